Source: an optimization exercise on an open RTL-to-GDS flow (aim: small area, a short achievable clock period and few clock cycles). Production flows keep margins and buffers that such runs may drop. In this exercise RTL edits were held to simulation tests only and were not proved equivalent to the original. The runs stand in the order in which they began. Some may have run side by side, so a run need not build on the results above it, and the first need not be the original design. Some runs may be left out. An edit can pass the tests and still lose a function that they never use. No activity file was given, so power comes from the tool's default toggle rates.

## run.sh

```bash
#!/bin/bash
# synth_recipe.tcl (not shown) runs the flow's synth.tcl, then flattens the netlist and writes it again
# the make line also repeats each setting of config.mk as NAME=value (left out here)
make -C /OpenROAD-flow-scripts/flow DESIGN_CONFIG=/design/flow/config.mk WORK_HOME=/design/flow/orfs CLKGATE_MAP_FILE= SYNTH_SCRIPT=/design/flow/synth_recipe.tcl finish
```

## config.mk

```make
export PLATFORM = sky130hd
export DESIGN_NAME = b64core
export DESIGN_NICKNAME = b64core
export VERILOG_FILES = /design/flow/design.v
export SDC_FILE = /design/flow/constraint.sdc
export NUM_CORES = 4
export LEC_CHECK = 0
export CAP_MARGIN = 20
export CORE_MARGIN = 2
export CORE_UTILIZATION = 40
export SLEW_MARGIN = 20
```

## constraint.sdc

```tcl
create_clock -name core_clock -period 5.0 [get_ports {clk}]
set_input_delay 1.0000 -clock core_clock [delete_from_list [all_inputs] [get_ports {clk}]]
set_output_delay 1.0000 -clock core_clock [all_outputs]
set_load 0.01 [all_outputs]
```

## design.v

```verilog
module b64_alpha (
    input  wire [5:0] idx,
    output reg  [7:0] code
);
    always @(*) begin
        if (idx < 6'd26)
            code = 8'h41 + {2'b00, idx};
        else if (idx < 6'd52)
            code = 8'h61 + {2'b00, idx} - 8'd26;
        else if (idx < 6'd62)
            code = 8'h30 + {2'b00, idx} - 8'd52;
        else if (idx == 6'd62)
            code = 8'h2B;
        else
            code = 8'h2F;
    end
endmodule
module b64_rev (
    input  wire [20:0] c,
    output reg         is_val,
    output reg         is_pad,
    output reg  [5:0]  val
);
    always @(*) begin
        is_val = 1'b0;
        is_pad = 1'b0;
        val    = 6'd0;
        if (c >= 21'h41 && c <= 21'h5A) begin
            is_val = 1'b1;
            val    = c[5:0] - 6'h01;           
        end else if (c >= 21'h61 && c <= 21'h7A) begin
            is_val = 1'b1;
            val    = c[5:0] - 6'h21 + 6'd26;   
        end else if (c >= 21'h30 && c <= 21'h39) begin
            is_val = 1'b1;
            val    = c[5:0] - 6'h30 + 6'd52;   
        end else if (c == 21'h2B) begin
            is_val = 1'b1;
            val    = 6'd62;
        end else if (c == 21'h2F) begin
            is_val = 1'b1;
            val    = 6'd63;
        end else if (c == 21'h3D) begin
            is_pad = 1'b1;
        end
    end
endmodule
module b64_outq #(
    parameter W = 33
) (
    input  wire         clk,
    input  wire         rst,
    input  wire [1:0]   push_n,    
    input  wire [W-1:0] push_d0,   
    input  wire [W-1:0] push_d1,   
    input  wire         pop,
    output wire         out_valid,
    output wire [W-1:0] out_data,
    output wire         room2      
);
    reg [W-1:0] ent0, ent1;
    reg [1:0]   count;
    assign out_valid = (count != 2'd0);
    assign out_data  = out_valid ? ent0 : {W{1'b0}};
    assign room2     = (count == 2'd0);
    wire [1:0]   cnt_p  = count - {1'b0, pop && out_valid};
    wire [W-1:0] e0_p   = (pop && out_valid) ? ent1 : ent0;
    always @(posedge clk) begin
        if (rst) begin
            ent0  <= {W{1'b0}};
            ent1  <= {W{1'b0}};
            count <= 2'd0;
        end else begin
            count <= cnt_p + push_n;
            case (cnt_p)
                2'd0: begin
                    ent0 <= push_d0;
                    ent1 <= push_d1;
                end
                2'd1: begin
                    ent0 <= e0_p;
                    ent1 <= push_d0;
                end
                default: begin
                    ent0 <= e0_p;
                    ent1 <= ent1;
                end
            endcase
        end
    end
endmodule
module b64_enc (
    input  wire        clk,
    input  wire        rst,
    input  wire        in_valid,
    input  wire [9:0]  in_data,
    output wire        in_ready,
    output wire        out_valid,
    output wire [32:0] out_data,
    input  wire        out_ready,
    output wire        busy
);
    localparam [7:0]  PAD_CODE = 8'h3D;
    localparam [32:0] END_BEAT = {1'b1, 32'h0};
    reg [1:0] e_cnt;
    reg [7:0] e_b0, e_b1;
    reg       e_active;
    wire       q_room2;
    wire       accept  = in_valid && in_ready;
    wire       is_last = in_data[9];
    wire       is_byte = !in_data[8];
    wire [7:0] byte_in = in_data[7:0];
    assign in_ready = q_room2;
    assign busy     = e_active;
    reg  [1:0] cnt_b;
    reg  [7:0] b0_b, b1_b;
    reg        full_grp;      
    always @(*) begin
        cnt_b    = e_cnt;
        b0_b     = e_b0;
        b1_b     = e_b1;
        full_grp = 1'b0;
        if (is_byte) begin
            case (e_cnt)
                2'd0: begin b0_b = byte_in; cnt_b = 2'd1; end
                2'd1: begin b1_b = byte_in; cnt_b = 2'd2; end
                default: begin
                    full_grp = 1'b1;
                    b0_b     = 8'h00;
                    b1_b     = 8'h00;
                    cnt_b    = 2'd0;
                end
            endcase
        end
    end
    reg  [23:0] pk_w;
    reg  [1:0]  pk_npad;
    always @(*) begin
        if (full_grp) begin
            pk_w    = {e_b0, e_b1, byte_in};
            pk_npad = 2'd0;
        end else if (cnt_b == 2'd2) begin
            pk_w    = {b0_b, b1_b, 8'h00};
            pk_npad = 2'd1;
        end else begin
            pk_w    = {b0_b, 16'h0000};
            pk_npad = 2'd2;
        end
    end
    wire [7:0] a0, a1, a2, a3;
    b64_alpha u_a0 (.idx(pk_w[23:18]), .code(a0));
    b64_alpha u_a1 (.idx(pk_w[17:12]), .code(a1));
    b64_alpha u_a2 (.idx(pk_w[11:6]),  .code(a2));
    b64_alpha u_a3 (.idx(pk_w[5:0]),   .code(a3));
    wire [7:0]  c2 = (pk_npad == 2'd2) ? PAD_CODE : a2;
    wire [7:0]  c3 = (pk_npad != 2'd0) ? PAD_CODE : a3;
    wire [32:0] data_beat = {1'b0, a0, a1, c2, c3};
    wire pad_grp = is_last && !full_grp && (cnt_b != 2'd0);
    reg  [1:0]  push_n;
    reg  [32:0] push_d0, push_d1;
    always @(*) begin
        push_n  = 2'd0;
        push_d0 = END_BEAT;
        push_d1 = END_BEAT;
        if (accept) begin
            if (full_grp || pad_grp) begin
                push_d0 = data_beat;
                push_n  = is_last ? 2'd2 : 2'd1;
            end else if (is_last) begin
                push_n  = 2'd1;
            end
        end
    end
    always @(posedge clk) begin
        if (rst) begin
            e_cnt    <= 2'd0;
            e_b0     <= 8'h00;
            e_b1     <= 8'h00;
            e_active <= 1'b0;
        end else if (accept) begin
            if (is_last) begin
                e_cnt    <= 2'd0;
                e_b0     <= 8'h00;
                e_b1     <= 8'h00;
                e_active <= 1'b0;
            end else begin
                e_cnt    <= cnt_b;
                e_b0     <= b0_b;
                e_b1     <= b1_b;
                if (is_byte)
                    e_active <= 1'b1;
            end
        end
    end
    b64_outq #(.W(33)) u_q (
        .clk(clk), .rst(rst),
        .push_n(push_n), .push_d0(push_d0), .push_d1(push_d1),
        .pop(out_ready), .out_valid(out_valid), .out_data(out_data),
        .room2(q_room2)
    );
endmodule
module b64_dec (
    input  wire        clk,
    input  wire        rst,
    input  wire        in_valid,
    input  wire [22:0] in_data,
    output wire        in_ready,
    output wire        out_valid,
    output wire [27:0] out_data,
    input  wire        out_ready,
    output wire        busy
);
    localparam [1:0] ST_OK       = 2'b01;
    localparam [1:0] ST_LEN_ERR  = 2'b10;
    localparam [1:0] ST_CHAR_ERR = 2'b11;
    reg  [1:0]  d_pos;
    reg  [5:0]  d_v0, d_v1, d_v2;
    reg         d_pad2;
    reg         d_err;
    reg         d_hold_valid;
    reg  [1:0]  d_hold_n;
    reg  [15:0] d_hold_bytes;
    reg         d_active;
    wire        q_room2;
    wire        accept  = in_valid && in_ready;
    wire        is_last = in_data[22];
    wire        is_char = !in_data[21];
    wire [20:0] char_in = in_data[20:0];
    assign in_ready = q_room2;
    assign busy     = d_active;
    wire       k_val, k_pad;
    wire [5:0] k_v;
    b64_rev u_rev (.c(char_in), .is_val(k_val), .is_pad(k_pad), .val(k_v));
    wire [23:0] w_full = {d_v0, d_v1, d_v2, k_v};
    wire [23:0] w_pad  = {d_v0, d_v1, d_v2, 6'd0};
    reg  [1:0]  pos_c;
    reg  [5:0]  v0_c, v1_c, v2_c;
    reg         pad2_c, err_c, hv_c;
    reg  [1:0]  hn_c;
    reg  [15:0] hb_c;
    reg         push_full;
    always @(*) begin
        pos_c     = d_pos;
        v0_c      = d_v0;
        v1_c      = d_v1;
        v2_c      = d_v2;
        pad2_c    = d_pad2;
        err_c     = d_err;
        hv_c      = d_hold_valid;
        hn_c      = d_hold_n;
        hb_c      = d_hold_bytes;
        push_full = 1'b0;
        if (is_char) begin
            if (!d_err) begin
                if (d_hold_valid) begin
                    err_c = 1'b1;
                    hv_c  = 1'b0;
                    hn_c  = 2'd0;
                    hb_c  = 16'h0000;
                end else begin
                    case (d_pos)
                        2'd0: if (k_val) v0_c = k_v; else err_c = 1'b1;
                        2'd1: if (k_val) v1_c = k_v; else err_c = 1'b1;
                        2'd2: if (k_val) v2_c = k_v;
                              else if (k_pad) pad2_c = 1'b1;
                              else err_c = 1'b1;
                        default: begin
                            if (k_val && !d_pad2) begin
                                push_full = 1'b1;
                            end else if (k_pad) begin
                                hv_c = 1'b1;
                                if (d_pad2) begin
                                    hn_c = 2'd1;
                                    hb_c = {w_pad[23:16], 8'h00};
                                end else begin
                                    hn_c = 2'd2;
                                    hb_c = w_pad[23:8];
                                end
                            end else begin
                                err_c = 1'b1;
                            end
                        end
                    endcase
                end
            end
            if (d_pos == 2'd3) begin
                v0_c   = 6'd0;
                v1_c   = 6'd0;
                v2_c   = 6'd0;
                pad2_c = 1'b0;
            end
            pos_c = d_pos + 2'd1;
        end
    end
    wire [1:0]  status = (pos_c != 2'd0) ? ST_LEN_ERR :
                         err_c           ? ST_CHAR_ERR : ST_OK;
    wire        push_hold = (status == ST_OK) && hv_c;
    wire [27:0] full_beat = {2'b00, 2'd3, w_full};
    wire [27:0] hold_beat = {2'b00, hn_c, hb_c, 8'h00};
    wire [27:0] end_beat  = {status, 2'b00, 24'h000000};
    reg  [1:0]  push_n;
    reg  [27:0] push_d0, push_d1;
    always @(*) begin
        push_n  = 2'd0;
        push_d0 = end_beat;
        push_d1 = end_beat;
        if (accept) begin
            if (is_last) begin
                if (push_full) begin
                    push_d0 = full_beat;
                    push_n  = 2'd2;
                end else if (push_hold) begin
                    push_d0 = hold_beat;
                    push_n  = 2'd2;
                end else begin
                    push_n  = 2'd1;
                end
            end else if (push_full) begin
                push_d0 = full_beat;
                push_n  = 2'd1;
            end
        end
    end
    always @(posedge clk) begin
        if (rst || (accept && is_last)) begin
            d_pos        <= 2'd0;
            d_v0         <= 6'd0;
            d_v1         <= 6'd0;
            d_v2         <= 6'd0;
            d_pad2       <= 1'b0;
            d_err        <= 1'b0;
            d_hold_valid <= 1'b0;
            d_hold_n     <= 2'd0;
            d_hold_bytes <= 16'h0000;
            d_active     <= 1'b0;
        end else if (accept) begin
            d_pos        <= pos_c;
            d_v0         <= v0_c;
            d_v1         <= v1_c;
            d_v2         <= v2_c;
            d_pad2       <= pad2_c;
            d_err        <= err_c;
            d_hold_valid <= hv_c;
            d_hold_n     <= hn_c;
            d_hold_bytes <= hb_c;
            if (is_char)
                d_active <= 1'b1;
        end
    end
    b64_outq #(.W(28)) u_q (
        .clk(clk), .rst(rst),
        .push_n(push_n), .push_d0(push_d0), .push_d1(push_d1),
        .pop(out_ready), .out_valid(out_valid), .out_data(out_data),
        .room2(q_room2)
    );
endmodule
module b64core (
    input  wire        clk,
    input  wire        rst,
    input  wire        enc_in_valid,
    input  wire [9:0]  enc_in_data,
    output wire        enc_in_ready,
    output wire        enc_out_valid,
    output wire [32:0] enc_out_data,
    input  wire        enc_out_ready,
    output wire        enc_busy,
    input  wire        dec_in_valid,
    input  wire [22:0] dec_in_data,
    output wire        dec_in_ready,
    output wire        dec_out_valid,
    output wire [27:0] dec_out_data,
    input  wire        dec_out_ready,
    output wire        dec_busy
);
    b64_enc u_enc (
        .clk(clk), .rst(rst),
        .in_valid(enc_in_valid), .in_data(enc_in_data), .in_ready(enc_in_ready),
        .out_valid(enc_out_valid), .out_data(enc_out_data), .out_ready(enc_out_ready),
        .busy(enc_busy)
    );
    b64_dec u_dec (
        .clk(clk), .rst(rst),
        .in_valid(dec_in_valid), .in_data(dec_in_data), .in_ready(dec_in_ready),
        .out_valid(dec_out_valid), .out_data(dec_out_data), .out_ready(dec_out_ready),
        .busy(dec_busy)
    );
endmodule
```

==> impl_metrics.csv, run 1 <==
group,metric,value,unit
timing,fmax,0.2394,GHz
floorplanning,die_height,172.6,um
critical_path,most_frequent_cell_on_the_critical_path,"sky130_fd_sc_hd__ha_1",
power_and_ir_drop,part_of_the_power_in_the_clock_network,30.5,%
logic_synthesis,postSynthAreaPerCell,7.741,um2
route,post-route-drc-count,0,
clock_network,cts_buffer_depth,2,
logic_synthesis,ys_seq_elements,187,
min_path,min_path_type,"flip-flop to flip-flop",
layout,num_antenna_cells,0,
logic_synthesis,synth_compound_area_share,25.56,%
power_and_ir_drop,p_sw,1862,uW
power_and_ir_drop,part_of_the_power_in_combinational_logic,33.7,%
placement,buffer_ports.inserted,105,
critical_path,max_stage_delay,0.63,ns
critical_path,crit_family,"compound AO/OA/AOI/OAI gates",
route,mean_number_of_vias_per_cell,5.814,
global_routing,grt_first_pass_wirelength,57270,um
global_routing,gr-usage-all-layers,23.53,%
timing,post-route-period-util,83.55,%
global_routing,grt_pass1_vias,10330,
floorplanning,floorplan.rows,61,
clock_network,clk_transition_reported_paths,0.08,ns
logic_synthesis,post_synth_mux_area_share,3.719,%
logic_synthesis,synth-edff-count,0,
layout,growth_of_design_area_from_synthesis_to_finish,18.33,%
timing,slew_headroom,33.21,%
layout,num-nets-final,1619,
timing,setup_ws,0.8224,ns
logic_synthesis,asyncSetResetFlopFracSynth,0,%
placement,detailed_place_hpwl,25510,um
layout,drive_gt1_share,7.786,%
route,vias_after_detailed_routing,11230,
timing,timing.final.hold_violations,0,
route,avgRoutedWirePerCell,18.54,um
logic_synthesis,synth_seq_area_share,32.92,%
timing,fin_skew,0.01222,ns
route,wirelength,35820,um
logic_synthesis,dominantRegCellSynth,"sky130_fd_sc_hd__dfxtp_1",
critical_path,critical_path_buf_inv_count,2,
floorplanning,number_of_top_level_pins,106,
timing,grt_setup_unrepaired,"false",
timing,fin_worst_hold_slack,0.4559,ns
power_and_ir_drop,worst_ir_drop_vdd,236.2,uV
timing,worst_pin_slew,0.9740,ns
logic_synthesis,count_of_different_cell_masters_after_synthesis,95,
route,drt_iter0_markers,1192,
critical_path,worst_setup_startpoint,"dec_in_data[1]",
critical_path,cp.required,5.38,ns
clock_network,post-cts-setup-buffer-count,0,
placement,routabilityCongestion,0.9575,
global_routing,grt_start_max_net_pins,82,
critical_path,path_cells,"clkdlybuf4s50_1 -> inv_1 -> ha_1 -> a2111o_1 -> and3_1 -> o31ai_2 -> o21ai_0 -> mux2_2 -> nor2_1 -> ha_1 -> xnor2_1 -> nand3_1 -> a21oi_1",
logic_synthesis,synth_comb_area_leader,"simple AND/OR/NAND/NOR gates",
power_and_ir_drop,p_leak,0.004836,uW
logic_synthesis,ys_warn_count,6,
timing,finalMaxSlewViolations,0,
clock_network,cts_resized,0,
min_path,worst_hold_startpoint,"u_dec.u_q.ent1[2]",
critical_path,crit_path_top_delay_cell,"sky130_fd_sc_hd__clkdlybuf4s50_1",
floorplanning,start_util,40.82,%
clock_network,cts_max_level,4,
clock_network,root_buffer,"sky130_fd_sc_hd__clkbuf_16",
critical_path,timing.critical_path.to_type,"flip-flop",
clock_network,postCtsHoldBufs,0,
timing,finalSetupViolCount,0,
clock_network,tritoncts_clock_tree,"done",
floorplanning,die-width,172.6,um
layout,layoutNonFillerInstCount,1932,
clock_network,clock_latency,0.45,ns
critical_path,worst_setup_path_start_kind,"input port",
status,run_status,"timing/DRC/antenna clean",
route,drt.antenna.violating_nets,0,
power_and_ir_drop,power-per-cell-area,346.6,mW/mm2
power_and_ir_drop,internal,2802,uW
critical_path,reg2reg_start,"u_dec.d_pos[0]",
power_and_ir_drop,switching_share,39.92,%
logic_synthesis,post_synth_inst_count,1469,
timing,period_needed,4.178,ns
critical_path,arrival,4.55,ns
logic_synthesis,yosys.area_share.adder,4.291,%
logic_synthesis,netlist_area,0.01137,mm2
floorplanning,die-area,0.02979,mm2
logic_synthesis,post_synth_and_or_nand_nor_area_fraction,27.54,%
clock_network,cts.sink_count,187,
power_and_ir_drop,power.sequential.fraction,35.8,%
logic_synthesis,synth_xor_area_share,1.386,%
floorplanning,core,0.02786,mm2
job,max_cap_violations,0,
timing,setup_tns,0,ns
placement,detailed_place.area,0.01283,mm2
critical_path,path_max_fanout,9,
global_routing,initial_antenna_violation_count,0,
global_routing,grt-ovfl-total,0,
placement,dp_worst_setup_slack,0.4283,ns
placement,dpl.cell_count,1900,
clock_network,inserted_clock_buffers,17,
layout,finish.instance_area,0.01346,mm2
critical_path,type_of_the_worst_setup_path,"input port to flip-flop",
route,firstDrtPassIters,5,
## Yosys cell counts (12+ instances only)
master	instances	area share, %
sky130_fd_sc_hd__nor3_1	12	0.53
sky130_fd_sc_hd__a22oi_1	67	4.4
sky130_fd_sc_hd__dfxtp_1	187	33
sky130_fd_sc_hd__buf_2	16	0.70
sky130_fd_sc_hd__nand3_1	59	2.6
sky130_fd_sc_hd__nor2b_1	48	2.6
sky130_fd_sc_hd__a31oi_1	27	1.5
sky130_fd_sc_hd__inv_1	40	1.3
sky130_fd_sc_hd__a21o_1	15	0.99
sky130_fd_sc_hd__o22ai_1	17	0.94
sky130_fd_sc_hd__nand2b_1	12	0.66
sky130_fd_sc_hd__and3_1	16	0.88
sky130_fd_sc_hd__o21ai_0	70	3.1
sky130_fd_sc_hd__ha_1	39	4.3
sky130_fd_sc_hd__and2_1	38	2.1
sky130_fd_sc_hd__a21oi_1	110	4.8
sky130_fd_sc_hd__nand2_1	211	7.0
sky130_fd_sc_hd__nor2_1	150	5.0
sky130_fd_sc_hd__xnor2_1	14	1.1
sky130_fd_sc_hd__mux2i_1	40	3.5
sky130_fd_sc_hd__clkbuf_1	71	2.3
## per-layer routing
metal	global-route usage, %	wire, um	vias to the layer above
met5	0	0	-
met4	4.950	391	0
met3	3.672	2067	35
met2	35.12	15330	345
met1	35.53	18030	5415
li1	-	-	5438
## worst paths after layout
kind                            cells after the start                 end  slack [ns]
worst min register to register                      2   u_dec.u_q.ent1[2]        0.46
worst max register to register                     12  u_dec.u_q.count[1]        1.49
worst max-delay path                               13  u_dec.u_q.count[1]        0.82
worst min-delay path                                2   u_dec.u_q.ent1[2]        0.46
## cells in the final DEF (no fill, tap or decap), drive strengths merged, types with 8 or more instances in the layout
cell / n
or3: 8
xnor2: 14
nor4: 12
and3: 16
nor2b: 48
o21ai: 81
clkbuf: 17
a21o: 15
buf: 40
o31ai: 8
nand3: 61
o211ai: 9
a21oi: 111
a22oi: 67
inv: 48
clkdlybuf4s50: 104
a22o: 10
mux2i: 40
o22ai: 18
nor3: 17
nand2b: 12
a221o: 11
and2: 38
dfxtp: 187
or2: 9
a311oi: 9
nand2: 211
ha: 39
nor2: 150
a31oi: 29
## power by group through the flow
| stage | clock network [uW] | logic, uW | registers, uW |
|---|---|---|---|
| 2_1_floorplan | 0 | 1030 | 1680 |
| 3_3_place_gp | 0 | 1540 | 1700 |
| 5_1_grt | 1500 | 1720 | 1680 |
| 4_1_cts | 1440 | 1560 | 1670 |
| 3_5_place_dp | 0 | 1550 | 1700 |
| 6_report | 1420 | 1570 | 1670 |
## cell families after synthesis
kind of cell / count (synthesis)
xor+xnor: 18
simple gates: 623
compound gates: 429
fa+ha+maj: 39
buf+inv: 131
mux: 42
flops: 187
## through the flow
stage | power, uW | utilization, %
6_report | 4664 | 48.30
5_1_grt | 4906 | 48.30
4_1_cts | 4669 | 48.29
3_5_place_dp | 3256 | 46.07
3_3_place_gp | 3245 | 46.07
2_1_floorplan | 2704 | -
## worst register-to-register path: cells and delay by family (launching register included)
kind                       cells  cell delay [ns]
AOI/OAI and AO/OA              4             1.06
xor gates and xnor gates       1             0.21
adders and majority gates      2             0.55
DFF                            1             0.48
muxes                          1             0.22
and+or+nand+nor                4             0.93
## registers in the layout (all words and copies together), names as in the netlist, 2 cells and up
signal              cells
u_dec.d_hold_bytes     16
u_enc.e_b0              8
u_dec.u_q.count         2
u_enc.u_q.count         2
u_dec.d_v0              6
u_dec.u_q.ent1         28
u_enc.e_cnt             2
u_dec.d_pos             2
u_dec.u_q.ent0         28
u_enc.u_q.ent0         33
u_dec.d_v1              6
u_dec.d_hold_n          2
u_enc.e_b1              8
u_enc.u_q.ent1         33
u_dec.d_v2              6
## layout make-up
| cell class | count | area [um2] |
|---|---|---|
| well taps | 378 | 473.0 |
| clock inverters | 15 | 192.7 |
| inverters | 40 | 150.1 |
| repair buffers | 144 | 1351 |
| fillers | 2775 | 14400 |
| flip-flops and latches | 187 | 3744 |
| clock buffers | 17 | 425.4 |
| multi-input cells | 1151 | 7119 |
Testbench counts, summed over its fixed seeds: cycles 26,807.
==> inputs of run 2 (changes only) <==
==> design.v (replaced) <==
module b64_alpha (
    input  wire [5:0] idx,
    output reg  [7:0] code
);
    always @(*) begin
        if (idx < 6'd26)
            code = 8'h41 + {2'b00, idx};
        else if (idx < 6'd52)
            code = 8'h61 + {2'b00, idx} - 8'd26;
        else if (idx < 6'd62)
            code = 8'h30 + {2'b00, idx} - 8'd52;
        else if (idx == 6'd62)
            code = 8'h2B;
        else
            code = 8'h2F;
    end
endmodule
module b64_rev (
    input  wire [20:0] c,
    output wire        is_val,
    output wire        is_pad,
    output wire [5:0]  val
);
    wire       lo7   = (c[20:7] == 14'd0);
    wire [6:0] x     = c[6:0];
    wire       upper = (x >= 7'h41) && (x <= 7'h5A);
    wire       lower = (x >= 7'h61) && (x <= 7'h7A);
    wire       digit = (x >= 7'h30) && (x <= 7'h39);
    wire       plus  = (x == 7'h2B);
    wire       slash = (x == 7'h2F);
    assign is_val = lo7 && (upper || lower || digit || plus || slash);
    assign is_pad = lo7 && (x == 7'h3D);
    assign val = x[6] ? (x[5] ? x[5:0] - 6'd7 : x[5:0] - 6'd1)
                      : (x[4] ? x[5:0] + 6'd4 : {5'b11111, x[2]});
endmodule
module b64_outq #(
    parameter W = 33
) (
    input  wire         clk,
    input  wire         rst,
    input  wire         load,      
    input  wire [W-1:0] d,
    input  wire         pop,
    output reg          out_valid,
    output reg  [W-1:0] out_data,
    output wire         free
);
    assign free = !out_valid || pop;
    always @(posedge clk) begin
        if (rst)
            out_valid <= 1'b0;
        else if (free)
            out_valid <= load;
    end
    always @(posedge clk) begin
        if (free)
            out_data <= d;
    end
endmodule
module b64_enc (
    input  wire        clk,
    input  wire        rst,
    input  wire        in_valid,
    input  wire [9:0]  in_data,
    output wire        in_ready,
    output wire        out_valid,
    output wire [32:0] out_data,
    input  wire        out_ready,
    output wire        busy
);
    localparam [7:0] PAD_CODE = 8'h3D;
    reg [1:0] e_cnt;
    reg [7:0] e_b0, e_b1;
    reg       e_close;       
    reg       e_pend;        
    reg       e_ready;
    reg       e_active;
    wire       q_free;
    wire       accept  = in_valid && e_ready;
    wire       is_last = in_data[9];
    wire       is_byte = !in_data[8];
    wire [7:0] byte_in = in_data[7:0];
    assign in_ready = e_ready;
    assign busy     = e_active;
    wire       add     = accept && is_byte;
    wire [1:0] n       = e_cnt + {1'b0, add};
    wire       grp3    = add && (e_cnt == 2'd2);
    wire       closing = (accept && is_last) || e_close;
    wire [7:0] g0 = (e_cnt == 2'd0) ? byte_in : e_b0;
    wire [7:0] g1 = (n == 2'd1) ? 8'h00 : (e_cnt == 2'd1) ? byte_in : e_b1;
    wire [7:0] g2 = grp3 ? byte_in : 8'h00;
    wire [7:0] a0, a1, a2, a3;
    b64_alpha u_a0 (.idx(g0[7:2]),             .code(a0));
    b64_alpha u_a1 (.idx({g0[1:0], g1[7:4]}),  .code(a1));
    b64_alpha u_a2 (.idx({g1[3:0], g2[7:6]}),  .code(a2));
    b64_alpha u_a3 (.idx(g2[5:0]),             .code(a3));
    wire        has_data  = grp3 || (closing && (n != 2'd0));
    wire [31:0] chars     = {a0, a1, (n == 2'd1) ? PAD_CODE : a2, grp3 ? a3 : PAD_CODE};
    wire        push_end  = e_pend || (closing && !has_data);
    wire        push      = e_pend || has_data || closing;
    wire        to_q      = q_free && push;
    wire [32:0] q_d       = e_pend   ? {1'b1, 32'h0} :
                            has_data ? {1'b0, chars} : {1'b1, 32'h0};
    wire        done      = q_free && !e_pend && closing;
    wire [1:0] cnt_nx   = done ? 2'd0 : (grp3 ? 2'd0 : n);
    wire       close_nx = closing && !done;
    wire       pend_nx  = done ? has_data : (e_pend && !q_free);
    wire       valid_nx = to_q || (!q_free);
    always @(posedge clk) begin
        if (rst) begin
            e_cnt    <= 2'd0;
            e_close  <= 1'b0;
            e_pend   <= 1'b0;
            e_ready  <= 1'b1;
            e_active <= 1'b0;
        end else begin
            e_cnt    <= cnt_nx;
            e_close  <= close_nx;
            e_pend   <= pend_nx;
            e_ready  <= !close_nx && !((cnt_nx == 2'd2) && (valid_nx || pend_nx));
            if (accept && is_last)
                e_active <= 1'b0;
            else if (add)
                e_active <= 1'b1;
        end
    end
    always @(posedge clk) begin
        if (e_cnt == 2'd0) e_b0 <= byte_in;
        if (e_cnt == 2'd1) e_b1 <= byte_in;
    end
    b64_outq #(.W(33)) u_q (
        .clk(clk), .rst(rst),
        .load(push), .d(q_d), .pop(out_ready),
        .out_valid(out_valid), .out_data(out_data), .free(q_free)
    );
endmodule
module b64_dec (
    input  wire        clk,
    input  wire        rst,
    input  wire        in_valid,
    input  wire [22:0] in_data,
    output wire        in_ready,
    output wire        out_valid,
    output wire [27:0] out_data,
    input  wire        out_ready,
    output wire        busy
);
    localparam [1:0] ST_OK       = 2'b01;
    localparam [1:0] ST_LEN_ERR  = 2'b10;
    localparam [1:0] ST_CHAR_ERR = 2'b11;
    reg  [1:0] d_pos;
    reg  [5:0] d_v0, d_v1, d_v2;
    reg        d_pad2;       
    reg        d_err;
    reg        d_hold;       
    reg        d_close;
    reg        d_pend;
    reg        d_ready;
    reg        d_active;
    wire        q_free;
    wire        accept  = in_valid && d_ready;
    wire        is_last = in_data[22];
    wire        is_char = !in_data[21];
    assign in_ready = d_ready;
    assign busy     = d_active;
    wire       k_val, k_pad;
    wire [5:0] k_v;
    b64_rev u_rev (.c(in_data[20:0]), .is_val(k_val), .is_pad(k_pad), .val(k_v));
    wire add   = accept && is_char;
    wire live  = add && !d_err && !d_hold;           
    wire full  = live && (d_pos == 2'd3) && k_val && !d_pad2;
    wire hold3 = live && (d_pos == 2'd3) && k_pad;
    wire bad   = live && ((d_pos == 2'd3) ? !full && !hold3 :
                          (d_pos == 2'd2) ? !k_val && !k_pad : !k_val);
    wire [1:0] pos_a  = d_pos + {1'b0, add};
    wire       err_a  = d_err || bad || (add && d_hold);
    wire       hold_a = (d_hold && !add) || hold3;
    wire closing = (accept && is_last) || d_close;
    wire [1:0] status = (pos_a != 2'd0) ? ST_LEN_ERR :
                        err_a           ? ST_CHAR_ERR : ST_OK;
    wire       ok_hold  = closing && (pos_a == 2'd0) && !err_a && hold_a;
    wire       has_data = full || ok_hold;
    wire [23:0] full_b = {d_v0, d_v1, d_v2, k_v};
    wire [23:0] hold_b = {d_v0, d_v1[5:4], d_pad2 ? 8'h00 : {d_v1[3:0], d_v2[5:2]}, 8'h00};
    wire [1:0]  hold_n = d_pad2 ? 2'd1 : 2'd2;
    wire        push  = d_pend || has_data || closing;
    wire [27:0] q_d   = d_pend ? {ST_OK, 26'h0} :
                        full   ? {2'b00, 2'd3, full_b} :
                        ok_hold ? {2'b00, hold_n, hold_b} : {status, 26'h0};
    wire done      = q_free && !d_pend && closing;
    wire close_nx  = closing && !done;
    wire pend_nx   = done ? has_data : (d_pend && !q_free);
    wire valid_nx  = push || !q_free;
    wire [1:0] pos_nx = done ? 2'd0 : pos_a;
    always @(posedge clk) begin
        if (rst) begin
            d_pos    <= 2'd0;
            d_err    <= 1'b0;
            d_hold   <= 1'b0;
            d_close  <= 1'b0;
            d_pend   <= 1'b0;
            d_ready  <= 1'b1;
            d_active <= 1'b0;
        end else begin
            d_pos    <= pos_nx;
            d_err    <= !done && err_a;
            d_hold   <= !done && hold_a;
            d_close  <= close_nx;
            d_pend   <= pend_nx;
            d_ready  <= !close_nx && !((pos_nx == 2'd3) && (valid_nx || pend_nx));
            if (accept && is_last)
                d_active <= 1'b0;
            else if (add)
                d_active <= 1'b1;
        end
    end
    always @(posedge clk) begin
        if (d_pos == 2'd0 && !d_hold) d_v0 <= k_v;
        if (d_pos == 2'd1) d_v1 <= k_v;
        if (d_pos == 2'd2) begin
            d_v2   <= k_v;
            d_pad2 <= k_pad;
        end
    end
    b64_outq #(.W(28)) u_q (
        .clk(clk), .rst(rst),
        .load(push), .d(q_d), .pop(out_ready),
        .out_valid(out_valid), .out_data(out_data), .free(q_free)
    );
endmodule
module b64core (
    input  wire        clk,
    input  wire        rst,
    input  wire        enc_in_valid,
    input  wire [9:0]  enc_in_data,
    output wire        enc_in_ready,
    output wire        enc_out_valid,
    output wire [32:0] enc_out_data,
    input  wire        enc_out_ready,
    output wire        enc_busy,
    input  wire        dec_in_valid,
    input  wire [22:0] dec_in_data,
    output wire        dec_in_ready,
    output wire        dec_out_valid,
    output wire [27:0] dec_out_data,
    input  wire        dec_out_ready,
    output wire        dec_busy
);
    b64_enc u_enc (
        .clk(clk), .rst(rst),
        .in_valid(enc_in_valid), .in_data(enc_in_data), .in_ready(enc_in_ready),
        .out_valid(enc_out_valid), .out_data(enc_out_data), .out_ready(enc_out_ready),
        .busy(enc_busy)
    );
    b64_dec u_dec (
        .clk(clk), .rst(rst),
        .in_valid(dec_in_valid), .in_data(dec_in_data), .in_ready(dec_in_ready),
        .out_valid(dec_out_valid), .out_data(dec_out_data), .out_ready(dec_out_ready),
        .busy(dec_busy)
    );
endmodule
==> run 2 against run 1 <==
Net effect: first-iteration DRC count down 69%; synthesized area shrank 45%; non-clock buffer count is 26 lower; critical path type unchanged; fmax fell by 2.5%; combinational power decreased by 59%; clock skew down 0.0040 ns; clock power down about 50%; sequential share of layout area rose by 11 points; die area decreased by 44%.
==> impl_metrics.csv, run 2 <==
group,metric,value,unit
global_routing,gr-usage-all-layers,19.30,%
status,run_status,"timing/DRC/antenna clean",
logic_synthesis,synth_seq_area_share,48.45,%
clock_network,tritoncts_clock_tree,"done",
route,wirelength,15720,um
route,post-route-drc-count,0,
placement,buffer_ports.inserted,105,
clock_network,post-cts-setup-buffer-count,0,
logic_synthesis,post_synth_main_area_contributors,"sky130_fd_sc_hd__edfxtp_1, sky130_fd_sc_hd__dfxtp_1, sky130_fd_sc_hd__ha_1, sky130_fd_sc_hd__a21oi_1, sky130_fd_sc_hd__nand2_1",
logic_synthesis,synth-edff-count,80,
global_routing,grt_pass1_vias,4921,
floorplanning,floorplan.rows,45,
critical_path,timing.reg2reg.worst_path_depth,10,
floorplanning,number_of_top_level_pins,106,
critical_path,cp.required,5.21,ns
layout,drive_gt1_share,7.778,%
global_routing,grt-ovfl-total,0,
critical_path,arrival,4.50,ns
layout,register_area,0.003043,mm2
logic_synthesis,most_numerous_cell_in_the_yosys_netlist,"sky130_fd_sc_hd__edfxtp_1",
layout,largest_reg_flops,33,
route,mean_number_of_vias_per_cell,5.526,
layout,final_common_cell,"sky130_fd_sc_hd__clkdlybuf4s50_1",
critical_path,worst_setup_path_start_kind,"input port",
placement,routabilityCongestion,0.8729,
clock_network,cts_buffer_depth,2,
clock_network,cts_max_level,3,
logic_synthesis,count_of_different_cell_masters_after_synthesis,75,
logic_synthesis,post-synth-top-area-fraction,38.25,%
logic_synthesis,post_synth_inst_count,614,
timing,timing.final.hold_violations,0,
timing,grt_setup_unrepaired,"false",
route,drt_iter0_markers,368,
logic_synthesis,ys_seq_elements,112,
logic_synthesis,dominantRegCellSynth,"sky130_fd_sc_hd__edfxtp_1",
layout,num_antenna_cells,0,
power_and_ir_drop,p_total,2467,uW
floorplanning,core,0.01526,mm2
clock_network,root_buffer,"sky130_fd_sc_hd__clkbuf_16",
timing,period_needed,4.286,ns
global_routing,grt_first_pass_wirelength,25230,um
layout,final_cell_mix,"sky130_fd_sc_hd__clkdlybuf4s50_1, sky130_fd_sc_hd__edfxtp_1, sky130_fd_sc_hd__nand2_1",
clock_network,clock_latency,0.36,ns
timing,finalSetupViolCount,0,
layout,fill_cells,1375,
placement,detailed_place_hpwl,11660,um
critical_path,type_of_the_worst_setup_path,"input port to flip-flop",
layout,growth_of_design_area_from_synthesis_to_finish,25.18,%
clock_network,postCtsHoldBufs,0,
timing,slew_headroom,30.56,%
min_path,hold_depth,1,
floorplanning,die-width,129.3,um
logic_synthesis,asyncSetResetFlopFracSynth,0,%
clock_network,cts_resized,0,
job,max_cap_violations,0,
route,drt.antenna.violating_nets,0,
timing,finalMaxSlewViolations,0,
timing,fin_skew,0.008201,ns
global_routing,grt_start_max_net_pins,29,
global_routing,initial_antenna_violation_count,0,
logic_synthesis,yosys-top-cells-count,"sky130_fd_sc_hd__edfxtp_1, sky130_fd_sc_hd__nand2_1, sky130_fd_sc_hd__a21oi_1, sky130_fd_sc_hd__inv_1, sky130_fd_sc_hd__nor2_1",
logic_synthesis,netlist_area,0.006281,mm2
timing,fmax,0.2333,GHz
timing,worst_pin_slew,1.034,ns
clock_network,clk_transition_reported_paths,0.08,ns
clock_network,inserted_clock_buffers,9,
logic_synthesis,synthDominantAreaCellType,"sky130_fd_sc_hd__edfxtp_1",
route,firstDrtPassIters,5,
power_and_ir_drop,p_leak,0.003066,uW
floorplanning,die_height,129.3,um
route,vias_after_detailed_routing,5145,
route,avgRoutedWirePerCell,16.89,um
critical_path,path_max_fanout,7,
layout,multiInputGateArea,0.002972,mm2
power_and_ir_drop,worst_ir_drop_vdd,182.0,uV
layout,largest_register,"u_enc.u_q.out_data",
min_path,min_path_type,"flip-flop to flip-flop",
layout,reg_top3,"u_enc.u_q.out_data (33), u_dec.u_q.out_data (28)",
logic_synthesis,ys_warn_count,5,
floorplanning,die-area,0.01672,mm2
layout,num-nets-final,783,
timing,setup_tns,0,ns
timing,post-route-period-util,85.71,%
clock_network,cts.sink_count,112,
logic_synthesis,postSynthAreaPerCell,10.23,um2
critical_path,timing.critical_path.to_type,"flip-flop",
power_and_ir_drop,power-per-cell-area,313.8,mW/mm2
floorplanning,start_util,41.16,%
[run 2: cell count changes after synthesis, moves of 57 or more]
| cell | delta |
|---|---|
| sky130_fd_sc_hd__a22oi_1 | -65 |
| sky130_fd_sc_hd__edfxtp_1 | +80 |
| sky130_fd_sc_hd__nand2_1 | -159 |
| sky130_fd_sc_hd__nor2_1 | -117 |
| sky130_fd_sc_hd__dfxtp_1 | -155 |
| sky130_fd_sc_hd__a21oi_1 | -69 |
| sky130_fd_sc_hd__o21ai_0 | -57 |
[run 2: area by class of cell]
| class | instances | share of cell area (%) |
|---|---|---|
| tap | 211 | 3.358 |
| clock inverter | 6 | 0.7638 |
| multi-input combinational | 435 | 37.79 |
| timing repair buffer | 118 | 14.61 |
| clock buffer | 9 | 2.864 |
| sequential | 112 | 38.70 |
| inverter | 40 | 1.910 |
[run 2: per-layer routing]
| layer | part of all wire (%) | wire [um] | track usage [%] |
|---|---|---|---|
| met3 | 5.4 | 845 | 3.344 |
| met2 | 46 | 7212 | 30.31 |
| met1 | 48 | 7474 | 27.15 |
| met4 | 1.2 | 187 | 6.394 |
| met5 | 0 | 0 | 0 |
[run 2: cell families after synthesis]
group,after synthesis,share of synthesized area (%)
AND/OR/NAND/NOR,219,18.59
AO/OA/AOI/OAI,148,16.47
adder cells (fa/ha/maj),28,5.697
flip-flops,112,48.45
multiplexers,24,4.203
buffers and inverters,67,4.243
XOR/XNOR,16,2.351
[run 2: worst paths after layout]
check | startpoint | endpoint | slack, ns
setup / recovery | enc_in_valid | u_enc.u_q.out_data[13] | 0.71
hold / removal | u_dec.d_ready | u_dec.d_active | 0.52
setup reg to reg | u_enc.e_cnt[1] | u_enc.u_q.out_data[3] | 1.16
hold reg to reg | u_dec.d_ready | u_dec.d_active | 0.52
[run 2: critical path, stage by stage]
cell,delay (ns)
sky130_fd_sc_hd__clkdlybuf4s50_1,0.51
sky130_fd_sc_hd__nand3b_1,0.18
sky130_fd_sc_hd__inv_1,0.17
sky130_fd_sc_hd__ha_1,0.30
sky130_fd_sc_hd__nor2b_2,0.21
sky130_fd_sc_hd__o32a_1,0.35
sky130_fd_sc_hd__or2_4,0.25
sky130_fd_sc_hd__ha_1,0.20
sky130_fd_sc_hd__a41o_1,0.22
sky130_fd_sc_hd__a32oi_2,0.38
sky130_fd_sc_hd__inv_1,0.15
sky130_fd_sc_hd__or3_1,0.40
sky130_fd_sc_hd__a31oi_1,0.17
[run 2: through the flow]
step	hold WS [ns]	util [%]	setup slack, ns	std cells	instance area [um2]
after global routing	0.5464	51.53	0.4849	931	7863
after floorplan	0.4636	-	1.014	614	6281
final	0.5229	51.53	0.7143	931	7863
after global placement	0.4874	49.66	0.4647	916	7577
after detailed placement	0.5039	49.66	0.3228	916	7577
after CTS	0.5239	51.53	0.7218	931	7863
[run 2: where the power goes]
group	total (uW)	leakage [uW]	switching [uW]	internal, uW
logic	640	0.00177	352	287
clock network	706	0.000140	358	348
registers	1120	0.00116	42.8	1080
total	2470	0.00307	753	1710
Testbench counts for the RTL of run 2, summed over its fixed seeds: cycles 20,370.
==> inputs of run 3 (changes only) <==
==> design.v (replaced) <==
module b64_alpha (
    input  wire [5:0] idx,
    output reg  [7:0] code
);
    always @(*) begin
        case (idx)
            6'd0: code = 8'h41;
            6'd1: code = 8'h42;
            6'd2: code = 8'h43;
            6'd3: code = 8'h44;
            6'd4: code = 8'h45;
            6'd5: code = 8'h46;
            6'd6: code = 8'h47;
            6'd7: code = 8'h48;
            6'd8: code = 8'h49;
            6'd9: code = 8'h4A;
            6'd10: code = 8'h4B;
            6'd11: code = 8'h4C;
            6'd12: code = 8'h4D;
            6'd13: code = 8'h4E;
            6'd14: code = 8'h4F;
            6'd15: code = 8'h50;
            6'd16: code = 8'h51;
            6'd17: code = 8'h52;
            6'd18: code = 8'h53;
            6'd19: code = 8'h54;
            6'd20: code = 8'h55;
            6'd21: code = 8'h56;
            6'd22: code = 8'h57;
            6'd23: code = 8'h58;
            6'd24: code = 8'h59;
            6'd25: code = 8'h5A;
            6'd26: code = 8'h61;
            6'd27: code = 8'h62;
            6'd28: code = 8'h63;
            6'd29: code = 8'h64;
            6'd30: code = 8'h65;
            6'd31: code = 8'h66;
            6'd32: code = 8'h67;
            6'd33: code = 8'h68;
            6'd34: code = 8'h69;
            6'd35: code = 8'h6A;
            6'd36: code = 8'h6B;
            6'd37: code = 8'h6C;
            6'd38: code = 8'h6D;
            6'd39: code = 8'h6E;
            6'd40: code = 8'h6F;
            6'd41: code = 8'h70;
            6'd42: code = 8'h71;
            6'd43: code = 8'h72;
            6'd44: code = 8'h73;
            6'd45: code = 8'h74;
            6'd46: code = 8'h75;
            6'd47: code = 8'h76;
            6'd48: code = 8'h77;
            6'd49: code = 8'h78;
            6'd50: code = 8'h79;
            6'd51: code = 8'h7A;
            6'd52: code = 8'h30;
            6'd53: code = 8'h31;
            6'd54: code = 8'h32;
            6'd55: code = 8'h33;
            6'd56: code = 8'h34;
            6'd57: code = 8'h35;
            6'd58: code = 8'h36;
            6'd59: code = 8'h37;
            6'd60: code = 8'h38;
            6'd61: code = 8'h39;
            6'd62: code = 8'h2B;
            6'd63: code = 8'h2F;
            default: code = 8'h00;
        endcase
    end
endmodule
module b64_rev (
    input  wire [20:0] c,
    output wire        is_val,
    output wire        is_pad,
    output wire [5:0]  val
);
    wire       lo7   = (c[20:7] == 14'd0);
    wire [6:0] x     = c[6:0];
    wire       upper = (x >= 7'h41) && (x <= 7'h5A);
    wire       lower = (x >= 7'h61) && (x <= 7'h7A);
    wire       digit = (x >= 7'h30) && (x <= 7'h39);
    wire       plus  = (x == 7'h2B);
    wire       slash = (x == 7'h2F);
    assign is_val = lo7 && (upper || lower || digit || plus || slash);
    assign is_pad = lo7 && (x == 7'h3D);
    assign val = x[6] ? (x[5] ? x[5:0] - 6'd7 : x[5:0] - 6'd1)
                      : (x[4] ? x[5:0] + 6'd4 : {5'b11111, x[2]});
endmodule
module b64_outq #(
    parameter W = 33
) (
    input  wire         clk,
    input  wire         rst,
    input  wire         load,      
    input  wire [W-1:0] d,
    input  wire         pop,
    output reg          out_valid,
    output reg  [W-1:0] out_data,
    output wire         free
);
    assign free = !out_valid || pop;
    always @(posedge clk) begin
        if (rst)
            out_valid <= 1'b0;
        else if (free)
            out_valid <= load;
    end
    always @(posedge clk) begin
        if (free)
            out_data <= d;
    end
endmodule
module b64_enc (
    input  wire        clk,
    input  wire        rst,
    input  wire        in_valid,
    input  wire [9:0]  in_data,
    output wire        in_ready,
    output wire        out_valid,
    output wire [32:0] out_data,
    input  wire        out_ready,
    output wire        busy
);
    localparam [6:0] PAD_CODE = 7'h3D;
    reg       r_byte, r_last;
    reg [7:0] r_x;
    reg [1:0] e_cnt;
    reg [6:0] e_c0, e_c1;    
    reg [1:0] e_lo0;         
    reg [3:0] e_lo1;         
    reg       e_close;       
    reg       e_pend;        
    reg       e_ready;
    reg       e_active;
    wire q_free;
    wire accept = in_valid && e_ready;
    wire k_byte = accept && !in_data[8];
    wire k_last = accept && in_data[9];
    assign in_ready = e_ready;
    assign busy     = e_active;
    always @(posedge clk) begin
        if (rst) begin
            r_byte <= 1'b0;
            r_last <= 1'b0;
        end else begin
            r_byte <= k_byte;
            r_last <= k_last;
        end
        r_x <= in_data[7:0];
    end
    wire cnt0 = (e_cnt == 2'd0);
    wire cnt1 = (e_cnt == 2'd1);
    wire cnt2 = (e_cnt == 2'd2);
    wire [3:0] xh = r_byte ? r_x[7:4] : 4'h0;
    wire [5:0] ia = cnt0 ? r_x[7:2] : cnt1 ? {e_lo0, xh} : {e_lo1, xh[3:2]};
    wire [5:0] ib = cnt0 ? {r_x[1:0], 4'h0} : cnt1 ? {r_x[3:0], 2'b00} : r_x[5:0];
    wire [7:0] ca, cb;
    b64_alpha u_a (.idx(ia), .code(ca));
    b64_alpha u_b (.idx(ib), .code(cb));
    wire [6:0] l0 = cnt0 ? ca[6:0] : e_c0;
    wire [6:0] l1 = cnt0 ? cb[6:0] : cnt1 ? ca[6:0] : e_c1;
    wire [6:0] l2 = cnt0 ? PAD_CODE : cnt1 ? (r_byte ? cb[6:0] : PAD_CODE) : ca[6:0];
    wire [6:0] l3 = (cnt2 && r_byte) ? cb[6:0] : PAD_CODE;
    wire [1:0] n        = e_cnt + {1'b0, r_byte};
    wire       grp3     = r_byte && cnt2;
    wire       closing  = r_last || e_close;
    wire       has_data = grp3 || (closing && (n != 2'd0));
    wire       push     = e_pend || has_data || closing;
    wire       done     = q_free && !e_pend && closing;    
    wire [32:0] q_d = (e_pend || !has_data) ? {1'b1, 32'h0} :
                      {1'b0, 1'b0, l0, 1'b0, l1, 1'b0, l2, 1'b0, l3};
    wire [1:0] cnt_nx   = (done || grp3) ? 2'd0 : n;
    wire       close_nx = closing && !done;
    wire       pend_nx  = done ? has_data : (e_pend && !q_free);
    wire       valid_nx = push || !q_free;
    wire       risk = close_nx || k_last ||
                      ((cnt_nx == 2'd1) && k_byte) || ((cnt_nx == 2'd2) && !k_byte);
    always @(posedge clk) begin
        if (rst) begin
            e_cnt    <= 2'd0;
            e_close  <= 1'b0;
            e_pend   <= 1'b0;
            e_ready  <= 1'b1;
            e_active <= 1'b0;
        end else begin
            e_cnt    <= cnt_nx;
            e_close  <= close_nx;
            e_pend   <= pend_nx;
            e_ready  <= !(valid_nx && risk);
            if (k_last)
                e_active <= 1'b0;
            else if (k_byte)
                e_active <= 1'b1;
        end
    end
    always @(posedge clk) begin
        if (cnt0) begin
            e_c0  <= ca[6:0];
            e_lo0 <= r_x[1:0];
        end
        if (cnt1) begin
            e_c1  <= ca[6:0];
            e_lo1 <= r_x[3:0];
        end
    end
    wire [32:0] q_out;
    b64_outq #(.W(33)) u_q (
        .clk(clk), .rst(rst),
        .load(push), .d(q_d), .pop(out_ready),
        .out_valid(out_valid), .out_data(q_out), .free(q_free)
    );
    assign out_data = {q_out[32], 1'b0, q_out[30:24], 1'b0, q_out[22:16],
                       1'b0, q_out[14:8], 1'b0, q_out[6:0]};
endmodule
module b64_dec (
    input  wire        clk,
    input  wire        rst,
    input  wire        in_valid,
    input  wire [22:0] in_data,
    output wire        in_ready,
    output wire        out_valid,
    output wire [27:0] out_data,
    input  wire        out_ready,
    output wire        busy
);
    localparam [1:0] ST_OK       = 2'b01;
    localparam [1:0] ST_LEN_ERR  = 2'b10;
    localparam [1:0] ST_CHAR_ERR = 2'b11;
    reg        r_chr, r_last;
    reg        r_val, r_pad;
    reg  [5:0] r_v;
    reg  [1:0] d_pos;
    reg  [5:0] d_v0, d_v1, d_v2;
    reg        d_pad2;       
    reg        d_err;
    reg        d_hold;       
    reg        d_close;
    reg        d_pend;
    reg        d_ready;
    reg        d_active;
    wire q_free;
    wire accept = in_valid && d_ready;
    wire k_chr  = accept && !in_data[21];
    wire k_last = accept && in_data[22];
    assign in_ready = d_ready;
    assign busy     = d_active;
    wire       k_val, k_pad;
    wire [5:0] k_v;
    b64_rev u_rev (.c(in_data[20:0]), .is_val(k_val), .is_pad(k_pad), .val(k_v));
    always @(posedge clk) begin
        if (rst) begin
            r_chr  <= 1'b0;
            r_last <= 1'b0;
        end else begin
            r_chr  <= k_chr;
            r_last <= k_last;
        end
        r_val <= k_val;
        r_pad <= k_pad;
        r_v   <= k_v;
    end
    wire live  = r_chr && !d_err && !d_hold;     
    wire full  = live && (d_pos == 2'd3) && r_val && !d_pad2;
    wire hold3 = live && (d_pos == 2'd3) && r_pad;
    wire bad   = live && ((d_pos == 2'd3) ? !full && !hold3 :
                          (d_pos == 2'd2) ? !r_val && !r_pad : !r_val);
    wire [1:0] pos_a  = d_pos + {1'b0, r_chr};
    wire       err_a  = d_err || bad || (r_chr && d_hold);
    wire       hold_a = (d_hold && !r_chr) || hold3;
    wire       closing = r_last || d_close;
    wire [1:0] status = (pos_a != 2'd0) ? ST_LEN_ERR :
                        err_a           ? ST_CHAR_ERR : ST_OK;
    wire       ok_hold  = closing && (pos_a == 2'd0) && !err_a && hold_a;
    wire       has_data = full || ok_hold;
    wire [23:0] full_b = {d_v0, d_v1, d_v2, r_v};
    wire [23:0] hold_b = {d_v0, d_v1[5:4], d_pad2 ? 8'h00 : {d_v1[3:0], d_v2[5:2]}, 8'h00};
    wire [1:0]  hold_n = d_pad2 ? 2'd1 : 2'd2;
    wire [27:0] q_d   = d_pend  ? {ST_OK, 26'h0} :
                        full    ? {2'b00, 2'd3, full_b} :
                        ok_hold ? {2'b00, hold_n, hold_b} : {status, 26'h0};
    wire push     = d_pend || has_data || closing;
    wire done     = q_free && !d_pend && closing;
    wire close_nx = closing && !done;
    wire pend_nx  = done ? has_data : (d_pend && !q_free);
    wire valid_nx = push || !q_free;
    wire [1:0] pos_nx = done ? 2'd0 : pos_a;
    wire risk = close_nx || k_last ||
                ((pos_nx == 2'd2) && k_chr) || ((pos_nx == 2'd3) && !k_chr);
    always @(posedge clk) begin
        if (rst) begin
            d_pos    <= 2'd0;
            d_err    <= 1'b0;
            d_hold   <= 1'b0;
            d_close  <= 1'b0;
            d_pend   <= 1'b0;
            d_ready  <= 1'b1;
            d_active <= 1'b0;
        end else begin
            d_pos    <= pos_nx;
            d_err    <= !done && err_a;
            d_hold   <= !done && hold_a;
            d_close  <= close_nx;
            d_pend   <= pend_nx;
            d_ready  <= !(valid_nx && risk);
            if (k_last)
                d_active <= 1'b0;
            else if (k_chr)
                d_active <= 1'b1;
        end
    end
    always @(posedge clk) begin
        if (d_pos == 2'd0 && !d_hold) d_v0 <= r_v;
        if (d_pos == 2'd1) d_v1 <= r_v;
        if (d_pos == 2'd2) begin
            d_v2   <= r_v;
            d_pad2 <= r_pad;
        end
    end
    b64_outq #(.W(28)) u_q (
        .clk(clk), .rst(rst),
        .load(push), .d(q_d), .pop(out_ready),
        .out_valid(out_valid), .out_data(out_data), .free(q_free)
    );
endmodule
module b64core (
    input  wire        clk,
    input  wire        rst,
    input  wire        enc_in_valid,
    input  wire [9:0]  enc_in_data,
    output wire        enc_in_ready,
    output wire        enc_out_valid,
    output wire [32:0] enc_out_data,
    input  wire        enc_out_ready,
    output wire        enc_busy,
    input  wire        dec_in_valid,
    input  wire [22:0] dec_in_data,
    output wire        dec_in_ready,
    output wire        dec_out_valid,
    output wire [27:0] dec_out_data,
    input  wire        dec_out_ready,
    output wire        dec_busy
);
    b64_enc u_enc (
        .clk(clk), .rst(rst),
        .in_valid(enc_in_valid), .in_data(enc_in_data), .in_ready(enc_in_ready),
        .out_valid(enc_out_valid), .out_data(enc_out_data), .out_ready(enc_out_ready),
        .busy(enc_busy)
    );
    b64_dec u_dec (
        .clk(clk), .rst(rst),
        .in_valid(dec_in_valid), .in_data(dec_in_data), .in_ready(dec_in_ready),
        .out_valid(dec_out_valid), .out_data(dec_out_data), .out_ready(dec_out_ready),
        .busy(dec_busy)
    );
endmodule
==> flow/run.sh (new file) <==
#!/bin/bash
# Own layout flow: the standard ORFS flow (standard synthesis unchanged),
# with the ports buffered by buf_2 cells instead of the default delay-buffer
# pick, and gate resizing not tied to cell footprints.
set -euo pipefail
bash standard.sh \
    MATCH_CELL_FOOTPRINT=0 \
    "BUFFER_PORTS_ARGS=-buffer_cell sky130_fd_sc_hd__buf_2" \
    finish > orfs_flow.log 2>&1
==> standard.sh (new file) <==
#!/bin/bash
# synth_recipe.tcl (not shown) runs the flow's synth.tcl, then flattens the netlist and writes it again
# the make line also repeats each setting of config.mk as NAME=value (left out here)
make -C /OpenROAD-flow-scripts/flow DESIGN_CONFIG=/design/flow/config.mk WORK_HOME=/design/flow/orfs CLKGATE_MAP_FILE= SYNTH_SCRIPT=/design/flow/synth_recipe.tcl "${@:-finish}"
--- a/config.mk
+++ b/config.mk
@@ -8,4 +8,5 @@
 export CAP_MARGIN = 20
 export CORE_MARGIN = 2
 export CORE_UTILIZATION = 40
+export SETUP_SLACK_MARGIN = 2.6
 export SLEW_MARGIN = 20
removed: run.sh
==> run 3 against run 2 <==
Net effect: highest routed layer unchanged; count of clock-buffer cells in the layout up 9; setup slack better by 2.0 ns; fmax up 85%.
==> impl_metrics.csv, run 3 <==
group,metric,value,unit
layout,fill_cells,1346,
critical_path,crit_family,"compound AO/OA/AOI/OAI gates",
logic_synthesis,count_of_different_cell_masters_after_synthesis,76,
critical_path,critical_path_buf_inv_count,1,
critical_path,path_cells,"buf_12 -> nand2_1 -> ha_4 -> nor2b_1 -> o21a_1 -> o311ai_2 -> o311a_1 -> o21ai_1 -> o21bai_1",
timing,timing.final.hold_violations,0,
clock_network,cts_max_level,4,
floorplanning,number_of_top_level_pins,106,
timing,post-route-period-util,46.26,%
layout,finish.instance_area,0.007522,mm2
global_routing,grt-ovfl-total,0,
clock_network,cts_buffer_depth,2,
floorplanning,die-area,0.01627,mm2
route,amount_of_wire_on_met3_after_detailed_routing,715,um
power_and_ir_drop,p_leak,0.003153,uW
power_and_ir_drop,p_sw,664.0,uW
logic_synthesis,yosys-top-cells-count,"sky130_fd_sc_hd__edfxtp_1, sky130_fd_sc_hd__dfxtp_1, sky130_fd_sc_hd__nand2_1, sky130_fd_sc_hd__nor2_1, sky130_fd_sc_hd__a21oi_1",
logic_synthesis,synth-edff-count,82,
timing,fmax,0.4323,GHz
critical_path,crit_path_top_delay_cell,"sky130_fd_sc_hd__dfxtp_4",
placement,detailed_place.area,0.006703,mm2
global_routing,grt_start_max_net_pins,32,
floorplanning,floorplan.rows,45,
layout,largest_register,"u_enc.u_q.out_data",
min_path,hold_depth,2,
route,post-route-drc-count,0,
power_and_ir_drop,worst_ir_drop_vdd,229.1,uV
global_routing,grt_first_pass_wirelength,22940,um
critical_path,cp.required,5.15,ns
logic_synthesis,postSynthAreaPerCell,11.02,um2
timing,setup_tns,0,ns
timing,slew_headroom,38.01,%
layout,num-nets-final,714,
floorplanning,die-width,127.5,um
global_routing,grt_pass1_vias,4517,
clock_network,tritoncts_clock_tree,"done",
layout,drive_gt1_share,28.93,%
route,mean_number_of_vias_per_cell,5.411,
job,max_cap_violations,0,
timing,fin_skew,0.006507,ns
clock_network,clock_latency,0.42,ns
placement,routabilityCongestion,0.8675,
power_and_ir_drop,internal,2066,uW
critical_path,cp.depth,9,
floorplanning,die_height,127.5,um
min_path,min_path_type,"flip-flop to flip-flop",
logic_synthesis,ys_seq_elements,132,
power_and_ir_drop,power.sequential.fraction,46.6,%
power_and_ir_drop,switching_share,24.32,%
timing,grt_setup_unrepaired,"true",
layout,num_antenna_cells,0,
timing,setup_ws,2.687,ns
route,drt_iter0_markers,397,
logic_synthesis,most_numerous_cell_in_the_yosys_netlist,"sky130_fd_sc_hd__edfxtp_1",
logic_synthesis,ys_warn_count,5,
logic_synthesis,post-synth-top-area-fraction,40.34,%
timing,finalMaxSlewViolations,0,
layout,largest_reg_flops,29,
floorplanning,start_util,40.61,%
power_and_ir_drop,power-per-cell-area,362.9,mW/mm2
logic_synthesis,post_synth_main_area_contributors,"sky130_fd_sc_hd__edfxtp_1, sky130_fd_sc_hd__dfxtp_1, sky130_fd_sc_hd__and2_1, sky130_fd_sc_hd__a21oi_1, sky130_fd_sc_hd__nand2_1",
floorplanning,core,0.01503,mm2
critical_path,type_of_the_worst_setup_path,"flip-flop to flip-flop",
global_routing,gr-usage-all-layers,18.06,%
critical_path,worst_setup_path_start_kind,"flip-flop",
logic_synthesis,dominantRegCellSynth,"sky130_fd_sc_hd__edfxtp_1",
global_routing,initial_antenna_violation_count,0,
critical_path,timing.reg2reg.worst_path_depth,9,
critical_path,path_max_fanout,31,
status,run_status,"timing/DRC/antenna clean",
critical_path,arrival,2.47,ns
logic_synthesis,netlist_area,0.006105,mm2
layout,final_cell_mix,"sky130_fd_sc_hd__buf_2, sky130_fd_sc_hd__edfxtp_1, sky130_fd_sc_hd__dfxtp_1",
timing,period_needed,2.313,ns
layout,final_common_cell,"sky130_fd_sc_hd__buf_2",
placement,dp_worst_setup_slack,1.804,ns
route,top_signal_layer_used,"met4",
clock_network,postCtsHoldBufs,0,
critical_path,timing.critical_path.to_type,"flip-flop",
timing,worst_pin_slew,0.9228,ns
critical_path,max_stage_delay,0.38,ns
layout,growth_of_design_area_from_synthesis_to_finish,23.22,%
timing,finalSetupViolCount,0,
clock_network,inserted_clock_buffers,17,
power_and_ir_drop,part_of_the_power_in_combinational_logic,9.9,%
layout,reg_top3,"u_enc.u_q.out_data (29), u_dec.u_q.out_data (28), u_enc.r_x (8)",
logic_synthesis,synthDominantAreaCellType,"sky130_fd_sc_hd__edfxtp_1",
power_and_ir_drop,part_of_the_power_in_the_clock_network,43.5,%
logic_synthesis,synth_seq_area_share,56.73,%
placement,detailed_place_hpwl,10030,um
route,wirelength,14500,um
route,drt.antenna.violating_nets,0,
clock_network,root_buffer,"sky130_fd_sc_hd__clkbuf_16",
clock_network,cts.sink_count,132,
route,vias_after_detailed_routing,4664,
logic_synthesis,post_synth_inst_count,554,
logic_synthesis,asyncSetResetFlopFracSynth,0,%
route,detail_route.wirelength.met1,6511,um
clock_network,clk_transition_reported_paths,0.06,ns
route,firstDrtPassIters,5,
route,dr_wl_met2,7113,um
route,avgRoutedWirePerCell,16.82,um
placement,buffer_ports.inserted,101,
-- run 3: cell count changes after synthesis, moves of 8 or more --
cell / change
sky130_fd_sc_hd__nand2_1: -8
sky130_fd_sc_hd__dfxtp_1: +18
sky130_fd_sc_hd__o22ai_1: +8
sky130_fd_sc_hd__o21ai_0: +14
sky130_fd_sc_hd__mux2i_1: -9
sky130_fd_sc_hd__a21oi_1: -8
sky130_fd_sc_hd__inv_1: -18
sky130_fd_sc_hd__nor3_1: -8
sky130_fd_sc_hd__ha_1: -14
sky130_fd_sc_hd__nor4_1: -8
sky130_fd_sc_hd__a31oi_1: -9
sky130_fd_sc_hd__and2_1: +9
sky130_fd_sc_hd__nand3_1: +12
-- run 3: metal layers --
layer	global-route usage, %	up-vias
li1	-	2268
met1	23.54	2221
met2	29.60	164
met3	3.894	11
met4	6.852	0
met5	0	-
-- run 3: worst min-delay path, delay by kind of cell, from the launching register on --
family	cells	cell delay (ns)
AOI/OAI and AO/OA	1	0.06
and+or+nand+nor	1	0.06
DFF	1	0.30
-- run 3: stage by stage --
stage | total power (uW) | hold WS (ns) | util [%] | cells
after global placement | 1533 | 0.4348 | 44.59 | 819
after detailed placement | 1538 | 0.4476 | 44.59 | 819
final | 2730 | 0.4548 | 50.04 | 862
after CTS | 2738 | 0.4589 | 49.20 | 856
after global routing | 2842 | 0.4775 | 50.04 | 862
after floorplan | 1449 | 0.4205 | - | 557
-- run 3: area by class of cell --
type | count | area (um2) | share of cell area [%]
clock inverters | 14 | 138.9 | 1.846
multi-input cells | 376 | 2546 | 33.85
well taps | 188 | 235.2 | 3.127
repair buffers | 113 | 611.8 | 8.134
inverters | 21 | 83.83 | 1.114
clock buffers | 18 | 429.2 | 5.705
flip-flops and latches | 132 | 3477 | 46.22
-- run 3: logic make-up after synthesis --
kind of cell | synth area share (%)
xor+xnor | 1.291
simple gates | 15.86
buf+inv | 3.935
fa+ha+maj | 2.992
mux | 1.189
other cells | 0.06143
flops | 56.73
compound gates | 17.93
-- run 3: power by group through the flow --
stage               Clock, uW  Sequential [uW]  Combinational [uW]
floorplan                   0             1290                 161
global placement            0             1290                 239
detailed placement          0             1300                 242
CTS                      1210             1270                 257
global route             1260             1280                 302
finish                   1190             1270                 271
-- run 3: path summary, 6_finish.rpt --
kind,startpoint,endpoint,slack [ns]
worst max-delay path,u_enc.e_cnt[1],u_enc.u_q.out_data[17],2.69
worst min-delay path,u_enc.e_c0[2],u_enc.e_c0[2],0.45
worst max register to register,u_enc.e_cnt[1],u_enc.u_q.out_data[17],2.69
worst min register to register,u_enc.e_c0[2],u_enc.e_c0[2],0.45
-- run 3: timing repair --
item                       4_1_cts  5_1_grt
setup buffers                    5        6
resized for setup               23       15
pin swaps                        3        7
setup endpoints to repair       58       27
cloned                           0        0
Testbench counts for the RTL of run 3, summed over its fixed seeds: cycles 20,741.
==> inputs of run 4 (changes only) <==
--- a/design.v
+++ b/design.v
@@ -142,20 +142,23 @@
     wire k_last = accept && in_data[9];
     assign in_ready = e_ready;
     assign busy     = e_active;
+    wire stuck;
     always @(posedge clk) begin
         if (rst) begin
             r_byte <= 1'b0;
             r_last <= 1'b0;
-        end else begin
+        end else if (!stuck) begin
             r_byte <= k_byte;
             r_last <= k_last;
         end
-        r_x <= in_data[7:0];
+        if (!stuck)
+            r_x <= in_data[7:0];
     end
     wire cnt0 = (e_cnt == 2'd0);
     wire cnt1 = (e_cnt == 2'd1);
     wire cnt2 = (e_cnt == 2'd2);
-    wire [3:0] xh = r_byte ? r_x[7:4] : 4'h0;
+    wire       byt = r_byte && !e_close;
+    wire [3:0] xh  = byt ? r_x[7:4] : 4'h0;
     wire [5:0] ia = cnt0 ? r_x[7:2] : cnt1 ? {e_lo0, xh} : {e_lo1, xh[3:2]};
     wire [5:0] ib = cnt0 ? {r_x[1:0], 4'h0} : cnt1 ? {r_x[3:0], 2'b00} : r_x[5:0];
     wire [7:0] ca, cb;
@@ -163,22 +166,30 @@
     b64_alpha u_b (.idx(ib), .code(cb));
     wire [6:0] l0 = cnt0 ? ca[6:0] : e_c0;
     wire [6:0] l1 = cnt0 ? cb[6:0] : cnt1 ? ca[6:0] : e_c1;
-    wire [6:0] l2 = cnt0 ? PAD_CODE : cnt1 ? (r_byte ? cb[6:0] : PAD_CODE) : ca[6:0];
-    wire [6:0] l3 = (cnt2 && r_byte) ? cb[6:0] : PAD_CODE;
-    wire [1:0] n        = e_cnt + {1'b0, r_byte};
-    wire       grp3     = r_byte && cnt2;
-    wire       closing  = r_last || e_close;
+    wire [6:0] l2 = cnt0 ? PAD_CODE : cnt1 ? (byt ? cb[6:0] : PAD_CODE) : ca[6:0];
+    wire [6:0] l3 = (cnt2 && byt) ? cb[6:0] : PAD_CODE;
+    wire data_d = e_close ? !cnt0 : ((cnt2 && r_byte) || (r_last && (!cnt0 || r_byte)));
+    wire [32:0] q_d = (e_pend || !data_d) ? {1'b1, 32'h0} :
+                      {1'b0, 1'b0, l0, 1'b0, l1, 1'b0, l2, 1'b0, l3};
+    wire       r_any    = r_byte || r_last;
+    assign     stuck    = r_any && (e_close || (r_byte && cnt2 && !(q_free && !e_pend)));
+    wire       rb       = r_byte && !stuck;
+    wire       rl       = r_last && !stuck;
+    wire [1:0] n        = e_cnt + {1'b0, rb};
+    wire       grp3     = rb && cnt2;
+    wire       closing  = rl || e_close;
     wire       has_data = grp3 || (closing && (n != 2'd0));
     wire       push     = e_pend || has_data || closing;
     wire       done     = q_free && !e_pend && closing;    
-    wire [32:0] q_d = (e_pend || !has_data) ? {1'b1, 32'h0} :
-                      {1'b0, 1'b0, l0, 1'b0, l1, 1'b0, l2, 1'b0, l3};
     wire [1:0] cnt_nx   = (done || grp3) ? 2'd0 : n;
     wire       close_nx = closing && !done;
     wire       pend_nx  = done ? has_data : (e_pend && !q_free);
     wire       valid_nx = push || !q_free;
-    wire       risk = close_nx || k_last ||
-                      ((cnt_nx == 2'd1) && k_byte) || ((cnt_nx == 2'd2) && !k_byte);
+    wire       q_held   = out_valid && !out_ready;
+    wire       busy_nx  = e_pend || r_last || e_close || (r_byte && cnt2) || q_held;
+    wire       shut_nx  = (r_last || e_close) && (q_held || e_pend);
+    wire       two_nx   = (cnt1 && r_byte && !r_last) || (cnt2 && !r_byte && !r_last && !e_close);
+    wire       risk     = stuck || (busy_nx && (k_byte || k_last) && (shut_nx || (two_nx && k_byte)));
     always @(posedge clk) begin
         if (rst) begin
             e_cnt    <= 2'd0;
@@ -282,13 +293,21 @@
     wire [27:0] q_d   = d_pend  ? {ST_OK, 26'h0} :
                         full    ? {2'b00, 2'd3, full_b} :
                         ok_hold ? {2'b00, hold_n, hold_b} : {status, 26'h0};
+    wire end_ok   = r_last && !r_chr && (d_pos == 2'd0) && !d_err && !d_hold;
+    wire queue    = end_ok && !q_free && !d_pend;
     wire push     = d_pend || has_data || closing;
     wire done     = q_free && !d_pend && closing;
-    wire close_nx = closing && !done;
-    wire pend_nx  = done ? has_data : (d_pend && !q_free);
+    wire close_nx = closing && !done && !queue;
+    wire pend_nx  = done ? has_data : ((d_pend && !q_free) || queue);
     wire valid_nx = push || !q_free;
-    wire [1:0] pos_nx = done ? 2'd0 : pos_a;
-    wire risk = close_nx || k_last ||
+    wire [1:0] pos_nx = (done || queue) ? 2'd0 : pos_a;
+    wire err_nx   = !(done || queue) && err_a;
+    wire hold_nx  = !(done || queue) && hold_a;
+    wire clean_nx = !d_err && !d_hold && !d_pend && !d_close && !r_last &&
+                    (((d_pos == 2'd3) && r_chr && r_val && !d_pad2) ||
+                     ((d_pos == 2'd0) && !r_chr));
+    wire k_endok  = k_last && in_data[21] && clean_nx;
+    wire risk = close_nx || (k_last && !k_endok) ||
                 ((pos_nx == 2'd2) && k_chr) || ((pos_nx == 2'd3) && !k_chr);
     always @(posedge clk) begin
         if (rst) begin
@@ -301,8 +320,8 @@
             d_active <= 1'b0;
         end else begin
             d_pos    <= pos_nx;
-            d_err    <= !done && err_a;
-            d_hold   <= !done && hold_a;
+            d_err    <= err_nx;
+            d_hold   <= hold_nx;
             d_close  <= close_nx;
             d_pend   <= pend_nx;
             d_ready  <= !(valid_nx && risk);
--- a/config.mk
+++ b/config.mk
@@ -5,8 +5,10 @@
 export SDC_FILE = /design/flow/constraint.sdc
 export NUM_CORES = 4
 export LEC_CHECK = 0
+export ABC_AREA = 1
 export CAP_MARGIN = 20
 export CORE_MARGIN = 2
 export CORE_UTILIZATION = 40
+export CTS_BUF_LIST = sky130_fd_sc_hd__clkbuf_4
 export SETUP_SLACK_MARGIN = 2.6
 export SLEW_MARGIN = 20
==> run 4 against run 3 <==
Net effect: total power fell by 10%; worst hold slack improved by 0.0093 ns; via count rose by 12%; die area rose by 3.3%; sequential power barely moved; largest power group unchanged.
==> impl_metrics.csv, run 4 <==
group,metric,value,unit
power_and_ir_drop,switching_share,26.17,%
clock_network,cts_buffer_depth,2,
clock_network,postCtsHoldBufs,0,
global_routing,grtUsageMet2,27.87,%
route,drt.antenna.violating_nets,0,
logic_synthesis,ys_warn_count,5,
global_routing,initial_antenna_violation_count,1,
min_path,holdPathEnd,"u_enc.e_c0[0]",
placement,routabilityCongestion,0.8963,
layout,final_cell_mix,"sky130_fd_sc_hd__nand2_1, sky130_fd_sc_hd__buf_2, sky130_fd_sc_hd__inv_1, sky130_fd_sc_hd__nor2_1, sky130_fd_sc_hd__edfxtp_1",
floorplanning,die-width,129.6,um
logic_synthesis,synth_seq_area_share,56.15,%
critical_path,timing.critical_path.to_type,"flip-flop",
logic_synthesis,post_synth_main_area_contributors,"sky130_fd_sc_hd__edfxtp_1, sky130_fd_sc_hd__dfxtp_1, sky130_fd_sc_hd__nand2_1, sky130_fd_sc_hd__inv_1, sky130_fd_sc_hd__nor2_1",
critical_path,max_stage_delay,0.44,ns
logic_synthesis,post_synth_inst_count,711,
logic_synthesis,dominantRegCellSynth,"sky130_fd_sc_hd__edfxtp_1",
logic_synthesis,most_numerous_cell_in_the_yosys_netlist,"sky130_fd_sc_hd__nand2_1",
power_and_ir_drop,part_of_the_power_in_the_clock_network,34.4,%
logic_synthesis,postSynthAreaPerCell,8.876,um2
route,wirelength,14870,um
critical_path,arrival,2.58,ns
route,drt_iter0_markers,352,
global_routing,use_met1,26.17,%
route,mean_number_of_vias_per_cell,4.922,
timing,fmax,0.4363,GHz
timing,setup_tns,0,ns
logic_synthesis,yosys-top-cells-count,"sky130_fd_sc_hd__nand2_1, sky130_fd_sc_hd__inv_1, sky130_fd_sc_hd__nor2_1, sky130_fd_sc_hd__edfxtp_1, sky130_fd_sc_hd__nand3_1",
timing,post-route-period-util,45.84,%
global_routing,grt_pass1_vias,4826,
power_and_ir_drop,worst_ir_drop_vdd,123.8,uV
timing,finalSetupViolCount,0,
critical_path,crit_family,"simple AND/OR/NAND/NOR gates",
power_and_ir_drop,power-per-cell-area,323.5,mW/mm2
critical_path,critical_path_buf_inv_count,2,
floorplanning,start_util,41.21,%
floorplanning,core,0.01531,mm2
power_and_ir_drop,power.sequential.fraction,52.1,%
logic_synthesis,netlist_area,0.006311,mm2
status,run_status,"timing/DRC/antenna clean",
route,avgRoutedWirePerCell,14.05,um
layout,finish.instance_area,0.007577,mm2
job,max_cap_violations,0,
layout,growth_of_design_area_from_synthesis_to_finish,20.06,%
critical_path,crit_path_top_delay_cell,"sky130_fd_sc_hd__dfxtp_4",
min_path,min_path_type,"flip-flop to flip-flop",
timing,worst_pin_slew,0.8743,ns
logic_synthesis,post-synth-top-area-fraction,42.82,%
timing,finalMaxSlewViolations,0,
global_routing,use_met3,4.624,%
critical_path,reg2reg_setup_slack,2.71,ns
logic_synthesis,count_of_different_cell_masters_after_synthesis,45,
min_path,worst_hold_startpoint,"u_enc.e_c0[0]",
global_routing,gr-usage-all-layers,18.39,%
critical_path,path_max_fanout,8,
route,post-route-drc-count,0,
timing,period_needed,2.292,ns
global_routing,grt-busiest-layer,"met2",
layout,reg_top3,"u_enc.u_q.out_data (29), u_dec.u_q.out_data (28), u_enc.r_x (8)",
logic_synthesis,ys_seq_elements,132,
critical_path,cp.required,5.29,ns
logic_synthesis,synthDominantAreaCellType,"sky130_fd_sc_hd__edfxtp_1",
floorplanning,die-area,0.01680,mm2
layout,fill_cells,1495,
logic_synthesis,asyncSetResetFlopFracSynth,0,%
critical_path,path_cells,"buf_4 -> nor2_4 -> buf_4 -> nand2_1 -> nand3_2 -> nor2_1 -> nand2_1 -> nand3_1 -> nand2_1 -> o21ai_1 -> nor2_1",
clock_network,clock_latency,0.53,ns
clock_network,clk_transition_reported_paths,0.11,ns
route,firstDrtPassIters,5,
power_and_ir_drop,part_of_the_power_in_combinational_logic,13.5,%
critical_path,reg2reg_start,"u_enc.e_cnt[1]",
min_path,hold_depth,2,
layout,drive_gt1_share,24.00,%
critical_path,type_of_the_worst_setup_path,"flip-flop to flip-flop",
timing,slew_headroom,41.26,%
layout,num-nets-final,889,
clock_network,inserted_clock_buffers,17,
global_routing,grt-ovfl-total,0,
power_and_ir_drop,p_sw,641.5,uW
floorplanning,number_of_top_level_pins,106,
timing,fin_skew,0.01685,ns
timing,timing.final.hold_violations,0,
power_and_ir_drop,internal,1810,uW
placement,detailed_place_hpwl,10600,um
route,vias_after_detailed_routing,5207,
floorplanning,floorplan.rows,45,
placement,buffer_ports.inserted,101,
timing,grt_setup_unrepaired,"true",
critical_path,worst_setup_path_start_kind,"flip-flop",
layout,largest_reg_flops,29,
global_routing,grt_start_max_net_pins,32,
global_routing,grt_first_pass_wirelength,24050,um
floorplanning,die_height,129.6,um
clock_network,root_buffer,"sky130_fd_sc_hd__clkbuf_4",
critical_path,timing.reg2reg.worst_path_depth,11,
critical_path,most_frequent_cell_on_the_critical_path,"sky130_fd_sc_hd__nand2_1",
clock_network,tritoncts_clock_tree,"done",
critical_path,regToRegEndpoint,"u_enc.u_q.out_data[12]",
logic_synthesis,synth-edff-count,90,
power_and_ir_drop,p_leak,0.003689,uW
clock_network,cts.sink_count,132,
layout,largest_register,"u_enc.u_q.out_data",
layout,final_common_cell,"sky130_fd_sc_hd__nand2_1",
clock_network,cts_max_level,4,
placement,detailed_place.area,0.007008,mm2
[run 4: kinds of logic (layout without fill, tap and decap cells)]
| group | count (synthesis) | after routing | synth area share, % |
|---|---|---|---|
| xor+xnor | 3 | 3 | 0.4164 |
| buf+inv | 122 | 252 | 7.791 |
| compound gates | 100 | 100 | 9.239 |
| flops | 132 | 132 | 56.15 |
| simple gates | 336 | 338 | 22.86 |
| other cells | 1 | 5 | 0.05942 |
| fa+ha+maj | 17 | 17 | 3.489 |
[run 4: metrics by stage]
| step | std cells | total power, uW | setup slack [ns] | hold WS (ns) | utilization [%] |
|---|---|---|---|---|---|
| 2_1_floorplan | 714 | 1509 | 2.722 | 0.4213 | - |
| 3_3_place_gp | 1011 | 1606 | 1.821 | 0.4332 | 45.76 |
| 3_5_place_dp | 1011 | 1612 | 1.711 | 0.4378 | 45.76 |
| 4_1_cts | 1054 | 2458 | 2.615 | 0.4662 | 48.90 |
| 5_1_grt | 1058 | 2575 | 2.588 | 0.4849 | 49.48 |
| 6_report | 1058 | 2451 | 2.708 | 0.4641 | 49.48 |
[run 4: layout make-up]
type                       count  area (um2)  share of cell area (%)
tap                          211       264.0                   3.484
antenna                        1       2.502                 0.03303
clock inverter                14       207.7                   2.741
timing repair buffer         114       603.1                   7.959
multi-input combinational    462        2397                   31.64
clock buffer                  18       135.1                   1.783
sequential                   132        3552                   46.88
inverter                     106       415.4                   5.482
[run 4: how the worst max path moves through the flow]
stage                                  end  slack, ns           start  depth (start not counted)
global placement    u_enc.u_q.out_data[18]       1.82  u_enc.e_cnt[1]                         14
finish              u_enc.u_q.out_data[12]       2.71  u_enc.e_cnt[1]                         11
CTS                 u_enc.u_q.out_data[18]       2.61  u_enc.e_cnt[0]                         14
global route        u_enc.u_q.out_data[12]       2.59  u_enc.e_cnt[1]                         11
detailed placement  u_enc.u_q.out_data[18]       1.71  u_enc.e_cnt[1]                         14
floorplan                     u_enc.r_x[0]       2.72   enc_out_ready                          4
[run 4: power by group through the flow]
stage                     logic [uW]  clock network, uW  registers, uW
after global placement           306                  0           1300
after CTS                        320                861           1280
after floorplan                  207                  0           1300
after detailed placement         310                  0           1300
after global routing             376                912           1290
final                            331                842           1280
[run 4: timing repair]
item                                    CTS  global route
setup buffers                            10             2
pin swaps                                 3             5
gates resized for setup                  15            20
cloned                                    1             1
endpoints found under the setup margin   43            12
endpoints found under the hold margin     0             0
[run 4: metal layers]
metal  wire [um]  vias to the layer above
met2        6733                      185
met1        7088                     2429
met3         936                       11
met5           0                        -
li1            -                     2582
met4         112                        0
[run 4: worst register-to-register path: cells and delay by family (launching register included)]
family,cells,cell delay [ns]
simple gates,8,1.15
flops,1,0.44
buf+inv,2,0.32
compound gates,1,0.18
Testbench counts for the RTL of run 4, summed over its fixed seeds: cycles 20,400.
==> inputs of run 5 (changes only) <==
--- a/design.v
+++ b/design.v
@@ -129,6 +129,8 @@
     reg       r_byte, r_last;
     reg [7:0] r_x;
     reg [1:0] e_cnt;
+    reg [2:0] e_sa;          
+    reg [2:0] e_sl_n;        
     reg [6:0] e_c0, e_c1;    
     reg [1:0] e_lo0;         
     reg [3:0] e_lo1;         
@@ -159,15 +161,20 @@
     wire cnt2 = (e_cnt == 2'd2);
     wire       byt = r_byte && !e_close;
     wire [3:0] xh  = byt ? r_x[7:4] : 4'h0;
-    wire [5:0] ia = cnt0 ? r_x[7:2] : cnt1 ? {e_lo0, xh} : {e_lo1, xh[3:2]};
-    wire [5:0] ib = cnt0 ? {r_x[1:0], 4'h0} : cnt1 ? {r_x[3:0], 2'b00} : r_x[5:0];
+    wire [5:0] ia = ({6{e_sa[0]}} & r_x[7:2]) | ({6{e_sa[1]}} & {e_lo0, xh}) |
+                    ({6{e_sa[2]}} & {e_lo1, xh[3:2]});
+    wire [5:0] ib = ({6{e_sa[0]}} & {r_x[1:0], 4'h0}) | ({6{e_sa[1]}} & {r_x[3:0], 2'b00}) |
+                    ({6{e_sa[2]}} & r_x[5:0]);
     wire [7:0] ca, cb;
     b64_alpha u_a (.idx(ia), .code(ca));
     b64_alpha u_b (.idx(ib), .code(cb));
-    wire [6:0] l0 = cnt0 ? ca[6:0] : e_c0;
-    wire [6:0] l1 = cnt0 ? cb[6:0] : cnt1 ? ca[6:0] : e_c1;
-    wire [6:0] l2 = cnt0 ? PAD_CODE : cnt1 ? (byt ? cb[6:0] : PAD_CODE) : ca[6:0];
-    wire [6:0] l3 = (cnt2 && byt) ? cb[6:0] : PAD_CODE;
+    wire       lc0 = !e_sl_n[0];
+    wire       lc1 = !e_sl_n[1];
+    wire       lc2 = !e_sl_n[2];
+    wire [6:0] l0 = lc0 ? ca[6:0] : e_c0;
+    wire [6:0] l1 = lc0 ? cb[6:0] : lc1 ? ca[6:0] : e_c1;
+    wire [6:0] l2 = lc0 ? PAD_CODE : lc1 ? (byt ? cb[6:0] : PAD_CODE) : ca[6:0];
+    wire [6:0] l3 = (lc2 && byt) ? cb[6:0] : PAD_CODE;
     wire data_d = e_close ? !cnt0 : ((cnt2 && r_byte) || (r_last && (!cnt0 || r_byte)));
     wire [32:0] q_d = (e_pend || !data_d) ? {1'b1, 32'h0} :
                       {1'b0, 1'b0, l0, 1'b0, l1, 1'b0, l2, 1'b0, l3};
@@ -193,12 +200,16 @@
     always @(posedge clk) begin
         if (rst) begin
             e_cnt    <= 2'd0;
+            e_sa     <= 3'b001;
+            e_sl_n   <= 3'b110;
             e_close  <= 1'b0;
             e_pend   <= 1'b0;
             e_ready  <= 1'b1;
             e_active <= 1'b0;
         end else begin
             e_cnt    <= cnt_nx;
+            e_sa     <= {cnt_nx == 2'd2, cnt_nx == 2'd1, cnt_nx == 2'd0};
+            e_sl_n   <= {cnt_nx != 2'd2, cnt_nx != 2'd1, cnt_nx != 2'd0};
             e_close  <= close_nx;
             e_pend   <= pend_nx;
             e_ready  <= !(valid_nx && risk);
@@ -242,7 +253,8 @@
     localparam [1:0] ST_LEN_ERR  = 2'b10;
     localparam [1:0] ST_CHAR_ERR = 2'b11;
     reg        r_chr, r_last;
-    reg        r_val, r_pad;
+    reg        r_pad;
+    reg        r_full, r_h3, r_bad;    
     reg  [5:0] r_v;
     reg  [1:0] d_pos;
     reg  [5:0] d_v0, d_v1, d_v2;
@@ -262,6 +274,14 @@
     wire       k_val, k_pad;
     wire [5:0] k_v;
     b64_rev u_rev (.c(in_data[20:0]), .is_val(k_val), .is_pad(k_pad), .val(k_v));
+    wire       f_end  = r_last || d_close;
+    wire [1:0] f_pos  = f_end ? 2'd0 : d_pos + {1'b0, r_chr};
+    wire       f_pad2 = (r_chr && (d_pos == 2'd2)) ? r_pad : d_pad2;
+    wire       f3     = (f_pos == 2'd3);
+    wire       f2     = (f_pos == 2'd2);
+    wire       k_full = f3 && k_val && !f_pad2;
+    wire       k_h3   = f3 && k_pad;
+    wire       k_bad  = f3 ? !k_full && !k_pad : f2 ? !k_val && !k_pad : !k_val;
     always @(posedge clk) begin
         if (rst) begin
             r_chr  <= 1'b0;
@@ -270,15 +290,16 @@
             r_chr  <= k_chr;
             r_last <= k_last;
         end
-        r_val <= k_val;
-        r_pad <= k_pad;
-        r_v   <= k_v;
+        r_full <= k_full;
+        r_h3   <= k_h3;
+        r_bad  <= k_bad;
+        r_pad  <= k_pad;
+        r_v    <= k_v;
     end
     wire live  = r_chr && !d_err && !d_hold;     
-    wire full  = live && (d_pos == 2'd3) && r_val && !d_pad2;
-    wire hold3 = live && (d_pos == 2'd3) && r_pad;
-    wire bad   = live && ((d_pos == 2'd3) ? !full && !hold3 :
-                          (d_pos == 2'd2) ? !r_val && !r_pad : !r_val);
+    wire full  = live && r_full;
+    wire hold3 = live && r_h3;
+    wire bad   = live && r_bad;
     wire [1:0] pos_a  = d_pos + {1'b0, r_chr};
     wire       err_a  = d_err || bad || (r_chr && d_hold);
     wire       hold_a = (d_hold && !r_chr) || hold3;
@@ -304,7 +325,7 @@
     wire err_nx   = !(done || queue) && err_a;
     wire hold_nx  = !(done || queue) && hold_a;
     wire clean_nx = !d_err && !d_hold && !d_pend && !d_close && !r_last &&
-                    (((d_pos == 2'd3) && r_chr && r_val && !d_pad2) ||
+                    ((r_chr && r_full) ||
                      ((d_pos == 2'd0) && !r_chr));
     wire k_endok  = k_last && in_data[21] && clean_nx;
     wire risk = close_nx || (k_last && !k_endok) ||
==> run 5 against run 4 <==
Net effect: still clean; register-to-register slack improved by 0.11 ns; combinational power fell by 18%; synthesized cell count up 4.5%; critical path type unchanged; largest cell class unchanged.
==> impl_metrics.csv, run 5 <==
group,metric,value,unit
critical_path,type_of_the_worst_setup_path,"flip-flop to flip-flop",
clock_network,cts_buffer_depth,2,
logic_synthesis,synth-edff-count,104,
logic_synthesis,most_numerous_cell_in_the_yosys_netlist,"sky130_fd_sc_hd__nand2_1",
logic_synthesis,post-synth-top-area-fraction,46.85,%
timing,slew_headroom,40.02,%
floorplanning,core,0.01641,mm2
floorplanning,number_of_top_level_pins,106,
layout,num-nets-final,912,
critical_path,arrival,2.48,ns
floorplanning,die_height,133.1,um
logic_synthesis,count_of_different_cell_masters_after_synthesis,43,
placement,buffer_ports.inserted,101,
timing,finalSetupViolCount,0,
layout,reg_top3,"u_enc.u_q.out_data (29), u_dec.u_q.out_data (28), u_enc.r_x (8)",
timing,post-route-period-util,43.59,%
timing,timing.final.hold_violations,0,
layout,drive_gt1_share,18.71,%
critical_path,max_stage_delay,0.41,ns
clock_network,tritoncts_clock_tree,"done",
power_and_ir_drop,worst_ir_drop_vdd,135.1,uV
critical_path,worst_setup_path_start_kind,"flip-flop",
logic_synthesis,postSynthAreaPerCell,8.972,um2
timing,fin_skew,0.01229,ns
layout,final_common_cell,"sky130_fd_sc_hd__nand2_1",
power_and_ir_drop,p_total,2195,uW
route,vias_after_detailed_routing,5167,
critical_path,crit_path_top_delay_cell,"sky130_fd_sc_hd__dfxtp_4",
floorplanning,start_util,40.63,%
layout,largest_register,"u_enc.u_q.out_data",
logic_synthesis,netlist_area,0.006666,mm2
power_and_ir_drop,power-per-cell-area,287.2,mW/mm2
logic_synthesis,asyncSetResetFlopFracSynth,0,%
critical_path,cp.required,5.30,ns
route,mean_number_of_vias_per_cell,4.732,
global_routing,grt_pass1_vias,4664,
timing,setup_ws,2.821,ns
clock_network,root_buffer,"sky130_fd_sc_hd__clkbuf_4",
clock_network,cts_max_level,4,
power_and_ir_drop,p_leak,0.003728,uW
critical_path,most_frequent_cell_on_the_critical_path,"sky130_fd_sc_hd__nand2_1",
timing,fmax,0.4589,GHz
timing,setup_tns,0,ns
clock_network,clk_transition_reported_paths,0.11,ns
route,avgRoutedWirePerCell,12.88,um
global_routing,gr-usage-all-layers,16.60,%
logic_synthesis,synth_seq_area_share,57.66,%
route,post-route-drc-count,0,
min_path,min_path_type,"flip-flop to flip-flop",
logic_synthesis,yosys-top-cells-count,"sky130_fd_sc_hd__nand2_1, sky130_fd_sc_hd__inv_1, sky130_fd_sc_hd__edfxtp_1, sky130_fd_sc_hd__nor2_1, sky130_fd_sc_hd__nand3_1",
route,firstDrtPassIters,5,
global_routing,grt-ovfl-total,0,
layout,growth_of_design_area_from_synthesis_to_finish,14.64,%
critical_path,crit_family,"simple AND/OR/NAND/NOR gates",
placement,dp_worst_setup_slack,2.254,ns
layout,final_cell_mix,"sky130_fd_sc_hd__nand2_1, sky130_fd_sc_hd__inv_1, sky130_fd_sc_hd__edfxtp_1",
floorplanning,floorplan.rows,47,
global_routing,initial_antenna_violation_count,1,
logic_synthesis,ys_seq_elements,140,
route,wirelength,14060,um
route,drt.antenna.violating_nets,0,
clock_network,inserted_clock_buffers,17,
timing,period_needed,2.179,ns
placement,routabilityCongestion,0.8763,
global_routing,grt_first_pass_wirelength,23040,um
logic_synthesis,ys_warn_count,5,
logic_synthesis,synthDominantAreaCellType,"sky130_fd_sc_hd__edfxtp_1",
logic_synthesis,post_synth_inst_count,743,
placement,detailed_place_hpwl,10410,um
clock_network,postCtsHoldBufs,0,
clock_network,cts.sink_count,140,
logic_synthesis,dominantRegCellSynth,"sky130_fd_sc_hd__edfxtp_1",
critical_path,timing.critical_path.to_type,"flip-flop",
floorplanning,die-area,0.01771,mm2
floorplanning,die-width,133.1,um
timing,worst_pin_slew,0.8996,ns
critical_path,path_max_fanout,6,
placement,dpl.cell_count,1057,
global_routing,grt_start_max_net_pins,31,
timing,grt_setup_unrepaired,"true",
layout,layoutNonFillerInstCount,1092,
logic_synthesis,post_synth_main_area_contributors,"sky130_fd_sc_hd__edfxtp_1, sky130_fd_sc_hd__dfxtp_1, sky130_fd_sc_hd__nand2_1, sky130_fd_sc_hd__inv_1, sky130_fd_sc_hd__nor2_1",
status,run_status,"timing/DRC/antenna clean",
clock_network,clock_latency,0.54,ns
job,max_cap_violations,0,
timing,finalMaxSlewViolations,0,
critical_path,critical_path_buf_inv_count,3,
layout,largest_reg_flops,29,
route,drt_iter0_markers,273,
critical_path,path_cells,"inv_2 -> nor2_4 -> nand3_1 -> nand3_2 -> inv_1 -> ha_1 -> inv_1 -> nand2_1 -> nand3_1 -> nand2_1 -> nand2_2 -> o21ai_1 -> nand2_1",
[run 5: cell count changes after synthesis, moves of 5 or more]
cell	change
sky130_fd_sc_hd__nor4_1	-6
sky130_fd_sc_hd__nand2_1	+11
sky130_fd_sc_hd__nand3_1	+11
sky130_fd_sc_hd__nor3_1	+6
sky130_fd_sc_hd__o21ai_1	-5
sky130_fd_sc_hd__a21oi_1	-13
sky130_fd_sc_hd__edfxtp_1	+14
sky130_fd_sc_hd__inv_2	-7
sky130_fd_sc_hd__o21ai_0	+5
sky130_fd_sc_hd__inv_1	+23
sky130_fd_sc_hd__dfxtp_1	-6
[run 5: worst reg2reg max path, delay by kind of cell (launching register included)]
family          cells  cell delay, ns
simple gates        8            0.85
flops               1            0.41
fa+ha+maj           1            0.32
buf+inv             3            0.22
compound gates      1            0.15
[run 5: timing repair]
item,4_1_cts,5_1_grt
setup buffers,0,1
resized for setup,0,4
setup endpoints to repair,0,14
[run 5: report_power, final]
part	leakage [uW]	switching, uW	internal, uW
Sequential	0.00143	32.3	1310
Combinational	0.00219	182	88.6
Clock	0.000110	388	190
Total	0.00373	602	1590
[run 5: per-layer routing]
layer | part of all wire [%] | up-vias | GRT usage (%) | routed length, um
met5 | 0 | - | 0 | 0
met4 | 1.9 | 0 | 6.324 | 272
met3 | 4.6 | 21 | 3.957 | 643
met2 | 44 | 155 | 25.01 | 6193
met1 | 49 | 2338 | 23.37 | 6955
li1 | - | 2653 | - | -
[run 5: through the flow]
step	util, %	instance area, um2	hold WS (ns)
after global routing	46.58	7642	0.4763
after CTS	46.40	7614	0.4544
after detailed placement	45.08	7397	0.4265
after floorplan	-	6678	0.4086
after global placement	45.07	7395	0.4142
final	46.58	7642	0.4495
[run 5: layout make-up]
cell class                 instances  area (um2)
multi-input combinational        472        2306
tap                              220       275.3
sequential                       140        3849
antenna                            1       2.502
inverter                         123       461.7
fill                            1594        8765
timing repair buffer             104       531.8
clock buffer                      18       135.1
clock inverter                    14       81.33
[run 5: worst paths after layout]
check                           slack [ns]         start                endpoint  cells past startpoint
worst max-delay path                  2.82  u_enc.r_byte  u_enc.u_q.out_data[17]                     13
worst min register to register        0.45   u_dec.r_pad            u_dec.d_pad2                      0
worst max register to register        2.82  u_enc.r_byte  u_enc.u_q.out_data[17]                     13
worst min-delay path                  0.45   u_dec.r_pad            u_dec.d_pad2                      0
[run 5: cells by family after synthesis]
group           after synthesis  synth area share, %
simple gates                366                23.59
flops                       140                57.66
buf+inv                     134                7.996
fa+ha+maj                    15                2.928
compound gates               84                7.376
other cells                   1              0.05625
xor+xnor                      3               0.3942
Testbench counts for the RTL of run 5, summed over its fixed seeds: cycles 20,400.
==> inputs of run 6 (changes only) <==
--- a/config.mk
+++ b/config.mk
@@ -9,6 +9,6 @@
 export CAP_MARGIN = 20
 export CORE_MARGIN = 2
 export CORE_UTILIZATION = 40
-export CTS_BUF_LIST = sky130_fd_sc_hd__clkbuf_4
-export SETUP_SLACK_MARGIN = 2.6
+export CTS_BUF_LIST = sky130_fd_sc_hd__clkbuf_8
+export SETUP_SLACK_MARGIN = 2.8
 export SLEW_MARGIN = 20
==> run 6 against run 5 <==
Net effect: clock power up about 70%; largest cell class unchanged; critical path depth down 12; clock skew is essentially flat.
==> impl_metrics.csv, run 6 <==
group,metric,value,unit
critical_path,worst_setup_path_start_kind,"flip-flop",
route,post-route-drc-count,0,
critical_path,critical_path_buf_inv_count,1,
timing,period_needed,2.042,ns
logic_synthesis,synth-edff-count,104,
global_routing,grtUsageMet2,26.34,%
logic_synthesis,synth_seq_area_share,57.66,%
timing,timing.final.hold_violations,0,
floorplanning,die-area,0.01771,mm2
route,mean_number_of_vias_per_cell,4.690,
power_and_ir_drop,p_leak,0.003871,uW
critical_path,reg2reg_start,"u_enc.r_byte",
timing,slew_headroom,49.17,%
clock_network,tritoncts_clock_tree,"done",
placement,routabilityCongestion,0.8763,
floorplanning,floorplan.rows,47,
min_path,worst_hold_startpoint,"u_dec.r_pad",
critical_path,timing.reg2reg.worst_path_depth,15,
clock_network,cts.sink_count,140,
global_routing,grt_first_pass_wirelength,23030,um
power_and_ir_drop,p_sw,630.3,uW
floorplanning,core,0.01641,mm2
clock_network,clock_latency,0.45,ns
clock_network,cts_max_level,4,
logic_synthesis,asyncSetResetFlopFracSynth,0,%
global_routing,use_met3,3.881,%
placement,buffer_ports.inserted,101,
critical_path,max_stage_delay,0.43,ns
timing,worst_pin_slew,0.7616,ns
critical_path,regToRegEndpoint,"u_enc.u_q.out_data[18]",
logic_synthesis,post-synth-top-area-fraction,46.85,%
power_and_ir_drop,power-per-cell-area,327.9,mW/mm2
route,wirelength,14240,um
critical_path,reg2reg_setup_slack,2.99,ns
logic_synthesis,count_of_different_cell_masters_after_synthesis,43,
power_and_ir_drop,internal,1969,uW
placement,dp_worst_setup_slack,2.239,ns
critical_path,cp.required,4.00,ns
clock_network,cts_buffer_depth,2,
layout,final_common_cell,"sky130_fd_sc_hd__nand2_1",
layout,fill_cells,1591,
logic_synthesis,ys_seq_elements,140,
layout,reg_top3,"u_enc.u_q.out_data (29), u_dec.u_q.out_data (28), u_enc.r_x (8)",
global_routing,gr-usage-all-layers,16.61,%
power_and_ir_drop,power.sequential.fraction,51.8,%
logic_synthesis,dominantRegCellSynth,"sky130_fd_sc_hd__edfxtp_1",
power_and_ir_drop,part_of_the_power_in_combinational_logic,10.5,%
min_path,hold_depth,0,
logic_synthesis,yosys-top-cells-count,"sky130_fd_sc_hd__nand2_1, sky130_fd_sc_hd__inv_1, sky130_fd_sc_hd__edfxtp_1, sky130_fd_sc_hd__nor2_1, sky130_fd_sc_hd__nand3_1",
layout,num_antenna_cells,0,
global_routing,grt-busiest-layer,"met2",
logic_synthesis,post_synth_inst_count,743,
timing,grt_setup_unrepaired,"true",
status,run_status,"timing/DRC/antenna clean",
critical_path,path_max_fanout,1,
logic_synthesis,ys_warn_count,5,
critical_path,crit_family,"flip-flops",
min_path,min_path_type,"flip-flop to flip-flop",
layout,largest_reg_flops,29,
route,firstDrtPassIters,5,
critical_path,type_of_the_worst_setup_path,"flip-flop to primary output",
critical_path,crit_path_top_delay_cell,"sky130_fd_sc_hd__edfxtp_1",
layout,growth_of_design_area_from_synthesis_to_finish,18.90,%
power_and_ir_drop,part_of_the_power_in_the_clock_network,37.7,%
clock_network,clk_transition_reported_paths,0.08,ns
timing,post-route-period-util,40.84,%
logic_synthesis,most_numerous_cell_in_the_yosys_netlist,"sky130_fd_sc_hd__nand2_1",
power_and_ir_drop,worst_ir_drop_vdd,187.6,uV
placement,detailed_place_hpwl,10450,um
logic_synthesis,netlist_area,0.006666,mm2
route,vias_after_detailed_routing,5131,
timing,setup_ws,2.958,ns
layout,largest_register,"u_enc.u_q.out_data",
floorplanning,start_util,40.63,%
timing,fmax,0.4897,GHz
min_path,holdPathEnd,"u_dec.d_pad2",
power_and_ir_drop,switching_share,24.25,%
timing,fin_skew,0.01209,ns
timing,finalMaxSlewViolations,0,
layout,drive_gt1_share,20.59,%
critical_path,path_cells,"buf_2",
clock_network,inserted_clock_buffers,17,
route,drt.antenna.violating_nets,0,
global_routing,initial_antenna_violation_count,0,
timing,finalSetupViolCount,0,
global_routing,grt_pass1_vias,4696,
logic_synthesis,post_synth_main_area_contributors,"sky130_fd_sc_hd__edfxtp_1, sky130_fd_sc_hd__dfxtp_1, sky130_fd_sc_hd__nand2_1, sky130_fd_sc_hd__inv_1, sky130_fd_sc_hd__nor2_1",
timing,setup_tns,0,ns
route,drt_iter0_markers,280,
job,max_cap_violations,0,
floorplanning,die-width,133.1,um
global_routing,grt-ovfl-total,0,
critical_path,timing.critical_path.to_type,"primary output",
logic_synthesis,synthDominantAreaCellType,"sky130_fd_sc_hd__edfxtp_1",
clock_network,root_buffer,"sky130_fd_sc_hd__clkbuf_8",
layout,final_cell_mix,"sky130_fd_sc_hd__nand2_1, sky130_fd_sc_hd__inv_1, sky130_fd_sc_hd__edfxtp_1",
floorplanning,number_of_top_level_pins,106,
floorplanning,die_height,133.1,um
critical_path,arrival,1.04,ns
logic_synthesis,postSynthAreaPerCell,8.972,um2
global_routing,grt_start_max_net_pins,31,
global_routing,use_met1,22.50,%
route,avgRoutedWirePerCell,13.01,um
layout,num-nets-final,915,
==> run 6: cell counts after synthesis <==
Identical to the previous run, type by type.
==> run 6: power by group through the flow <==
stage                     Clock, uW  Sequential, uW  Combinational, uW
after CTS                      1010            1350                271
after global placement            0            1370                267
after global routing           1050            1350                311
after detailed placement          0            1370                269
final                           980            1350                274
after floorplan                   0            1370                171
==> run 6: per-layer routing <==
metal / share of wire, % / wire, um / up-vias
li1: - / - / 2666
met1: 48 / 6783 / 2321
met2: 46 / 6600 / 125
met3: 4.6 / 654 / 19
met4: 1.4 / 199 / 0
met5: 0 / 0 / -
==> run 6: final cells by class <==
cell class | instances | area (um2) | area share, %
clock inverters | 13 | 172.7 | 2.178
clock buffers | 19 | 261.5 | 3.299
multi-input cells | 472 | 2349 | 29.63
flip-flops and latches | 140 | 3851 | 48.59
repair inverters | 1 | 5.005 | 0.06314
well taps | 220 | 275.3 | 3.473
repair buffers | 106 | 543.0 | 6.851
inverters | 123 | 469.2 | 5.919
==> run 6: stage by stage <==
step | std cells | hold slack [ns] | total power (uW) | util, % | instance area (um2)
CTS | 1090 | 0.4359 | 2626 | 47.94 | 7866
finish | 1094 | 0.4358 | 2599 | 48.31 | 7926
floorplan | 746 | 0.4086 | 1544 | - | 6700
global placement | 1056 | 0.4140 | 1640 | 45.16 | 7410
global route | 1094 | 0.4395 | 2712 | 48.31 | 7926
detailed placement | 1056 | 0.4165 | 1642 | 45.16 | 7410
==> run 6: kinds of logic after synthesis <==
family,synth area share [%]
AO/OA/AOI/OAI,7.376
XOR/XNOR,0.3942
adder cells (fa/ha/maj),2.928
buffers and inverters,7.996
flip-flops,57.66
other,0.05625
AND/OR/NAND/NOR,23.59
==> run 6: worst reg2reg max path, stage by stage (launching register included) <==
cell and delay (ns):
sky130_fd_sc_hd__dfxtp_4 0.35, sky130_fd_sc_hd__inv_2 0.04, sky130_fd_sc_hd__nor2_4 0.14, sky130_fd_sc_hd__nand3_1 0.12
sky130_fd_sc_hd__nand3_2 0.13, sky130_fd_sc_hd__inv_1 0.09, sky130_fd_sc_hd__ha_1 0.19, sky130_fd_sc_hd__inv_1 0.07
sky130_fd_sc_hd__nand2_1 0.08, sky130_fd_sc_hd__inv_1 0.10, sky130_fd_sc_hd__nand2_1 0.05, sky130_fd_sc_hd__nand3_1 0.10
sky130_fd_sc_hd__nand2_1 0.09, sky130_fd_sc_hd__inv_2 0.07, sky130_fd_sc_hd__nor2_1 0.04, sky130_fd_sc_hd__o21ai_1 0.17
==> run 6: worst max-delay path by stage <==
stage,startpoint,endpoint,slack (ns),depth (start not counted)
2_1_floorplan,dec_out_ready,u_dec.d_pend,2.76,9
3_3_place_gp,dec_out_ready,u_dec.d_pend,2.35,10
3_5_place_dp,enc_out_ready,u_enc.u_q.out_data[24],2.24,3
4_1_cts,u_enc.r_byte,u_enc.u_q.out_data[17],2.82,13
5_1_grt,u_enc.r_byte,u_enc.u_q.out_data[18],2.78,15
6_report,u_dec.u_q.out_data[27],dec_out_data[27],2.96,1
==> run 6: timing repair <==
action	CTS	global route
setup buffers	2	3
hold buffers	0	0
pin swaps	1	0
gates cloned	0	1
gates resized for setup	3	10
endpoints found under the setup margin	43	48
==> inputs of run 7 (changes only) <==
--- a/config.mk
+++ b/config.mk
@@ -6,9 +6,9 @@
 export NUM_CORES = 4
 export LEC_CHECK = 0
 export ABC_AREA = 1
-export CAP_MARGIN = 20
+export CAP_MARGIN = 10
 export CORE_MARGIN = 2
 export CORE_UTILIZATION = 40
 export CTS_BUF_LIST = sky130_fd_sc_hd__clkbuf_8
 export SETUP_SLACK_MARGIN = 2.8
-export SLEW_MARGIN = 20
+export SLEW_MARGIN = 10
==> run 7 against run 6 <==
Net effect: still clean on timing, DRC and antenna; clock power down 11%; fmax up 0.15%; global-route usage down 0.14 points; cell area down 0.65%; worst hold slack better by 0.00058 ns; combinational power about the same; synthesized cell count unchanged; critical path depth unchanged; register-to-register slack worse by 0.02 ns; total power down 4.0%; critical endpoint unchanged.
==> impl_metrics.csv, run 7 <==
group,metric,value,unit
critical_path,cp.required,4.00,ns
critical_path,path_max_fanout,1,
timing,fin_worst_hold_slack,0.4363,ns
layout,drive_gt1_share,20.25,%
layout,largest_register,"u_enc.u_q.out_data",
timing,grt_setup_unrepaired,"true",
critical_path,timing.reg2reg.worst_path_depth,7,
min_path,holdPathEnd,"u_dec.d_pad2",
layout,layoutNonFillerInstCount,1094,
logic_synthesis,synth-edff-count,104,
route,post-route-drc-count,0,
clock_network,postCtsHoldBufs,0,
floorplanning,die_height,133.1,um
placement,detailed_place.area,0.007410,mm2
power_and_ir_drop,worst_ir_drop_vdd,158.1,uV
logic_synthesis,netlist_area,0.006666,mm2
logic_synthesis,post-synth-top-area-fraction,46.85,%
layout,finish.instance_area,0.007875,mm2
layout,fill_cells,1605,
layout,largest_reg_flops,29,
critical_path,cp.depth,1,
logic_synthesis,synthDominantAreaCellType,"sky130_fd_sc_hd__edfxtp_1",
clock_network,cts_max_level,4,
logic_synthesis,yosys-top-cells-count,"sky130_fd_sc_hd__nand2_1, sky130_fd_sc_hd__inv_1, sky130_fd_sc_hd__edfxtp_1, sky130_fd_sc_hd__nor2_1, sky130_fd_sc_hd__nand3_1",
clock_network,inserted_clock_buffers,17,
floorplanning,die-area,0.01771,mm2
logic_synthesis,post_synth_inst_count,743,
critical_path,timing.critical_path.to_type,"primary output",
status,run_status,"timing/DRC/antenna clean",
route,mean_number_of_vias_per_cell,4.701,
critical_path,arrival,1.04,ns
timing,fmax,0.4904,GHz
timing,slew_headroom,15.42,%
power_and_ir_drop,power-per-cell-area,316.9,mW/mm2
timing,timing.final.hold_violations,0,
placement,buffer_ports.inserted,101,
logic_synthesis,ys_warn_count,5,
power_and_ir_drop,p_leak,0.003848,uW
floorplanning,die-width,133.1,um
logic_synthesis,count_of_different_cell_masters_after_synthesis,43,
logic_synthesis,most_numerous_cell_in_the_yosys_netlist,"sky130_fd_sc_hd__nand2_1",
power_and_ir_drop,internal,1867,uW
route,wirelength,14230,um
route,firstDrtPassIters,5,
floorplanning,number_of_top_level_pins,106,
timing,finalSetupViolCount,0,
layout,num-nets-final,915,
placement,routabilityCongestion,0.8763,
critical_path,max_stage_delay,0.43,ns
layout,num_antenna_cells,0,
layout,growth_of_design_area_from_synthesis_to_finish,18.13,%
critical_path,critical_path_buf_inv_count,1,
power_and_ir_drop,p_sw,629.4,uW
route,vias_after_detailed_routing,5143,
clock_network,root_buffer,"sky130_fd_sc_hd__clkbuf_8",
critical_path,path_cells,"buf_2",
global_routing,grt_start_max_net_pins,31,
critical_path,crit_path_top_delay_cell,"sky130_fd_sc_hd__edfxtp_1",
clock_network,clk_transition_reported_paths,0.08,ns
power_and_ir_drop,part_of_the_power_in_the_clock_network,35.1,%
placement,detailed_place_hpwl,10460,um
clock_network,cts.sink_count,140,
power_and_ir_drop,power.sequential.fraction,53.9,%
floorplanning,core,0.01641,mm2
global_routing,grt_pass1_vias,4644,
critical_path,type_of_the_worst_setup_path,"flip-flop to primary output",
global_routing,initial_antenna_violation_count,0,
placement,dpl.cell_count,1056,
timing,finalMaxSlewViolations,0,
min_path,hold_depth,0,
layout,reg_top3,"u_enc.u_q.out_data (29), u_dec.u_q.out_data (28), u_enc.r_x (8)",
timing,post-route-period-util,40.78,%
power_and_ir_drop,part_of_the_power_in_combinational_logic,11.0,%
clock_network,cts_buffer_depth,2,
critical_path,crit_family,"flip-flops",
route,drt.antenna.violating_nets,0,
route,drt_iter0_markers,315,
placement,dp_worst_setup_slack,2.324,ns
timing,setup_tns,0,ns
clock_network,clock_latency,0.45,ns
critical_path,worst_setup_startpoint,"u_dec.u_q.out_data[27]",
job,max_cap_violations,0,
layout,final_cell_mix,"sky130_fd_sc_hd__nand2_1, sky130_fd_sc_hd__inv_1, sky130_fd_sc_hd__edfxtp_1",
logic_synthesis,postSynthAreaPerCell,8.972,um2
timing,setup_ws,2.961,ns
route,avgRoutedWirePerCell,13.01,um
logic_synthesis,asyncSetResetFlopFracSynth,0,%
timing,fin_skew,0.01550,ns
clock_network,tritoncts_clock_tree,"done",
floorplanning,floorplan.rows,47,
global_routing,grt-ovfl-total,0,
critical_path,reg2reg_setup_slack,2.97,ns
logic_synthesis,post_synth_main_area_contributors,"sky130_fd_sc_hd__edfxtp_1, sky130_fd_sc_hd__dfxtp_1, sky130_fd_sc_hd__nand2_1, sky130_fd_sc_hd__inv_1, sky130_fd_sc_hd__nor2_1",
logic_synthesis,ys_seq_elements,140,
logic_synthesis,dominantRegCellSynth,"sky130_fd_sc_hd__edfxtp_1",
layout,final_common_cell,"sky130_fd_sc_hd__nand2_1",
power_and_ir_drop,switching_share,25.22,%
timing,worst_pin_slew,1.264,ns
critical_path,worst_setup_path_start_kind,"flip-flop",
critical_path,regToRegEndpoint,"u_enc.e_ready",
timing,period_needed,2.039,ns
logic_synthesis,synth_seq_area_share,57.66,%
global_routing,grt_first_pass_wirelength,23000,um
min_path,min_path_type,"flip-flop to flip-flop",
critical_path,reg2reg_start,"u_enc.e_cnt[0]",
global_routing,gr-usage-all-layers,16.47,%
min_path,worst_hold_startpoint,"u_dec.r_pad",
floorplanning,start_util,40.63,%
==> run 7: kinds of logic after synthesis <==
group / count (synthesis) / synth area share [%]
flops: 140 / 57.66
xor+xnor: 3 / 0.3942
compound gates: 84 / 7.376
buf+inv: 134 / 7.996
fa+ha+maj: 15 / 2.928
other cells: 1 / 0.05625
simple gates: 366 / 23.59
==> run 7: cell type report <==
| class | count | area (um2) | area share, % |
|---|---|---|---|
| Sequential cell | 140 | 3856 | 48.97 |
| Multi-Input combinational cell | 472 | 2344 | 29.76 |
| Timing Repair Buffer | 106 | 543.0 | 6.895 |
| Inverter | 123 | 465.4 | 5.910 |
| Tap cell | 220 | 275.3 | 3.495 |
| Clock buffer | 19 | 261.5 | 3.321 |
| Clock inverter | 13 | 125.1 | 1.589 |
| Timing Repair inverter | 1 | 5.005 | 0.06355 |
==> run 7: what timing repair did <==
item | 4_1_cts | 5_1_grt
setup buffers | 2 | 3
gates cloned | 0 | 1
endpoints found under the setup margin | 15 | 40
hold endpoints to repair | 0 | 0
pin swaps | 1 | 0
resized for setup | 2 | 11
==> run 7: worst max path at each step <==
stage / end / slack (ns)
after floorplan: u_dec.d_pend / 2.76
after global placement: u_dec.d_pend / 2.35
after global routing: u_enc.u_q.out_data[18] / 2.79
after CTS: u_dec.d_pend / 2.81
after detailed placement: u_dec.d_pos[1] / 2.32
final: dec_out_data[27] / 2.96
==> run 7: per-stage QoR <==
stage	util, %	total power [uW]
5_1_grt	48.00	2607
4_1_cts	47.63	2519
3_3_place_gp	45.16	1640
3_5_place_dp	45.16	1642
6_report	48.00	2496
2_1_floorplan	-	1544
==> run 7: power by group through the flow <==
stage	Clock [uW]	Sequential [uW]	Combinational, uW
after floorplan	0	1370	171
after global placement	0	1370	267
after detailed placement	0	1370	269
after CTS	901	1350	271
after global routing	944	1350	310
final	877	1350	273
==> run 7: layer usage <==
metal  wire (um)  GRT usage (%)  vias up
met3         574          3.539       13
li1            -              -     2670
met1        6902          22.32     2333
met4         162          5.437        0
met2        6593          26.51      127
met5           0              0        -

-- port drivers added, routing unchanged --
In the flow no input, the clock included, has a driving cell. The finished layouts below were timed again as built, in two steps.
Step 1 sets driving cells, clkbuf_16 on the clock port and buf_2 on the other inputs (assumed; they add their load-dependent delay and slew).
Step 2, shift: input delay + t, output delay - t, t = (earliest + latest rising clock arrival at the registers) / 2. This alone moves slack from input paths to output paths.
Three values: ideal, step 1, step 2; two values: the first two.
run	t (ns)	slack for setup (ns)	worst setup path after step 2	worst data-port slew with drivers (ns)	pins driven straight from the clock port
run 1	0.492	0.822 / 0.852 / 0.360	input to register	0.04	1
run 2	0.397	0.714 / 0.726 / 0.329	input to register	0.04	1
run 3	0.454	2.687 / 2.687 / 2.431	input to register	0.03	1
run 4	0.554	2.708 / 2.708 / 2.374	input to register	0.03	1
run 5	0.576	2.821 / 2.821 / 2.335	input to register	0.03	1
run 6	0.479	2.958 / 2.920 / 2.513	input to register	0.03	1
run 7	0.473	2.961 / 2.926 / 2.542	input to register	0.03	1
After both steps setup and hold are still met in every run listed. The setup slack of run 5, which loses most, moves by 0.000 ns with the drivers and by -0.486 ns with both steps.
